This is an optimization exercise on Yosys and OpenROAD, whose aim is small area, not a production implementation. At most, simulation tests tie the RTL to the original design; equivalence was not proved. Runs are listed by start time; runs that overlapped did not see each other's results, and the first one shown may already differ from the original design. Some runs may be left out. An edit can pass the tests and still lose a function that they never use. Function not checked in run 2: the RTL went through the layout flow alone. The flow treats the clock pin as an ideal source, which a real chip does not have.

File: flow/design.v
module romprog_core (
    input  wire        clk,
    input  wire        rst,
    input  wire        rx_valid,
    input  wire [7:0]  rx_data,
    output wire        rx_ready,
    output wire        tx_valid,
    output wire [7:0]  tx_data,
    input  wire        tx_ready,
    output wire        flash_req_valid,
    output reg  [2:0]  flash_op,
    output wire [31:0] flash_addr,
    output wire [7:0]  flash_wdata,
    input  wire        flash_resp_valid,
    input  wire [7:0]  flash_rdata
);
    localparam [2:0] M_RX = 3'd0, M_CHK = 3'd1, M_XPREP = 3'd2, M_XREQ = 3'd3,
                     M_XPOST = 3'd4, M_TOPEN = 3'd5, M_TBODY = 3'd6, M_TCLOSE = 3'd7;
    localparam [1:0] D_IDLE = 2'd0, D_IN = 2'd1, D_ESC = 2'd2;
    reg  [2:0]   main;
    reg  [1:0]   dec;
    reg          tv;         
    reg  [5:0]   cnt;        
    reg  [6:0]   idx;        
    reg  [511:0] ring;
    reg  [7:0]   opc;
    reg  [7:0]   tl;         
    reg  [15:0]  A;          
    reg          hiA;        
    reg  [15:0]  B;          
    reg          hiB;        
    reg  [1:0]   st;
    reg  [15:0]  C;          
    reg  [7:0]   R;          
    wire [7:0] ro = ring[511:504];         
    wire       slot_ok = (cnt == idx[5:0]);
    assign rx_ready = (main == M_RX) && ((dec == D_IDLE) || slot_ok);
    wire take  = rx_valid && rx_ready;
    wire is7E  = (rx_data == 8'h7E);
    wire is7D  = (rx_data == 8'h7D);
    wire full  = (idx == 7'd71);
    wire app   = take && !is7E && !full &&
                 (((dec == D_IN) && !is7D) || (dec == D_ESC));
    wire [7:0] v = rx_data ^ {2'b00, (dec == D_ESC), 5'b00000};
    wire fend  = take && (dec == D_IN) && is7E && (idx != 7'd0);
    wire [6:0] n = idx;
    wire op_ping = (opc == 8'd0), op_id = (opc == 8'd1), op_rd = (opc == 8'd2),
         op_wr = (opc == 8'd3), op_crc = (opc == 8'd4), op_er = (opc == 8'd5),
         op_chip = (opc == 8'd6);
    wire hdr_ok = (n >= 7'd3) && (tl == {1'b0, n}) && (opc <= 8'd6);
    wire len_ok = ((op_ping || op_id || op_chip) && n == 7'd3) ||
                  (op_rd && n == 7'd8) || (op_wr && n >= 7'd8) ||
                  ((op_crc || op_er) && n == 7'd11);
    wire [6:0]  addend = op_rd ? B[6:0] : (n - 7'd7);
    wire [15:0] sum    = A + {9'd0, addend};
    wire        rw     = op_rd || op_wr;
    wire [15:0] E      = rw ? sum : B;
    wire        hiE    = !rw && hiB;
    wire        e_ok   = !hiE && (!E[15] || (E[14:0] == 15'd0));
    wire        rng_ok = !hiA && e_ok && (A < E) &&
                         (!op_er || ((A[11:0] == 12'd0) && (E[11:0] == 12'd0)));
    wire        badlen = op_rd && (B[7] || (B[6] && B[5:0] != 6'd0));
    wire [1:0]  status = (!hdr_ok || !len_ok) ? 2'd1 :
                         badlen ? 2'd3 :
                         ((op_rd || op_wr || op_crc || op_er) && !rng_ok) ? 2'd2 : 2'd0;
    wire [6:0]  rlen   = (status != 2'd0) ? 7'd4 :
                         op_ping ? 7'd11 :
                         (op_id || op_crc) ? 7'd6 :
                         op_rd ? (7'd4 + B[6:0]) : 7'd4;
    wire ringw = op_rd || op_id;
    wire step_a = op_rd || op_wr || op_crc || op_er;
    wire [15:0] A_next = A + (op_er ? 16'd4096 : 16'd1);
    wire last = (step_a && A == B) || (op_id && idx[2:0] == 3'd6) || op_chip;
    assign flash_req_valid = (main == M_XREQ);
    assign flash_addr      = {16'd0, A};
    assign flash_wdata     = R;
    always @(*) begin
        case (opc[2:0])
            3'd1: flash_op = {1'b1, idx[2] & ~idx[1], idx[2] & (idx[1] ^ idx[0])};
            3'd3: flash_op = 3'd1;
            3'd5: flash_op = 3'd2;
            3'd6: flash_op = 3'd3;
            default: flash_op = 3'd0;
        endcase
    end
    function [15:0] crc16_byte;
        input [15:0] c_in;
        input [7:0]  b;
        integer k;
        reg [15:0] c;
        begin
            c = c_in ^ {b, 8'h00};
            for (k = 0; k < 8; k = k + 1)
                c = c[15] ? ((c << 1) ^ 16'h1021) : (c << 1);
            crc16_byte = c;
        end
    endfunction
    assign tx_valid = tv;
    assign tx_data  = R;
    reg [7:0] x;
    always @(*) begin
        case (idx)
            7'd0: x = opc;
            7'd1: x = tl;
            7'd2: x = 8'h00;
            7'd3: x = {6'd0, st};
            default: begin
                if (op_ping) begin
                    case (idx[2:0])
                        3'd4: x = 8'h01;
                        3'd7: x = 8'h80;
                        3'd2: x = 8'h40;
                        default: x = 8'h00;
                    endcase
                end else if (op_crc) x = idx[0] ? C[15:8] : C[7:0];
                else x = ro;
            end
        endcase
    end
    wire R7D   = (R == 8'h7D);
    wire x_esc = (x == 8'h7E) || (x == 8'h7D);
    reg       rwe;
    reg [7:0] rwd;
    always @(*) begin
        rwe = 1'b0;
        rwd = R;
        if (main == M_RX) begin
            rwe = app && slot_ok;
            rwd = v;
        end else if (main == M_XPOST) begin
            rwe = ringw && slot_ok;
        end
    end
    always @(posedge clk)
        ring <= {ring[503:0], rwe ? rwd : ro};
    always @(posedge clk) begin
        if (rst) cnt <= 6'd0;
        else     cnt <= cnt + 6'd1;
    end
    always @(posedge clk) begin
        if (rst) begin
            main <= M_RX;
            dec  <= D_IDLE;
            tv   <= 1'b0;
        end else begin
            case (main)
                M_RX: if (take) begin
                    case (dec)
                        D_IDLE: if (is7E) begin idx <= 7'd0; dec <= D_IN; end
                        D_IN: begin
                            if (is7E) begin
                                if (idx != 7'd0) begin main <= M_CHK; dec <= D_IDLE; end
                            end else if (is7D) dec <= D_ESC;
                            else if (full) begin idx <= 7'd0; dec <= D_IDLE; end
                        end
                        default: begin
                            if (is7E) begin idx <= 7'd0; dec <= D_IN; end
                            else if (full) begin idx <= 7'd0; dec <= D_IDLE; end
                            else dec <= D_IN;
                        end
                    endcase
                    if (app) begin
                        idx <= idx + 7'd1;
                        case (idx)
                            7'd0: begin opc <= v; A <= 16'd0; end
                            7'd1: tl <= v;
                            7'd2: tl[7] <= tl[7] | (v != 8'd0);
                            7'd3: A[7:0] <= v;
                            7'd4: begin A[14:8] <= v[6:0]; hiA <= v[7]; end
                            7'd5, 7'd6: hiA <= hiA | (v != 8'd0);
                            7'd7: B[7:0] <= v;
                            7'd8: B[15:8] <= v;
                            7'd9: hiB <= (v != 8'd0);
                            7'd10: hiB <= hiB | (v != 8'd0);
                            default: ;
                        endcase
                    end
                end
                M_CHK: begin
                    B   <= E;
                    tl  <= {1'b0, rlen};
                    st  <= status;
                    C   <= 16'd0;
                    idx <= op_wr ? 7'd7 : op_rd ? 7'd4 : 7'd3;
                    main <= (status != 2'd0 || op_ping) ? M_TOPEN : M_XPREP;
                end
                M_XPREP: if (!op_wr || slot_ok) begin
                    R <= op_wr ? ro : 8'd0;
                    main <= M_XREQ;
                end
                M_XREQ: if (flash_resp_valid) begin
                    R <= flash_rdata;
                    if (op_crc) C <= crc16_byte(C, flash_rdata);
                    if (step_a) A <= A_next;
                    main <= M_XPOST;
                end
                M_XPOST: if (!ringw || slot_ok) begin
                    idx <= idx + 7'd1;
                    main <= last ? M_TOPEN : M_XPREP;
                end
                M_TOPEN, M_TCLOSE: begin
                    if (!tv) begin
                        R  <= 8'h7E;
                        tv <= 1'b1;
                    end else if (tx_ready) begin
                        tv  <= 1'b0;
                        idx <= 7'd0;
                        main <= (main == M_TOPEN) ? M_TBODY : M_RX;
                    end
                end
                M_TBODY: begin
                    if (!tv) begin
                        if (slot_ok) begin
                            R  <= R7D ? (x ^ 8'h20) : x_esc ? 8'h7D : x;
                            tv <= 1'b1;
                        end
                    end else if (tx_ready) begin
                        tv <= 1'b0;
                        if (!R7D) begin
                            idx <= idx + 7'd1;
                            if (idx + 7'd1 == tl[6:0]) main <= M_TCLOSE;
                        end
                    end
                end
            endcase
        end
    end
endmodule
File: flow/run.sh
#!/bin/bash
# synth_recipe.tcl (not shown) runs the flow's synth.tcl, then flattens the netlist and writes it again
# the make line also repeats each setting of config.mk as NAME=value (left out here)
make -C /OpenROAD-flow-scripts/flow DESIGN_CONFIG=/design/flow/config.mk WORK_HOME=/design/flow/orfs CLKGATE_MAP_FILE= SYNTH_SCRIPT=/design/flow/synth_recipe.tcl finish
File: flow/constraint.sdc
create_clock -name core_clock -period 10.0 [get_ports {clk}]
set_input_delay 2.0000 -clock core_clock [delete_from_list [all_inputs] [get_ports {clk}]]
set_output_delay 2.0000 -clock core_clock [all_outputs]
set_load 0.01 [all_outputs]
File: flow/config.mk
export PLATFORM = sky130hd
export DESIGN_NAME = romprog_core
export DESIGN_NICKNAME = romprog_core
export VERILOG_FILES = /design/flow/design.v
export SDC_FILE = /design/flow/constraint.sdc
export NUM_CORES = 4
export LEC_CHECK = 0
export CAP_MARGIN = 20
export CORE_MARGIN = 2
export CORE_UTILIZATION = 40
export PLACE_DENSITY = 0.6
export SLEW_MARGIN = 20
==> out/qor.yml, run 1 <==
routing:
  avgViaCountPerCell: 4.89
  wl_um: 37900
  vias: 10400
  avgRoutedWirePerCell_um: 17.8
  postRouteAntennaNets: 0
  drt_pre_antenna_iters: 6
  detailed_route_drc_error_count: 0
  drt-initial-drc-count: 726
cells_and_area:
  areaGrowthSynthToFinish_pct: 16.3
  final_core_util_pct: 46.9
  num-nets-final: 1544
  final_layout_size_suffix_gt1_share_pct: 8.09
critical_path:
  timing_worst_setup_path_type: "reg2reg"
  setup.worst_path.start_class: "flop"
  critical_path_peak_fanout: 20
  critPathArrivalTime_ps: 7510
  worstPathRequired_ps: 10360
  setup.worst_path.end_class: "flop"
yosys:
  synthesis.instances: 1434
  sequential_share_of_the_synthesized_area_pct: 71.3
  post_synth_instance_area_mm2: 0.0182
  ys_warn_count: 1
  post_synth.cell_area_avg_um2: 12.7
  number_of_enable_type_register_cells_in_the_synthesized_netlist: 83
  postSynth.asyncResetShare_pct: 0
  synth_ff_type: "sky130_fd_sc_hd__dfxtp_1"
  number_of_synthesized_register_bits: 607
  synthDistinctLibCells: 75
floorplanning:
  core_area_mm2: 0.0452
  placement_rows: 78
  die_h_um: 217
  chipWidth_um: 217
  design.die.area_mm2: 0.0472
  design.portCount: 75
  floorplan.initialDensity_pct: 40.3
clocking:
  worst_skew_pair.late_latency_ps: 600
  clock_sink_count: 607
  setup_buffers_after_cts: 0
  clock_tree.buffer_depth: 3
  clkSlewWorstSetupHoldPaths_ps: 70
  tritoncts: "built"
  number_of_h_tree_levels: 2
  cts-resized-gates: 0
  cts-buffers-inserted: 56
  hold_buffers: 0
  clock_tree.root_cell: "sky130_fd_sc_hd__clkbuf_16"
run:
  max-cap-violations: 0
timing:
  slew_violations: 0
  maxSlewHeadroom_pct: 27.3
  layout_setup_ws_ps: 2850
  fin_crit_ps: 7150
  grt_setup_unrepaired: "false"
  transition_time_at_the_pin_with_the_least_slew_margin_ps: 1090
  fmax_mhz: 140
  fin_hold_ws_ps: 318
  report.final.hold_viol_count: 0
  setup_viol: 0
  final.period_utilization_pct: 71.5
  skew_ps: 17.9
  finalSetupTns_ps: 0
global_routing:
  grt.overflow.total: 0
  via_count_of_the_first_global_routing_pass: 10200
  largest_net_degree_at_the_start_of_global_routing: 36
  grt_first_pass_wirelength_um: 59000
  global_router_s_overall_resource_usage_pct: 16.2
  grt_antenna_before_repair: 1
place:
  preCtsSetupSlack_ps: 2870
  globalplace.congestion: 0.916
  placement.io_buffers: 58
  dpl.hpwl_um: 25400
min_path:
  hold_path_class: "reg2reg"
run_status:
  run_status: "complete, no violations"
-- stage by stage --
stage | instances | cell area [um2]
6_report | 2134 | 21200
5_1_grt | 2133 | 21200
4_1_cts | 2133 | 21200
3_5_place_dp | 2030 | 19200
3_3_place_gp | 2030 | 19200
2_1_floorplan | 1449 | 18300
-- kinds of logic (layout without fill, tap and decap cells) --
family                     Yosys count  count (layout)  share of synthesized area, %
AOI/OAI and AO/OA                  232             232                          8.05
xor gates and xnor gates            95              95                          4.57
adders and majority gates           35              35                          2.45
buffers and inverters              108             192                          2.90
DFF                                607             607                          71.3
muxes                               28              28                          1.56
other                                1              17                        0.0206
and+or+nand+nor                    328             328                          9.11
-- cell usage in the layout, fill, tap and decap left out, types with 16 or more instances in the layout --
cell                              instances
sky130_fd_sc_hd__dfxtp_1                524
sky130_fd_sc_hd__nand2_1                 88
sky130_fd_sc_hd__edfxtp_1                83
sky130_fd_sc_hd__nor2_1                  81
sky130_fd_sc_hd__o21ai_0                 66
sky130_fd_sc_hd__xnor2_1                 62
sky130_fd_sc_hd__a21oi_1                 62
sky130_fd_sc_hd__clkbuf_16               59
sky130_fd_sc_hd__clkdlybuf4s50_1         58
sky130_fd_sc_hd__ha_1                    34
sky130_fd_sc_hd__xor2_1                  33
sky130_fd_sc_hd__nand3_1                 29
sky130_fd_sc_hd__mux2i_1                 25
sky130_fd_sc_hd__nand2b_1                18
sky130_fd_sc_hd__nand4_1                 18
sky130_fd_sc_hd__inv_1                   17
sky130_fd_sc_hd__nor3_1                  16
sky130_fd_sc_hd__conb_1                  16
-- flip-flops by register name (all words and copies together) (netlist names) --
register and cells:
B 16, C 16, dec 2, main 3, cnt 6, idx 7
hiA 1, R 8, st 2, hiB 1, ring 512, tl 8
tv 1, opc 8, A 16
-- worst max-delay path, stage by stage (launching register included) --
cell                       delay, ps
sky130_fd_sc_hd__edfxtp_1        630
sky130_fd_sc_hd__nand4b_1       1000
sky130_fd_sc_hd__nor2_1          950
sky130_fd_sc_hd__o21ai_0         330
sky130_fd_sc_hd__ha_1            520
sky130_fd_sc_hd__nand4_1         130
sky130_fd_sc_hd__a21oi_1         340
sky130_fd_sc_hd__o21ai_0         160
sky130_fd_sc_hd__xnor2_1         140
sky130_fd_sc_hd__mux2i_1         280
sky130_fd_sc_hd__ha_1            310
sky130_fd_sc_hd__a21o_1          160
sky130_fd_sc_hd__a211o_1         290
sky130_fd_sc_hd__a221o_1         270
sky130_fd_sc_hd__nor3_2          200
sky130_fd_sc_hd__nand4_1         130
sky130_fd_sc_hd__o211a_1         320
sky130_fd_sc_hd__or4_4           540
sky130_fd_sc_hd__o22a_1          190
-- area by class of cell --
class	count	area (um2)
fill	4018	24000
antenna	1	2.50
clock buffer	74	1590
inverter	19	71.3
clock inverter	29	328
sequential	607	13000
tap	600	751
timing repair buffer	70	671
multi-input combinational	734	4770
-- Yosys cell counts, types with 19 or more instances --
master	count	area, um2
sky130_fd_sc_hd__ha_1	34	425
sky130_fd_sc_hd__a21oi_1	62	310
sky130_fd_sc_hd__mux2i_1	25	250
sky130_fd_sc_hd__nand3_1	29	145
sky130_fd_sc_hd__clkbuf_1	48	180
sky130_fd_sc_hd__nand2_1	88	330
sky130_fd_sc_hd__edfxtp_1	83	2490
sky130_fd_sc_hd__xor2_1	33	289
sky130_fd_sc_hd__o21ai_0	66	330
sky130_fd_sc_hd__nor2_1	81	304
sky130_fd_sc_hd__dfxtp_1	524	10500
sky130_fd_sc_hd__buf_4	28	210
sky130_fd_sc_hd__xnor2_1	62	543
sky130_fd_sc_hd__nand2b_1	19	119
-- layer usage --
metal	track usage (%)	vias to the layer above	routed length (um)
li1	-	5030	-
met1	22.6	5031	17900
met2	24.2	301	16100
met3	4.28	75	2730
met4	6.03	0	1120
met5	0	-	0
-- final timing paths --
kind	start	endpoint	slack, ps	cells after the start
hold / removal	ring[475]$_DFF_P_	ring[483]$_DFF_P_	320	0
setup reg to reg	opc[2]$_DFFE_PP_	tl[2]$_DFFE_PP_	2850	18
hold reg to reg	ring[475]$_DFF_P_	ring[483]$_DFF_P_	320	0
setup / recovery	opc[2]$_DFFE_PP_	tl[2]$_DFFE_PP_	2850	18
Power of run 1 is not shown: the default activity estimate is doubtful for this run.
==> inputs of run 2 (changes only) <==
--- a/flow/design.v
+++ b/flow/design.v
@@ -17,3 +17,3 @@
     localparam [2:0] M_RX = 3'd0, M_CHK = 3'd1, M_XPREP = 3'd2, M_XREQ = 3'd3,
-                     M_XPOST = 3'd4, M_TOPEN = 3'd5, M_TBODY = 3'd6, M_TCLOSE = 3'd7;
+                     M_XPOST = 3'd4, M_XCRC = 3'd5, M_TOPEN = 3'd6, M_TBODY = 3'd7;
     localparam [1:0] D_IDLE = 2'd0, D_IN = 2'd1, D_ESC = 2'd2;
@@ -29,6 +29,6 @@
     reg          hiA;        
-    reg  [15:0]  B;          
-    reg          hiB;        
+    reg          L, Z;       
     reg  [1:0]   st;
     reg  [15:0]  C;          
+    reg          p;          
     reg  [7:0]   R;          
@@ -44,3 +44,2 @@
     wire [7:0] v = rx_data ^ {2'b00, (dec == D_ESC), 5'b00000};
-    wire fend  = take && (dec == D_IN) && is7E && (idx != 7'd0);
     wire [6:0] n = idx;
@@ -49,3 +48,3 @@
          op_chip = (opc == 8'd6);
-    wire hdr_ok = (n >= 7'd3) && (tl == {1'b0, n}) && (opc <= 8'd6);
+    wire hdr_ok = (n >= 7'd3) && (tl == {1'b0, n});
     wire len_ok = ((op_ping || op_id || op_chip) && n == 7'd3) ||
@@ -53,22 +52,25 @@
                   ((op_crc || op_er) && n == 7'd11);
-    wire [6:0]  addend = op_rd ? B[6:0] : (n - 7'd7);
-    wire [15:0] sum    = A + {9'd0, addend};
-    wire        rw     = op_rd || op_wr;
-    wire [15:0] E      = rw ? sum : B;
-    wire        hiE    = !rw && hiB;
-    wire        e_ok   = !hiE && (!E[15] || (E[14:0] == 15'd0));
-    wire        rng_ok = !hiA && e_ok && (A < E) &&
-                         (!op_er || ((A[11:0] == 12'd0) && (E[11:0] == 12'd0)));
-    wire        badlen = op_rd && (B[7] || (B[6] && B[5:0] != 6'd0));
-    wire [1:0]  status = (!hdr_ok || !len_ok) ? 2'd1 :
-                         badlen ? 2'd3 :
-                         ((op_rd || op_wr || op_crc || op_er) && !rng_ok) ? 2'd2 : 2'd0;
-    wire [6:0]  rlen   = (status != 2'd0) ? 7'd4 :
-                         op_ping ? 7'd11 :
-                         (op_id || op_crc) ? 7'd6 :
-                         op_rd ? (7'd4 + B[6:0]) : 7'd4;
-    wire ringw = op_rd || op_id;
+    wire [7:0] ab   = cnt[0] ? A[7:0] : A[15:8];
+    wire       b_lt = (ab < ro);
+    wire       b_eq = (ab == ro);
+    wire       ro_z = (ro == 8'd0);
+    wire       c7   = (cnt == 6'd7), c8 = (cnt == 6'd8), c10 = (cnt == 6'd10);
+    wire       cr   = op_crc || op_er;
+    wire [7:0] sm  = {2'b00, A[5:0]} + {1'b0, op_rd ? ro[6:0] : n};
+    wire       rw_ok  = (A[14:6] != 9'h1FF) || (sm[7:6] == 2'b00) ||
+                        (op_rd ? (sm == 8'd64) : (sm[7:3] == 5'b01000));
+    wire       rd_ok  = rw_ok && !ro_z;
+    wire       b_ok   = L && Z && ro_z;
+    wire       badlen = op_rd && (ro[7] || (ro[6] && ro[5:0] != 6'd0));
+    wire       rng_ok = !hiA && (op_rd ? rd_ok : op_wr ? rw_ok : b_ok);
+    wire [1:0] status = (!hdr_ok || !len_ok) ? 2'd1 :
+                        badlen ? 2'd3 :
+                        ((op_rd || op_wr || cr) && !rng_ok) ? 2'd2 : 2'd0;
+    wire       chk_fin = (cr && hdr_ok && len_ok) ? c10 : c7;
+    wire ringw  = op_rd || op_id;
     wire step_a = op_rd || op_wr || op_crc || op_er;
-    wire [15:0] A_next = A + (op_er ? 16'd4096 : 16'd1);
-    wire last = (step_a && A == B) || (op_id && idx[2:0] == 3'd6) || op_chip;
+    wire idx_tl = (idx == tl[6:0]);
+    wire done   = (op_rd || op_wr) ? idx_tl :
+                  cr ? (c8 && Z && L && b_eq) :
+                  op_id ? (idx == 7'd7) : (idx == 7'd4);
     assign flash_req_valid = (main == M_XREQ);
@@ -85,14 +87,10 @@
     end
-    function [15:0] crc16_byte;
-        input [15:0] c_in;
-        input [7:0]  b;
-        integer k;
-        reg [15:0] c;
-        begin
-            c = c_in ^ {b, 8'h00};
-            for (k = 0; k < 8; k = k + 1)
-                c = c[15] ? ((c << 1) ^ 16'h1021) : (c << 1);
-            crc16_byte = c;
-        end
-    endfunction
+    wire crc_step = (main == M_XCRC);
+    wire crc_d    = R[~cnt[2:0]];
+    wire crc_fb   = C[15] ^ crc_d;
+    wire crc_al   = (cnt[3:0] == {p, 3'b000});    
+    wire [6:0] rlen = (st != 2'd0) ? 7'd4 :
+                      op_ping ? 7'd11 :
+                      (op_id || op_crc) ? 7'd6 :
+                      op_rd ? tl[6:0] : 7'd4;
     assign tx_valid = tv;
@@ -103,3 +101,3 @@
             7'd0: x = opc;
-            7'd1: x = tl;
+            7'd1: x = {1'b0, rlen};
             7'd2: x = 8'h00;
@@ -119,4 +117,6 @@
     end
-    wire R7D   = (R == 8'h7D);
-    wire x_esc = (x == 8'h7E) || (x == 8'h7D);
+    wire close   = (idx == rlen);
+    wire load_ok = (op_crc && idx[2]) ? crc_al : slot_ok;
+    wire R7D     = (R == 8'h7D);
+    wire x_esc   = (x == 8'h7E) || (x == 8'h7D);
     reg       rwe;
@@ -138,2 +138,9 @@
         else     cnt <= cnt + 6'd1;
+    end
+    always @(posedge clk) begin
+        if (main == M_CHK)
+            C <= 16'd0;
+        else
+            C <= {C[14:12], C[11] ^ (crc_step & crc_fb), C[10:5],
+                  C[4] ^ (crc_step & crc_fb), C[3:0], C[15] ^ (crc_step & crc_d)};
     end
@@ -170,6 +177,2 @@
                             7'd5, 7'd6: hiA <= hiA | (v != 8'd0);
-                            7'd7: B[7:0] <= v;
-                            7'd8: B[15:8] <= v;
-                            7'd9: hiB <= (v != 8'd0);
-                            7'd10: hiB <= hiB | (v != 8'd0);
                             default: ;
@@ -179,24 +182,53 @@
                 M_CHK: begin
-                    B   <= E;
-                    tl  <= {1'b0, rlen};
-                    st  <= status;
-                    C   <= 16'd0;
-                    idx <= op_wr ? 7'd7 : op_rd ? 7'd4 : 7'd3;
-                    main <= (status != 2'd0 || op_ping) ? M_TOPEN : M_XPREP;
-                end
-                M_XPREP: if (!op_wr || slot_ok) begin
-                    R <= op_wr ? ro : 8'd0;
-                    main <= M_XREQ;
+                    if (c7) begin
+                        L <= b_lt;
+                        Z <= ro_z;
+                    end
+                    if (c8) begin
+                        L <= b_lt || (b_eq && L);
+                        Z <= (!ro[7] || (ro == 8'h80 && Z)) &&
+                             (!op_er || (Z && ro[3:0] == 4'd0 && A[11:0] == 12'd0));
+                    end
+                    if (cnt == 6'd9)
+                        Z <= Z && ro_z;
+                    if (chk_fin) begin
+                        Z   <= 1'b0;
+                        st  <= status;
+                        p   <= 1'b0;
+                        if (!op_wr) tl <= {1'b0, 7'd4 + ro[6:0]};
+                        idx <= op_wr ? 7'd7 : op_rd ? 7'd4 : 7'd3;
+                        main <= (status != 2'd0 || op_ping) ? M_TOPEN : M_XPREP;
+                    end
+                end
+                M_XPREP: begin
+                    if (c7) begin
+                        L <= b_eq;
+                        Z <= 1'b1;
+                    end
+                    if (done)
+                        main <= M_TOPEN;
+                    else if (!(op_wr && !slot_ok) && !(cr && !(c8 && Z))) begin
+                        R <= op_wr ? ro : 8'd0;
+                        main <= M_XREQ;
+                    end
                 end
                 M_XREQ: if (flash_resp_valid) begin
+                    Z <= 1'b0;
                     R <= flash_rdata;
-                    if (op_crc) C <= crc16_byte(C, flash_rdata);
-                    if (step_a) A <= A_next;
+                    if (step_a) A <= A + (op_er ? 16'd4096 : 16'd1);
                     main <= M_XPOST;
                 end
-                M_XPOST: if (!ringw || slot_ok) begin
-                    idx <= idx + 7'd1;
-                    main <= last ? M_TOPEN : M_XPREP;
-                end
-                M_TOPEN, M_TCLOSE: begin
+                M_XPOST: begin
+                    if (op_crc) begin
+                        if (cnt[3:0] == {~p, 3'b111}) main <= M_XCRC;
+                    end else if (!ringw || slot_ok) begin
+                        idx <= idx + 7'd1;
+                        main <= M_XPREP;
+                    end
+                end
+                M_XCRC: if (cnt[2:0] == 3'b111) begin
+                    p <= ~p;
+                    main <= M_XPREP;
+                end
+                M_TOPEN: begin
                     if (!tv) begin
@@ -207,3 +239,3 @@
                         idx <= 7'd0;
-                        main <= (main == M_TOPEN) ? M_TBODY : M_RX;
+                        main <= M_TBODY;
                     end
@@ -212,4 +244,4 @@
                     if (!tv) begin
-                        if (slot_ok) begin
-                            R  <= R7D ? (x ^ 8'h20) : x_esc ? 8'h7D : x;
+                        if (close || load_ok) begin
+                            R  <= close ? 8'h7E : R7D ? (x ^ 8'h20) : x_esc ? 8'h7D : x;
                             tv <= 1'b1;
@@ -218,6 +250,4 @@
                         tv <= 1'b0;
-                        if (!R7D) begin
-                            idx <= idx + 7'd1;
-                            if (idx + 7'd1 == tl[6:0]) main <= M_TCLOSE;
-                        end
+                        if (close) main <= M_RX;
+                        else if (!R7D) idx <= idx + 7'd1;
                     end
--- a/flow/config.mk
+++ b/flow/config.mk
@@ -10,2 +10,3 @@
 export CORE_UTILIZATION = 40
+export CTS_BUF_LIST = sky130_fd_sc_hd__clkbuf_8
 export PLACE_DENSITY = 0.6
==> out/qor.yml, run 2 <==
yosys:
  number_of_enable_type_register_cells_in_the_synthesized_netlist: 53  # -36%
  post_synth_main_area_contributors: "sky130_fd_sc_hd__dfxtp_1 (63%), sky130_fd_sc_hd__edfxtp_1 (9.3%), sky130_fd_sc_hd__ha_1 (2.2%)"
  netlist.area_leader.share_pct: 63.2  # +5.5 points
  postSynth.asyncResetShare_pct: 0  # unchanged
  sequential_share_of_the_synthesized_area_pct: 72.5  # +1.1 points
  ys_warn_count: 1  # unchanged
  synth_ff_type: "sky130_fd_sc_hd__dfxtp_1"
  post_synth_instance_area_mm2: 0.0171  # -6.0%
  synthDistinctLibCells: 70  # -6.7%
  synthesis.instances: 1352  # -5.7%
  area_leader_netlist: "sky130_fd_sc_hd__dfxtp_1"
  post_synth.cell_area_avg_um2: 12.7  # -0.26%
  number_of_synthesized_register_bits: 593  # -2.3%
  synth_most_common_cell: "sky130_fd_sc_hd__dfxtp_1"
  synth.cells.most_frequent: "sky130_fd_sc_hd__dfxtp_1 (540), sky130_fd_sc_hd__nand2_1 (93), sky130_fd_sc_hd__nor2_1 (66)"
clocking:
  cts-resized-gates: 0  # unchanged
  clock_tree.root_cell: "sky130_fd_sc_hd__clkbuf_8"
  clock_sink_count: 593  # -2.3%
  setup_buffers_after_cts: 0  # unchanged
  cts-buffers-inserted: 86  # +54%
  clock_tree.buffer_depth: 3  # unchanged
  number_of_h_tree_levels: 3  # +1
  clkSlewWorstSetupHoldPaths_ps: 60  # about the same
  worst_skew_pair.late_latency_ps: 650  # +50 ps
  tritoncts: "built"
  hold_buffers: 0  # unchanged
routing:
  wl_um: 38800  # +2.3%
  avgRoutedWirePerCell_um: 18.8  # +6.0%
  postRouteAntennaNets: 0  # unchanged
  detailed_route_drc_error_count: 0  # unchanged
  vias: 10300  # -1.2%
  avgViaCountPerCell: 5.01  # +2.4%
  drt-initial-drc-count: 690  # -5.0%
  drt_pre_antenna_iters: 5  # -1
critical_path:
  setup.worst_path.end_class: "output pin"
  worstPathCellList: "inv_1 -> nand3_1 -> buf_4 -> inv_1 -> clkdlybuf4s50_1"
  setup.worst_path.start_class: "flop"
  critical-path-slowest-cell: "sky130_fd_sc_hd__dfxtp_1"
  critical-path-top-cell-by-count: "sky130_fd_sc_hd__inv_1"
  critical_path_peak_fanout: 25  # +25%
  critPathArrivalTime_ps: 3450  # -4060 ps
  max_stage_delay_ps: 890  # -110 ps
  timing_worst_setup_path_type: "reg2out"
  worstPathRequired_ps: 8000  # -2360 ps
place:
  preCtsSetupSlack_ps: 5030  # +2160 ps
  placement.io_buffers: 58  # unchanged
  place_area_mm2: 0.0182  # -5.5%
  dpl.hpwl_um: 26400  # +4.0%
  globalplace.congestion: 0.947  # +3.4%
cells_and_area:
  layout.area.seq_mm2: 0.0124  # -4.5%
  final_layout_size_suffix_gt1_share_pct: 11.0  # +2.9 points
  areaGrowthSynthToFinish_pct: 16.9
  num-nets-final: 1508  # -2.3%
  multi_input_area_mm2: 0.00432  # -9.6%
  top_flop_regs: "ring: 512 flops, A: 16 flops, C: 16 flops"
  layout.filler_cells: 3701  # -7.9%
  finish.instance_area_mm2: 0.0200  # -5.5%
  layout_commonest_cell: "sky130_fd_sc_hd__dfxtp_1"
  flip_flop_count_of_the_largest_register_after_layout: 512  # unchanged
  top_register: "ring"
  mostFrequentLayoutCells: "sky130_fd_sc_hd__dfxtp_1 (540), sky130_fd_sc_hd__clkbuf_8 (107), sky130_fd_sc_hd__nand2_1 (93)"
timing:
  skew_ps: 27.9  # +10.0 ps
  fmax_mhz: 183  # +31%
  transition_time_at_the_pin_with_the_least_slew_margin_ps: 1140  # +44.8 ps
  fin_crit_ps: 5450  # -1700 ps
  final.period_utilization_pct: 54.5  # -17 points
  report.final.hold_viol_count: 0  # unchanged
  maxSlewHeadroom_pct: 24.0  # -3.3 points
  finalSetupTns_ps: 0  # unchanged
  grt_setup_unrepaired: "false"
  slew_violations: 0  # unchanged
  setup_viol: 0  # unchanged
  layout_setup_ws_ps: 4550  # +1700 ps
global_routing:
  global_router_s_overall_resource_usage_pct: 17.7  # +1.5 points
  via_count_of_the_first_global_routing_pass: 10100  # -1.4%
  grt.overflow.total: 0  # unchanged
  grt_first_pass_wirelength_um: 58900  # -0.19%
  largest_net_degree_at_the_start_of_global_routing: 31  # -14%
  grt_antenna_before_repair: 1  # unchanged
min_path:
  hold_path_class: "reg2reg"
floorplanning:
  design.die.area_mm2: 0.0445  # -5.9%
  placement_rows: 75  # -3.8%
  design.portCount: 75  # unchanged
  core_area_mm2: 0.0421  # -6.8%
  floorplan.initialDensity_pct: 40.6  # +0.34 points
  chipWidth_um: 211  # -3.0%
  die_h_um: 211  # -3.0%
run_status:
  run_status: "complete, no violations"
run:
  max-cap-violations: 0  # unchanged
run 2: cell count changes in the layout (fill, tap and decap cells not counted), sizes merged, moves of 10 or more:
cell | previous run | this run
inv | 24 | 54
clkbuf | 74 | 107
edfxtp | 83 | 53
nor2 | 81 | 66
a21oi | 62 | 34
nor3 | 20 | 35
dfxtp | 524 | 540
mux2i | 25 | 13
xor2 | 33 | 23
xnor2 | 62 | 22
a31oi | 10 | 21
run 2: cell type report:
type	count	share of cell area, %
antenna	1	0.0125
timing repair buffer	74	3.50
clock inverter	44	1.72
tap	539	3.37
clock buffer	107	7.36
sequential	593	62.0
inverter	26	0.488
multi-input combinational	675	21.6
run 2: critical path, delay by kind of cell (launching register included):
| family | cells | cell delay, ps |
|---|---|---|
| AND/OR/NAND/NOR | 1 | 180 |
| buffers and inverters | 4 | 1730 |
| flip-flops | 1 | 890 |
run 2: cell families after synthesis:
| logic type | share of synthesized area, % |
|---|---|
| flip-flops | 72.5 |
| AND/OR/NAND/NOR | 9.90 |
| AO/OA/AOI/OAI | 8.47 |
| buffers and inverters | 2.71 |
| XOR/XNOR | 2.30 |
| adder cells (fa/ha/maj) | 2.31 |
| multiplexers | 1.81 |
| other | 0.0219 |
run 2: worst paths after layout:
kind,start,end,slack (ps),cells after the start
hold reg to reg,ring[26]$_DFF_P_,ring[34]$_DFF_P_,310,0
setup / recovery,main[2]$_SDFFE_PP0P_,flash_req_valid,4550,5
setup reg to reg,idx[0]$_DFFE_PP_,R[0]$_DFFE_PP_,5420,10
hold / removal,ring[26]$_DFF_P_,ring[34]$_DFF_P_,310,0
run 2: layer usage:
layer | wire length (um) | vias to the layer above | global-route usage [%]
met2 | 16100 | 377 | 25.0
li1 | - | 4894 | -
met4 | 1720 | 0 | 9.69
met1 | 18100 | 4937 | 24.5
met5 | 0 | - | 0
met3 | 2840 | 102 | 4.76
run 2: per-stage QoR:
stage          util (%)  instances  hold WS [ps]
3_3_place_gp       43.1       1907           310
4_1_cts            47.5       2058           321
6_report           47.5       2059           309
3_5_place_dp       43.1       1907           312
5_1_grt            47.5       2058           323
2_1_floorplan         -       1367           310
Power of run 2 is not shown: the default activity estimate is doubtful for this run.
==> inputs of run 3 (changes only) <==
--- a/flow/design.v
+++ b/flow/design.v
@@ -95,4 +95,7 @@
                       op_rd ? tl[6:0] : 7'd4;
+    wire close  = idx_tl;
+    wire mk     = (main == M_TOPEN) || close;
+    wire R_esc  = (R == 8'h7E) || (R == 8'h7D);
     assign tx_valid = tv;
-    assign tx_data  = R;
+    assign tx_data  = mk ? 8'h7E : R_esc ? 8'h7D : R;
     reg [7:0] x;
@@ -101,3 +104,3 @@
             7'd0: x = opc;
-            7'd1: x = {1'b0, rlen};
+            7'd1: x = tl;
             7'd2: x = 8'h00;
@@ -117,6 +120,3 @@
     end
-    wire close   = (idx == rlen);
     wire load_ok = (op_crc && idx[2]) ? crc_al : slot_ok;
-    wire R7D     = (R == 8'h7D);
-    wire x_esc   = (x == 8'h7E) || (x == 8'h7D);
     reg       rwe;
@@ -210,3 +210,3 @@
                     else if (!(op_wr && !slot_ok) && !(cr && !(c8 && Z))) begin
-                        R <= op_wr ? ro : 8'd0;
+                        R <= op_wr ? x : 8'd0;
                         main <= M_XREQ;
@@ -234,3 +234,3 @@
                     if (!tv) begin
-                        R  <= 8'h7E;
+                        tl <= {1'b0, rlen};
                         tv <= 1'b1;
@@ -245,3 +245,3 @@
                         if (close || load_ok) begin
-                            R  <= close ? 8'h7E : R7D ? (x ^ 8'h20) : x_esc ? 8'h7D : x;
+                            R  <= x;
                             tv <= 1'b1;
@@ -249,5 +249,11 @@
                     end else if (tx_ready) begin
-                        tv <= 1'b0;
-                        if (close) main <= M_RX;
-                        else if (!R7D) idx <= idx + 7'd1;
+                        if (close) begin
+                            tv <= 1'b0;
+                            main <= M_RX;
+                        end else if (R_esc) begin
+                            R[5] <= ~R[5];
+                        end else begin
+                            tv <= 1'b0;
+                            idx <= idx + 7'd1;
+                        end
                     end
--- a/flow/config.mk
+++ b/flow/config.mk
@@ -10,3 +10,4 @@
 export CORE_UTILIZATION = 40
-export CTS_BUF_LIST = sky130_fd_sc_hd__clkbuf_8
+export CTS_CLUSTER_DIAMETER = 80
+export CTS_CLUSTER_SIZE = 30
 export PLACE_DENSITY = 0.6
==> out/qor.yml, run 3 <==
cells_and_area:
  num-nets-final: 1386  # -8.1%
  areaGrowthSynthToFinish_pct: 11.2
  final_layout_size_suffix_gt1_share_pct: 5.52  # -5.5 points
  flip_flop_count_of_the_largest_register_after_layout: 512  # unchanged
  top_flop_regs: "ring: 512 flops, A: 16 flops, C: 16 flops"
  layout.filler_cells: 3796  # +2.6%
  mostFrequentLayoutCells: "sky130_fd_sc_hd__dfxtp_1 (540), sky130_fd_sc_hd__nand2_1 (88), sky130_fd_sc_hd__nor2_1 (67)"
  top_register: "ring"
  insertedDiodeCount: 0  # -1
  layout_commonest_cell: "sky130_fd_sc_hd__dfxtp_1"
timing:
  transition_time_at_the_pin_with_the_least_slew_margin_ps: 1110  # -27.3 ps
  grt_setup_unrepaired: "false"
  fin_crit_ps: 5320  # -127 ps
  fmax_mhz: 188  # +2.4%
  maxSlewHeadroom_pct: 26.0  # +1.9 points
  fin_hold_ws_ps: 315  # +6.57 ps
  skew_ps: 25.4  # -2.51 ps
  slew_violations: 0  # unchanged
  report.final.hold_viol_count: 0  # unchanged
  setup_viol: 0  # unchanged
  finalSetupTns_ps: 0  # unchanged
  final.period_utilization_pct: 53.2  # -1.3 points
routing:
  vias: 9318  # -9.6%
  drt-initial-drc-count: 816  # +18%
  drt_pre_antenna_iters: 6  # +1
  avgViaCountPerCell: 4.96  # -1.0%
  wl_um: 35100  # -9.5%
  detailed_route_drc_error_count: 0  # unchanged
  postRouteAntennaNets: 0  # unchanged
  avgRoutedWirePerCell_um: 18.7  # -0.92%
clocking:
  cts-resized-gates: 0  # unchanged
  clock_tree.root_cell: "sky130_fd_sc_hd__clkbuf_16"
  hold_buffers: 0  # unchanged
  setup_buffers_after_cts: 0  # unchanged
  clock_sink_count: 593  # unchanged
  clkSlewWorstSetupHoldPaths_ps: 100  # +40 ps
  tritoncts: "built"
  worst_skew_pair.late_latency_ps: 590  # -60 ps
  cts-buffers-inserted: 27  # -69%
  number_of_h_tree_levels: 1  # -2
  clock_tree.buffer_depth: 3  # unchanged
yosys:
  area_leader_netlist: "sky130_fd_sc_hd__dfxtp_1"
  synthesis.instances: 1290  # -4.6%
  sequential_share_of_the_synthesized_area_pct: 73.7  # +1.2 points
  netlist.area_leader.share_pct: 64.2  # +1.0 points
  synth_most_common_cell: "sky130_fd_sc_hd__dfxtp_1"
  post_synth_instance_area_mm2: 0.0168  # -1.6%
  postSynth.asyncResetShare_pct: 0  # unchanged
  synthDistinctLibCells: 84  # +20%
  number_of_synthesized_register_bits: 593  # unchanged
  number_of_enable_type_register_cells_in_the_synthesized_netlist: 53  # unchanged
  ys_warn_count: 1  # unchanged
  post_synth.cell_area_avg_um2: 13.1  # +3.1%
  post_synth_main_area_contributors: "sky130_fd_sc_hd__dfxtp_1 (64%), sky130_fd_sc_hd__edfxtp_1 (9.5%), sky130_fd_sc_hd__ha_1 (2.2%)"
  synth.cells.most_frequent: "sky130_fd_sc_hd__dfxtp_1 (540), sky130_fd_sc_hd__nand2_1 (88), sky130_fd_sc_hd__nor2_1 (67)"
  synth_ff_type: "sky130_fd_sc_hd__dfxtp_1"
global_routing:
  grt.overflow.total: 0  # unchanged
  via_count_of_the_first_global_routing_pass: 9027  # -10%
  grt_first_pass_wirelength_um: 54400  # -7.6%
  largest_net_degree_at_the_start_of_global_routing: 31  # unchanged
  grt_antenna_before_repair: 0  # -1
  global_router_s_overall_resource_usage_pct: 16.1  # -1.6 points
critical_path:
  worstPathCellList: "xor2_1 -> nor4_1 -> and2_1 -> nor2_1 -> o21ai_0 -> clkdlybuf4s50_1"
  path_buf_inv: 1  # -3
  max_stage_delay_ps: 900  # about the same
  critical-path-slowest-cell: "sky130_fd_sc_hd__edfxtp_1"
  worst_path_dominant_cell_family: "simple AND/OR/NAND/NOR gates"
  setup.worst_path.start_class: "flop"
  critical_path_peak_fanout: 20  # -20%
  setup.worst_path.end_class: "output pin"
  timing_worst_setup_path_type: "reg2out"
  critPathArrivalTime_ps: 3320  # -130 ps
  worstPathRequired_ps: 8000  # about the same
place:
  dpl.hpwl_um: 23900  # -9.6%
  globalplace.congestion: 0.981  # +3.7%
  placement.io_buffers: 58  # unchanged
run_status:
  run_status: "complete, no violations"
floorplanning:
  core_area_mm2: 0.0418  # -0.89%
  design.portCount: 75  # unchanged
  die_h_um: 209  # -0.80%
  chipWidth_um: 209  # -0.80%
  placement_rows: 75  # unchanged
  design.die.area_mm2: 0.0437  # -1.6%
  floorplan.initialDensity_pct: 40.3  # -0.30 points
run:
  max-cap-violations: 0  # unchanged
min_path:
  hold_path_class: "reg2reg"
[run 3: changes by cell type in the layout (fill, tap and decap cells not counted), moves of 8 or more]
cell                        delta
sky130_fd_sc_hd__buf_4        -11
sky130_fd_sc_hd__inv_1        -21
sky130_fd_sc_hd__a222oi_1      +8
sky130_fd_sc_hd__mux2i_1       +8
sky130_fd_sc_hd__nor3_1        -9
sky130_fd_sc_hd__a31oi_1      -16
sky130_fd_sc_hd__nand2b_1      -9
sky130_fd_sc_hd__clkbuf_8    -107
sky130_fd_sc_hd__clkbuf_16    +27
sky130_fd_sc_hd__and3_1       -10
[run 3: final timing paths]
path	to	startpoint	slack (ps)	depth (start not counted)
min	ring[51]$_DFF_P_	ring[43]$_DFF_P_	320	0
max reg2reg	tl[6]$_DFFE_PP_	idx[0]$_DFFE_PP_	5430	11
min reg2reg	ring[51]$_DFF_P_	ring[43]$_DFF_P_	320	0
max	tx_data[1]	idx[2]$_DFFE_PP_	4680	6
[run 3: layout make-up]
class / instances / area, um2 / share of cell area, %
Clock inverter: 9 / 166 / 0.889
Tap cell: 539 / 674 / 3.60
Clock buffer: 27 / 676 / 3.61
Multi-Input combinational cell: 619 / 4060 / 21.7
Inverter: 29 / 109 / 0.582
Timing Repair Buffer: 64 / 629 / 3.36
Sequential cell: 593 / 12400 / 66.3
[run 3: cell families after synthesis]
family / after synthesis / synth area share (%)
compound gates: 180 / 7.02
simple gates: 314 / 9.81
other cells: 1 / 0.0223
buf+inv: 93 / 2.59
xor+xnor: 44 / 2.29
flops: 593 / 73.7
mux: 34 / 2.27
fa+ha+maj: 31 / 2.35
[run 3: per-layer routing]
layer  GRT usage (%)  wire [um]  up-vias
li1                -          -     4458
met1            24.0      17000     4472
met2            23.3      14400      324
met3            2.81       2340       64
met4            6.21       1380        0
met5               0          0        -
[run 3: through the flow]
| step | instances | cell area (um2) | util [%] | setup WS, ps |
|---|---|---|---|---|
| final | 1880 | 18700 | 44.8 | 4680 |
| after global routing | 1880 | 18700 | 44.8 | 4370 |
| after CTS | 1880 | 18700 | 44.8 | 4690 |
| after detailed placement | 1844 | 17900 | 42.8 | 4380 |
| after global placement | 1843 | 17900 | 42.8 | 4350 |
| after floorplan | 1305 | 16900 | - | 5620 |
Power of run 3 is not shown: the default activity estimate is doubtful for this run.
==> inputs of run 4 (changes only) <==
==> flow/flow/run.sh (new file) <==
#!/bin/bash
# Layout flow: the standard ORFS layout (standard.sh), with two changes:
#  - the port buffers are the smallest buffer cell, buf_1, instead of the one
#    buffer_ports picks by default (clkdlybuf4s50_1);
#  - clock tree synthesis clusters more sinks per buffer and inserts no dummy
#    loads.
# Each tool's full output stays in orfs/logs/ (ORFS writes one log per step);
# the make output is kept in flow_make.log.
set -euo pipefail
export BUFFER_PORTS_ARGS="-buffer_cell sky130_fd_sc_hd__buf_1"
export CTS_ARGS="-sink_clustering_enable -repair_clock_nets -dont_use_dummy_load -sink_clustering_size 30 -sink_clustering_max_diameter 80"
bash standard.sh > flow_make.log 2>&1
==> flow/standard.sh (new file) <==
#!/bin/bash
# synth_recipe.tcl (not shown) runs the flow's synth.tcl, then flattens the netlist and writes it again
# the make line also repeats each setting of config.mk as NAME=value (left out here)
make -C /OpenROAD-flow-scripts/flow DESIGN_CONFIG=/design/flow/config.mk WORK_HOME=/design/flow/orfs CLKGATE_MAP_FILE= SYNTH_SCRIPT=/design/flow/synth_recipe.tcl "${@:-finish}"
--- a/flow/config.mk
+++ b/flow/config.mk
@@ -9,6 +9,4 @@
 export CORE_MARGIN = 2
-export CORE_UTILIZATION = 40
-export CTS_CLUSTER_DIAMETER = 80
-export CTS_CLUSTER_SIZE = 30
-export PLACE_DENSITY = 0.6
+export CORE_UTILIZATION = 70
+export PLACE_DENSITY = 0.8
 export SLEW_MARGIN = 20
removed: flow/run.sh
==> out/qor.yml, run 4 <==
yosys:
  number_of_synthesized_register_bits: 593  # unchanged
  synth_most_common_cell: "sky130_fd_sc_hd__dfxtp_1"
  sequential_share_of_the_synthesized_area_pct: 73.7  # unchanged
  post_synth_main_area_contributors: "sky130_fd_sc_hd__dfxtp_1 (64%), sky130_fd_sc_hd__edfxtp_1 (9.5%), sky130_fd_sc_hd__ha_1 (2.2%)"
  post_synth_instance_area_mm2: 0.0168  # unchanged
  ys_warn_count: 1  # unchanged
  number_of_enable_type_register_cells_in_the_synthesized_netlist: 53  # unchanged
  synth_ff_type: "sky130_fd_sc_hd__dfxtp_1"
  postSynth.asyncResetShare_pct: 0  # unchanged
  area_leader_netlist: "sky130_fd_sc_hd__dfxtp_1"
  post_synth.cell_area_avg_um2: 13.1  # unchanged
  netlist.area_leader.share_pct: 64.2  # unchanged
  synth.cells.most_frequent: "sky130_fd_sc_hd__dfxtp_1 (540), sky130_fd_sc_hd__nand2_1 (88), sky130_fd_sc_hd__nor2_1 (67)"
  synthDistinctLibCells: 84  # unchanged
  synthesis.instances: 1290  # unchanged
clocking:
  clock_tree.root_cell: "sky130_fd_sc_hd__clkbuf_16"
  cts-resized-gates: 0  # unchanged
  tritoncts: "built"
  setup_buffers_after_cts: 0  # unchanged
  clkSlewWorstSetupHoldPaths_ps: 110  # about the same
  clock_sink_count: 593  # unchanged
  number_of_h_tree_levels: 1  # unchanged
  cts-buffers-inserted: 24  # -11%
  hold_buffers: 0  # unchanged
  worst_skew_pair.late_latency_ps: 550  # -40 ps
  clock_tree.buffer_depth: 3  # unchanged
critical_path:
  worstPathCellList: "xor2_1 -> nor4_1 -> and2_1 -> nor2_1 -> and2_1 -> buf_1"
  timing_worst_setup_path_type: "reg2out"
  critical-path-slowest-cell: "sky130_fd_sc_hd__edfxtp_1"
  critical-path-top-cell-by-count: "sky130_fd_sc_hd__and2_1"
  critical_path_peak_fanout: 20  # unchanged
  setup.worst_path.end_class: "output pin"
  setup.worst_path.start_class: "flop"
  critPathArrivalTime_ps: 3100  # -220 ps
  worstPathRequired_ps: 8000  # about the same
  max_stage_delay_ps: 910  # about the same
global_routing:
  global_router_s_overall_resource_usage_pct: 33.1  # +17 points
  via_count_of_the_first_global_routing_pass: 10200  # +13%
  grt_first_pass_wirelength_um: 63000  # +16%
  grt_antenna_before_repair: 5  # +5
  grt.overflow.total: 0  # unchanged
  largest_net_degree_at_the_start_of_global_routing: 31  # unchanged
routing:
  avgViaCountPerCell: 6.10  # +23%
  vias: 10100  # +8.2%
  postRouteAntennaNets: 0  # unchanged
  avgRoutedWirePerCell_um: 25.4  # +36%
  wl_um: 42000  # +20%
  drt-initial-drc-count: 1612  # +98%
  drt_pre_antenna_iters: 7  # +1
  detailed_route_drc_error_count: 0  # unchanged
timing:
  maxSlewHeadroom_pct: 26.4  # +0.41 points
  final.period_utilization_pct: 51.0  # -2.2 points
  fin_hold_ws_ps: 329  # +13.2 ps
  skew_ps: 42.3  # +16.9 ps
  setup_viol: 0  # unchanged
  finalSetupTns_ps: 0  # unchanged
  transition_time_at_the_pin_with_the_least_slew_margin_ps: 1100  # -4.34 ps
  report.final.hold_viol_count: 0  # unchanged
  grt_setup_unrepaired: "false"
  slew_violations: 0  # unchanged
  fmax_mhz: 196  # +4.3%
  fin_crit_ps: 5100  # -222 ps
floorplanning:
  placement_rows: 56  # -25%
  design.portCount: 75  # unchanged
  design.die.area_mm2: 0.0253  # -42%
  core_area_mm2: 0.0235  # -44%
  floorplan.initialDensity_pct: 71.5  # +31 points
  die_h_um: 159  # -24%
  chipWidth_um: 159  # -24%
run_status:
  run_status: "complete, no violations"
place:
  globalplace.congestion: 1.02  # +3.9%
  dpl.hpwl_um: 27600  # +15%
  placement.io_buffers: 58  # unchanged
cells_and_area:
  layout.filler_cells: 1403  # -63%
  areaGrowthSynthToFinish_pct: 6.06
  layout.area.seq_mm2: 0.0124  # unchanged
  layout_commonest_cell: "sky130_fd_sc_hd__dfxtp_1"
  top_register: "ring"
  mostFrequentLayoutCells: "sky130_fd_sc_hd__dfxtp_1 (540), sky130_fd_sc_hd__nand2_1 (88), sky130_fd_sc_hd__nor2_1 (67)"
  top_flop_regs: "ring: 512 flops, A: 16 flops, C: 16 flops"
  flip_flop_count_of_the_largest_register_after_layout: 512  # unchanged
  num-nets-final: 1385  # -0.072%
  final_layout_size_suffix_gt1_share_pct: 4.88  # -0.63 points
  multi_input_area_mm2: 0.00406  # +0.12%
min_path:
  hold_path_class: "reg2reg"
run:
  max-cap-violations: 0  # unchanged
[run 4: metrics by stage]
stage | util, % | cell area (um2) | instances | worst slack (ps)
after detailed placement | 73.2 | 17200 | 1625 | 4810
after global routing | 75.8 | 17800 | 1650 | 4830
final | 75.9 | 17900 | 1653 | 4900
after global placement | 73.2 | 17200 | 1625 | 4920
after CTS | 75.8 | 17800 | 1649 | 5000
after floorplan | - | 16900 | 1305 | 5620
[run 4: logic make-up (layout without fill, tap and decap cells)]
logic type / Yosys count / after routing / share of synthesized area, %
xor gates and xnor gates: 44 / 44 / 2.29
buffers and inverters: 93 / 119 / 2.59
AOI/OAI and AO/OA: 180 / 180 / 7.02
and+or+nand+nor: 314 / 314 / 9.81
adders and majority gates: 31 / 31 / 2.35
muxes: 34 / 34 / 2.27
other: 1 / 19 / 0.0223
DFF: 593 / 593 / 73.7
[run 4: cell type report]
cell class              instances  share of cell area [%]
well taps                     319                    2.24
repair buffers                 66                    1.54
clock buffers                  24                    3.36
inverters                      29                   0.610
diodes                          3                  0.0420
flip-flops and latches        593                    69.5
multi-input cells             619                    22.8
[run 4: worst paths after layout]
kind	to	slack (ps)	start	depth (start not counted)
max	tx_data[7]	4900	idx[2]$_DFFE_PP_	6
min	ring[55]$_DFF_P_	330	ring[47]$_DFF_P_	0
max reg2reg	st[1]$_DFFE_PP_	5360	opc[4]$_DFFE_PP_	11
min reg2reg	ring[55]$_DFF_P_	330	ring[47]$_DFF_P_	0
[run 4: metal layers]
layer / up-vias / global-route usage, % / part of all wire (%)
li1: 4433 / - / -
met1: 4796 / 42.8 / 38
met2: 690 / 54.5 / 47
met3: 157 / 7.06 / 10
met4: 6 / 14.5 / 4.9
met5: - / 0 / 0.062
[run 4: worst max-delay path: cells and delay by family, from the launching register on]
| family | cells | cell delay (ps) |
|---|---|---|
| XOR/XNOR | 1 | 140 |
| AND/OR/NAND/NOR | 4 | 1400 |
| flip-flops | 1 | 910 |
| buffers and inverters | 1 | 120 |
Power of run 4 is not shown: the default activity estimate is doubtful for this run.
==> inputs of run 5 (changes only) <==
==> flow/run.sh (new file) <==
#!/bin/bash
# synth_recipe.tcl (not shown) runs the flow's synth.tcl, then flattens the netlist and writes it again
# the make line also repeats each setting of config.mk as NAME=value (left out here)
make -C /OpenROAD-flow-scripts/flow DESIGN_CONFIG=/design/flow/config.mk WORK_HOME=/design/flow/orfs CLKGATE_MAP_FILE= SYNTH_SCRIPT=/design/flow/synth_recipe.tcl finish
--- a/flow/config.mk
+++ b/flow/config.mk
@@ -10,2 +10,4 @@
 export CORE_UTILIZATION = 70
+export CTS_CLUSTER_DIAMETER = 80
+export CTS_CLUSTER_SIZE = 30
 export PLACE_DENSITY = 0.8
removed: flow/flow/run.sh
removed: flow/standard.sh
==> out/qor.yml, run 5 <==
run_status:
  run_status: "complete, no violations"
cells_and_area:
  finish.instance_area_mm2: 0.0183  # +2.3%
  mostFrequentLayoutCells: "sky130_fd_sc_hd__dfxtp_1 (540), sky130_fd_sc_hd__nand2_1 (88), sky130_fd_sc_hd__nor2_1 (67)"
  areaGrowthSynthToFinish_pct: 8.54
  flip_flop_count_of_the_largest_register_after_layout: 512  # unchanged
  top_register: "ring"
  final_layout_size_suffix_gt1_share_pct: 4.87  # -0.018 points
  top_flop_regs: "ring: 512 flops, A: 16 flops, C: 16 flops"
  layout_commonest_cell: "sky130_fd_sc_hd__dfxtp_1"
  num-nets-final: 1380  # -0.36%
timing:
  grt_setup_unrepaired: "false"
  slew_violations: 0  # unchanged
  transition_time_at_the_pin_with_the_least_slew_margin_ps: 1170  # +67.0 ps
  setup_viol: 0  # unchanged
  report.final.hold_viol_count: 0  # unchanged
  maxSlewHeadroom_pct: 21.9  # -4.5 points
  skew_ps: 18.2  # -24.1 ps
  fmax_mhz: 185  # -5.6%
  finalSetupTns_ps: 0  # unchanged
  fin_hold_ws_ps: 327  # -1.36 ps
  final.period_utilization_pct: 54.0  # +3.0 points
  fin_crit_ps: 5400  # +300 ps
floorplanning:
  design.portCount: 75  # unchanged
  core_area_mm2: 0.0235  # unchanged
  design.die.area_mm2: 0.0253  # unchanged
  floorplan.initialDensity_pct: 71.5  # unchanged
  die_h_um: 159  # unchanged
  chipWidth_um: 159  # unchanged
  placement_rows: 56  # unchanged
yosys:
  post_synth_instance_area_mm2: 0.0168  # unchanged
  synth_most_common_cell: "sky130_fd_sc_hd__dfxtp_1"
  synthDistinctLibCells: 84  # unchanged
  postSynth.asyncResetShare_pct: 0  # unchanged
  area_leader_netlist: "sky130_fd_sc_hd__dfxtp_1"
  number_of_enable_type_register_cells_in_the_synthesized_netlist: 53  # unchanged
  synth.cells.most_frequent: "sky130_fd_sc_hd__dfxtp_1 (540), sky130_fd_sc_hd__nand2_1 (88), sky130_fd_sc_hd__nor2_1 (67)"
  post_synth.cell_area_avg_um2: 13.1  # unchanged
  post_synth_main_area_contributors: "sky130_fd_sc_hd__dfxtp_1 (64%), sky130_fd_sc_hd__edfxtp_1 (9.5%), sky130_fd_sc_hd__ha_1 (2.2%)"
  sequential_share_of_the_synthesized_area_pct: 73.7  # unchanged
  synthesis.instances: 1290  # unchanged
  ys_warn_count: 1  # unchanged
  synth_ff_type: "sky130_fd_sc_hd__dfxtp_1"
  netlist.area_leader.share_pct: 64.2  # unchanged
  number_of_synthesized_register_bits: 593  # unchanged
routing:
  drt_pre_antenna_iters: 6  # -1
  detailed_route_drc_error_count: 0  # unchanged
  avgViaCountPerCell: 5.95  # -2.4%
  drt-initial-drc-count: 1492  # -7.4%
  wl_um: 40300  # -4.2%
  vias: 9859  # -2.2%
  avgRoutedWirePerCell_um: 24.3  # -4.4%
  postRouteAntennaNets: 0  # unchanged
clocking:
  tritoncts: "built"
  clock_tree.root_cell: "sky130_fd_sc_hd__clkbuf_16"
  setup_buffers_after_cts: 0  # unchanged
  clock_tree.buffer_depth: 3  # unchanged
  cts-resized-gates: 0  # unchanged
  clkSlewWorstSetupHoldPaths_ps: 110  # about the same
  number_of_h_tree_levels: 1  # unchanged
  cts-buffers-inserted: 24  # unchanged
  clock_sink_count: 593  # unchanged
  hold_buffers: 0  # unchanged
  worst_skew_pair.late_latency_ps: 560  # about the same
critical_path:
  critPathArrivalTime_ps: 3400  # +300 ps
  worstPathRequired_ps: 8000  # about the same
  setup.worst_path.end_class: "output pin"
  reg2reg_depth: 11  # unchanged
  critical_path_peak_fanout: 17  # -15%
  setup.worst_path.start_class: "flop"
  timing_worst_setup_path_type: "reg2out"
min_path:
  hold_path_class: "reg2reg"
  hold_path_depth: 0  # unchanged
global_routing:
  grt_antenna_before_repair: 1  # -4
  largest_net_degree_at_the_start_of_global_routing: 32  # +3.2%
  via_count_of_the_first_global_routing_pass: 9798  # -3.8%
  global_router_s_overall_resource_usage_pct: 31.2  # -1.9 points
  grt_first_pass_wirelength_um: 60100  # -4.6%
  grt.overflow.total: 0  # unchanged
place:
  placement.io_buffers: 58  # unchanged
  place_area_mm2: 0.0176  # +1.9%
  dpl.hpwl_um: 25900  # -6.1%
  globalplace.congestion: 1.08  # +5.6%
run:
  max-cap-violations: 0  # unchanged
[run 5: changes by cell type in the layout (fill, tap and decap cells not counted), sizes merged]
cell           before  now
clkdlybuf4s50       0   58
clkinv              0    2
buf                65    3
clkbuf             25   30
inv                29   31
diode               3    1
[run 5: final timing paths]
kind | from | end | slack, ps
setup / recovery | idx[0]$_DFFE_PP_ | tx_data[7] | 4600
hold / removal | ring[450]$_DFF_P_ | ring[458]$_DFF_P_ | 330
hold reg to reg | ring[450]$_DFF_P_ | ring[458]$_DFF_P_ | 330
setup reg to reg | opc[4]$_DFFE_PP_ | st[1]$_DFFE_PP_ | 5250
[run 5: metrics by stage]
stage	util (%)	worst slack (ps)	cells
after floorplan	-	5620	1305
after global placement	74.6	4690	1621
after detailed placement	74.6	4530	1621
after CTS	77.6	4630	1655
after global routing	77.6	4480	1655
final	77.6	4600	1656
[run 5: cell families after synthesis]
family / count (synthesis) / synth area share [%]
muxes: 34 / 2.27
xor gates and xnor gates: 44 / 2.29
adders and majority gates: 31 / 2.35
and+or+nand+nor: 314 / 9.81
other: 1 / 0.0223
DFF: 593 / 73.7
buffers and inverters: 93 / 2.59
AOI/OAI and AO/OA: 180 / 7.02
[run 5: final cells by class]
| type | count | area, um2 |
|---|---|---|
| repair buffers | 61 | 603 |
| clock inverters | 4 | 45.0 |
| inverters | 29 | 109 |
| diodes | 1 | 2.50 |
| clock buffers | 30 | 654 |
| multi-input cells | 619 | 4060 |
| fillers | 1382 | 5270 |
| flip-flops and latches | 593 | 12400 |
| well taps | 319 | 399 |
[run 5: metal layers]
layer / up-vias / GRT usage [%] / wire length [um]
met4: 0 / 9.13 / 1440
met5: - / 0 / 0
met1: 4679 / 41.3 / 15400
li1: 4431 / - / -
met3: 125 / 7.40 / 4520
met2: 624 / 51.7 / 18900
[run 5: critical path, stage by stage, from the launching register on]
cell,delay [ps]
sky130_fd_sc_hd__edfxtp_1,970
sky130_fd_sc_hd__xor2_1,170
sky130_fd_sc_hd__nor3_1,280
sky130_fd_sc_hd__and2_1,500
sky130_fd_sc_hd__nor2_1,180
sky130_fd_sc_hd__and2_1,230
sky130_fd_sc_hd__clkdlybuf4s50_1,480
Power of run 5 is not shown: the default activity estimate is doubtful for this run.
==> inputs of run 6 (changes only) <==
--- a/flow/design.v
+++ b/flow/design.v
@@ -32,3 +32,2 @@
     reg  [15:0]  C;          
-    reg          p;          
     reg  [7:0]   R;          
@@ -48,3 +47,3 @@
          op_chip = (opc == 8'd6);
-    wire hdr_ok = (n >= 7'd3) && (tl == {1'b0, n});
+    wire hdr_ok = (tl == {1'b0, n});
     wire len_ok = ((op_ping || op_id || op_chip) && n == 7'd3) ||
@@ -90,7 +89,8 @@
     wire crc_fb   = C[15] ^ crc_d;
-    wire crc_al   = (cnt[3:0] == {p, 3'b000});    
+    wire crc_al   = (cnt[3:0] == {~A[0], 3'b000});    
+    wire crc_clr  = (main == M_RX) || (main == M_CHK);
+    wire       keep_tl = op_rd && (st == 2'd0);
     wire [6:0] rlen = (st != 2'd0) ? 7'd4 :
                       op_ping ? 7'd11 :
-                      (op_id || op_crc) ? 7'd6 :
-                      op_rd ? tl[6:0] : 7'd4;
+                      (op_id || op_crc) ? 7'd6 : 7'd4;
     wire close  = idx_tl;
@@ -140,7 +140,4 @@
     always @(posedge clk) begin
-        if (main == M_CHK)
-            C <= 16'd0;
-        else
-            C <= {C[14:12], C[11] ^ (crc_step & crc_fb), C[10:5],
-                  C[4] ^ (crc_step & crc_fb), C[3:0], C[15] ^ (crc_step & crc_d)};
+        C <= {C[14:12], C[11] ^ (crc_step & crc_fb), C[10:5],
+              C[4] ^ (crc_step & crc_fb), C[3:0], (C[15] & ~crc_clr) ^ (crc_step & crc_d)};
     end
@@ -196,3 +193,2 @@
                         st  <= status;
-                        p   <= 1'b0;
                         if (!op_wr) tl <= {1'b0, 7'd4 + ro[6:0]};
@@ -222,3 +218,3 @@
                     if (op_crc) begin
-                        if (cnt[3:0] == {~p, 3'b111}) main <= M_XCRC;
+                        if (cnt[3:0] == {~A[0], 3'b111}) main <= M_XCRC;
                     end else if (!ringw || slot_ok) begin
@@ -229,3 +225,2 @@
                 M_XCRC: if (cnt[2:0] == 3'b111) begin
-                    p <= ~p;
                     main <= M_XPREP;
@@ -234,3 +229,3 @@
                     if (!tv) begin
-                        tl <= {1'b0, rlen};
+                        if (!keep_tl) tl <= {1'b0, rlen};
                         tv <= 1'b1;
==> flow/flow/run.sh (new file) <==
#!/bin/bash
# Layout flow: the standard ORFS layout (standard.sh), with two changes:
#  - the port buffers are the smallest buffer cell, buf_1, instead of the one
#    buffer_ports picks by default (clkdlybuf4s50_1);
#  - clock tree synthesis clusters more sinks per buffer and inserts no dummy
#    loads.
# Each tool's full output stays in orfs/logs/ (ORFS writes one log per step);
# the make output is kept in flow_make.log.
set -euo pipefail
export BUFFER_PORTS_ARGS="-buffer_cell sky130_fd_sc_hd__buf_1"
export CTS_ARGS="-sink_clustering_enable -repair_clock_nets -dont_use_dummy_load -sink_clustering_size 30 -sink_clustering_max_diameter 80"
bash standard.sh > flow_make.log 2>&1
==> flow/standard.sh (new file) <==
#!/bin/bash
# synth_recipe.tcl (not shown) runs the flow's synth.tcl, then flattens the netlist and writes it again
# the make line also repeats each setting of config.mk as NAME=value (left out here)
make -C /OpenROAD-flow-scripts/flow DESIGN_CONFIG=/design/flow/config.mk WORK_HOME=/design/flow/orfs CLKGATE_MAP_FILE= SYNTH_SCRIPT=/design/flow/synth_recipe.tcl "${@:-finish}"
--- a/flow/config.mk
+++ b/flow/config.mk
@@ -9,6 +9,4 @@
 export CORE_MARGIN = 2
-export CORE_UTILIZATION = 70
-export CTS_CLUSTER_DIAMETER = 80
-export CTS_CLUSTER_SIZE = 30
-export PLACE_DENSITY = 0.8
+export CORE_UTILIZATION = 60
+export PLACE_DENSITY = 0.75
 export SLEW_MARGIN = 20
removed: flow/run.sh
==> out/qor.yml, run 6 <==
clocking:
  tritoncts: "built"
  setup_buffers_after_cts: 0  # unchanged
  hold_buffers: 0  # unchanged
  cts-buffers-inserted: 24  # unchanged
  clock_sink_count: 592  # -0.17%
  clock_tree.root_cell: "sky130_fd_sc_hd__clkbuf_16"
  cts-resized-gates: 0  # unchanged
  clkSlewWorstSetupHoldPaths_ps: 110  # about the same
  clock_tree.buffer_depth: 3  # unchanged
  number_of_h_tree_levels: 1  # unchanged
  worst_skew_pair.late_latency_ps: 570  # about the same
yosys:
  synth.cells.most_frequent: "sky130_fd_sc_hd__dfxtp_1 (540), sky130_fd_sc_hd__nand2_1 (83), sky130_fd_sc_hd__nor2_1 (62)"
  ys_warn_count: 1  # unchanged
  synth_most_common_cell: "sky130_fd_sc_hd__dfxtp_1"
  synthDistinctLibCells: 79  # -6.0%
  number_of_enable_type_register_cells_in_the_synthesized_netlist: 52  # -1.9%
  sequential_share_of_the_synthesized_area_pct: 74.4  # +0.78 points
  synth_simple_gate_area_share_pct: 8.92  # -0.89 points
  xor_and_xnor_area_share_after_synthesis_pct: 2.21  # -0.075 points
  netlist.area_leader.share_pct: 65.1  # +0.84 points
  synthesis.instances: 1252  # -2.9%
  synth_ff_type: "sky130_fd_sc_hd__dfxtp_1"
  post_synth.cell_area_avg_um2: 13.3  # +1.7%
  largest_family_of_logic_cells_by_synthesized_area: "simple AND/OR/NAND/NOR gates"
  area_leader_netlist: "sky130_fd_sc_hd__dfxtp_1"
  synth_fa_ha_area_share_pct: 2.38  # +0.031 points
  postSynth.asyncResetShare_pct: 0  # unchanged
  yosys-mux-area-fraction_pct: 2.01  # -0.26 points
  number_of_synthesized_register_bits: 592  # -0.17%
  post_synth_instance_area_mm2: 0.0166  # -1.3%
  post_synth_main_area_contributors: "sky130_fd_sc_hd__dfxtp_1 (65%), sky130_fd_sc_hd__edfxtp_1 (9.4%), sky130_fd_sc_hd__ha_1 (2.3%)"
  synth_compound_gate_area_share_pct: 7.66  # +0.65 points
timing:
  final.period_utilization_pct: 51.2  # -2.8 points
  report.final.hold_viol_count: 0  # unchanged
  grt_setup_unrepaired: "false"
  maxSlewHeadroom_pct: 28.1  # +6.2 points
  transition_time_at_the_pin_with_the_least_slew_margin_ps: 1070  # -98.9 ps
  skew_ps: 39.0  # +20.8 ps
  fmax_mhz: 195  # +5.6%
  finalSetupTns_ps: 0  # unchanged
  setup_viol: 0  # unchanged
  slew_violations: 0  # unchanged
  fin_crit_ps: 5120  # -284 ps
  layout_setup_ws_ps: 4880  # +284 ps
routing:
  drt_pre_antenna_iters: 7  # +1
  avgRoutedWirePerCell_um: 19.8  # -19%
  vias: 9220  # -6.5%
  avgViaCountPerCell: 5.51  # -7.4%
  postRouteAntennaNets: 0  # unchanged
  drt-initial-drc-count: 776  # -48%
  detailed_route_drc_error_count: 0  # unchanged
  wl_um: 33000  # -18%
global_routing:
  grt.overflow.total: 0  # unchanged
  grt_antenna_before_repair: 0  # -1
  global_router_s_overall_resource_usage_pct: 22.8  # -8.4 points
  via_count_of_the_first_global_routing_pass: 8833  # -9.8%
  grt_first_pass_wirelength_um: 50100  # -17%
  largest_net_degree_at_the_start_of_global_routing: 31  # -3.1%
place:
  dpl.hpwl_um: 23200  # -10%
  preCtsSetupSlack_ps: 4860  # +339 ps
  place_area_mm2: 0.0171  # -2.5%
  globalplace.congestion: 0.979  # -9.1%
  placement.io_buffers: 58  # unchanged
floorplanning:
  floorplan.initialDensity_pct: 61.3  # -10 points
  chipWidth_um: 170  # +7.1%
  die_h_um: 170  # +7.1%
  design.portCount: 75  # unchanged
  placement_rows: 60  # +7.1%
  core_area_mm2: 0.0271  # +15%
  design.die.area_mm2: 0.0290  # +15%
min_path:
  hold_path_class: "reg2reg"
cells_and_area:
  areaGrowthSynthToFinish_pct: 6.66
  num-nets-final: 1353  # -2.0%
  top_flop_regs: "ring: 512 flops, A: 16 flops, C: 16 flops"
  mostFrequentLayoutCells: "sky130_fd_sc_hd__dfxtp_1 (540), sky130_fd_sc_hd__nand2_1 (83), sky130_fd_sc_hd__nor2_1 (62)"
  final_core_util_pct: 65.4  # -12 points
  final_layout_size_suffix_gt1_share_pct: 4.93  # +0.062 points
  layout_commonest_cell: "sky130_fd_sc_hd__dfxtp_1"
  finish.instance_area_mm2: 0.0177  # -3.0%
  flip_flop_count_of_the_largest_register_after_layout: 512  # unchanged
  top_register: "ring"
critical_path:
  worstPathRequired_ps: 8000  # about the same
  critical_path_peak_fanout: 10  # -7
  setup.worst_path.end_class: "output pin"
  timing_worst_setup_path_type: "reg2out"
  setup.worst_path.start_class: "flop"
  critPathArrivalTime_ps: 3120  # -280 ps
run_status:
  run_status: "complete, no violations"
run:
  max-cap-violations: 0  # unchanged
-- run 6: changes by cell type after synthesis, moves of 6 or more --
cell	before	now
sky130_fd_sc_hd__o22ai_1	2	15
sky130_fd_sc_hd__xnor2_1	20	11
sky130_fd_sc_hd__xor2_1	24	31
sky130_fd_sc_hd__and2_1	22	6
sky130_fd_sc_hd__clkbuf_1	34	26
sky130_fd_sc_hd__o21ai_0	60	42
sky130_fd_sc_hd__a21oi_1	37	31
sky130_fd_sc_hd__a31oi_1	5	15
sky130_fd_sc_hd__nand4_1	13	6
-- run 6: final cells by class --
type                            instances  area (um2)
Tap cell                              372         465
Fill cell                            2030        9380
Multi-Input combinational cell        593        3920
Sequential cell                       592       12400
Timing Repair Buffer                   65         270
Inverter                               25        93.8
Clock buffer                           24         601
Antenna cell                            1        2.50
-- run 6: worst max-delay path, stage by stage, from the launching register on --
cell	delay, ps
sky130_fd_sc_hd__edfxtp_1	600
sky130_fd_sc_hd__xor2_1	240
sky130_fd_sc_hd__nor4_1	460
sky130_fd_sc_hd__nand2_1	360
sky130_fd_sc_hd__o21ai_1	530
sky130_fd_sc_hd__or2_2	220
sky130_fd_sc_hd__buf_1	150
-- run 6: worst paths after layout --
path | slack [ps] | depth (start not counted) | end | startpoint
worst max register to register | 5970 | 11 | main[2]$_SDFFE_PP0P_ | opc[2]$_DFFE_PP_
worst min-delay path | 310 | 0 | ring[174]$_DFF_P_ | ring[166]$_DFF_P_
worst min register to register | 310 | 0 | ring[174]$_DFF_P_ | ring[166]$_DFF_P_
worst max-delay path | 4880 | 6 | tx_data[2] | idx[4]$_DFFE_PP_
-- run 6: cell families after synthesis --
| group | after synthesis |
|---|---|
| AO/OA/AOI/OAI | 187 |
| XOR/XNOR | 42 |
| adder cells (fa/ha/maj) | 31 |
| buffers and inverters | 82 |
| flip-flops | 592 |
| multiplexers | 30 |
| other | 1 |
| AND/OR/NAND/NOR | 287 |
-- run 6: routing by layer --
layer | part of all wire, % | vias up | routed length (um) | GRT usage [%]
met5 | 0 | - | 0 | 0
met4 | 3.7 | 0 | 1230 | 8.73
met3 | 8.3 | 73 | 2740 | 3.35
met2 | 42 | 371 | 14000 | 33.9
met1 | 46 | 4401 | 15100 | 33.9
li1 | - | 4375 | - | -
-- run 6: per-stage QoR --
step                hold slack [ps]  instances
finish                          307       1672
floorplan                       310       1267
detailed placement              312       1647
global route                    315       1671
global placement                310       1647
CTS                             312       1671
Power of run 6 is not shown: the default activity estimate is doubtful for this run.
==> inputs of run 7 (changes only) <==
--- a/flow/flow/run.sh
+++ b/flow/flow/run.sh
@@ -5,3 +5,5 @@
 #  - clock tree synthesis clusters more sinks per buffer and inserts no dummy
-#    loads.
+#    loads;
+#  - global routing recovers power (RECOVER_POWER): gates on paths with slack
+#    are sized down, which also makes them smaller.
 # Each tool's full output stays in orfs/logs/ (ORFS writes one log per step);
@@ -11,2 +13,3 @@
 export CTS_ARGS="-sink_clustering_enable -repair_clock_nets -dont_use_dummy_load -sink_clustering_size 30 -sink_clustering_max_diameter 80"
+export RECOVER_POWER=100
 bash standard.sh > flow_make.log 2>&1
==> out/qor.yml, run 7 <==
timing:
  slew_violations: 17  # +17
  fmax_mhz: 181  # -7.3%
  maxSlewHeadroom_pct: -8.49  # -37 points
  finalSetupTns_ps: 0  # unchanged
  grt_setup_unrepaired: "false"
  skew_ps: 41.0  # +1.98 ps
  fin_crit_ps: 5520  # +403 ps
  final.period_utilization_pct: 55.2  # +4.0 points
  transition_time_at_the_pin_with_the_least_slew_margin_ps: 1610  # +538 ps
  report.final.hold_viol_count: 0  # unchanged
  fin_hold_ws_ps: 303  # -3.44 ps
  setup_viol: 0  # unchanged
run_status:
  check.faults: "max-capacitance violations, max-slew violations"
  run_status: "finished with violations"
cells_and_area:
  flip_flop_count_of_the_largest_register_after_layout: 512  # unchanged
  layout.filler_cells: 2041  # +0.54%
  mostFrequentLayoutCells: "sky130_fd_sc_hd__dfxtp_1 (540), sky130_fd_sc_hd__nand2_1 (83), sky130_fd_sc_hd__nor2_1 (62)"
  final_core_util_pct: 65.2  # -0.18 points
  areaGrowthSynthToFinish_pct: 6.37
  layout.area.seq_mm2: 0.0124  # unchanged
  top_register: "ring"
  layout_commonest_cell: "sky130_fd_sc_hd__dfxtp_1"
  finish.instance_area_mm2: 0.0177  # -0.27%
  num-nets-final: 1353  # unchanged
  final_layout_size_suffix_gt1_share_pct: 4.16  # -0.77 points
  multi_input_area_mm2: 0.00389  # -0.83%
  top_flop_regs: "ring: 512 flops, A: 16 flops, C: 16 flops"
yosys:
  synth_ff_type: "sky130_fd_sc_hd__dfxtp_1"
  sequential_share_of_the_synthesized_area_pct: 74.4  # unchanged
  ys_warn_count: 1  # unchanged
  postSynth.asyncResetShare_pct: 0  # unchanged
  number_of_synthesized_register_bits: 592  # unchanged
  synth.cells.most_frequent: "sky130_fd_sc_hd__dfxtp_1 (540), sky130_fd_sc_hd__nand2_1 (83), sky130_fd_sc_hd__nor2_1 (62)"
  number_of_enable_type_register_cells_in_the_synthesized_netlist: 52  # unchanged
  post_synth.cell_area_avg_um2: 13.3  # unchanged
  netlist.area_leader.share_pct: 65.1  # unchanged
  synth_most_common_cell: "sky130_fd_sc_hd__dfxtp_1"
  synthDistinctLibCells: 79  # unchanged
  post_synth_main_area_contributors: "sky130_fd_sc_hd__dfxtp_1 (65%), sky130_fd_sc_hd__edfxtp_1 (9.4%), sky130_fd_sc_hd__ha_1 (2.3%)"
  area_leader_netlist: "sky130_fd_sc_hd__dfxtp_1"
  post_synth_instance_area_mm2: 0.0166  # unchanged
  synthesis.instances: 1252  # unchanged
clocking:
  clock_tree.root_cell: "sky130_fd_sc_hd__clkbuf_16"
  clock_tree.buffer_depth: 3  # unchanged
  setup_buffers_after_cts: 0  # unchanged
  clkSlewWorstSetupHoldPaths_ps: 110  # about the same
  hold_buffers: 0  # unchanged
  number_of_h_tree_levels: 1  # unchanged
  worst_skew_pair.late_latency_ps: 570  # about the same
  cts-buffers-inserted: 24  # unchanged
  cts-resized-gates: 0  # unchanged
  clock_sink_count: 592  # unchanged
  tritoncts: "built"
floorplanning:
  placement_rows: 60  # unchanged
  core_area_mm2: 0.0271  # unchanged
  floorplan.initialDensity_pct: 61.3  # unchanged
  chipWidth_um: 170  # unchanged
  design.portCount: 75  # unchanged
  die_h_um: 170  # unchanged
  design.die.area_mm2: 0.0290  # unchanged
critical_path:
  worstPathCellList: "clkbuf_1 -> xor2_1 -> nor3_1 -> nand2_1 -> o21ai_0 -> or2_2 -> buf_1"
  max_stage_delay_ps: 870  # +270 ps
  reg2reg_depth: 8  # -3
  critical-path-slowest-cell: "sky130_fd_sc_hd__clkbuf_1"
  setup.worst_path.start_class: "flop"
  critPathArrivalTime_ps: 3520  # +400 ps
  r2r_endpoint: "idx[6]$_DFFE_PP_"
  critical_path_peak_fanout: 15  # +5
  worstPathRequired_ps: 8000  # about the same
  rr_startpoint: "idx[0]$_DFFE_PP_"
  timing_worst_setup_path_type: "reg2out"
  path_buf_inv: 2  # +1
  regToRegSetupSlack_ps: 5540  # -430 ps
  setup.worst_path.end_class: "output pin"
  worst_path_dominant_cell_family: "buffers and inverters"
min_path:
  min_from: "ring[166]$_DFF_P_"
  hold_path_depth: 0  # unchanged
  hold_path_class: "reg2reg"
  hold-path-endpoint: "ring[174]$_DFF_P_"
global_routing:
  largest_net_degree_at_the_start_of_global_routing: 31  # unchanged
  global_router_s_overall_resource_usage_pct: 22.8  # unchanged
  grt.overflow.total: 0  # unchanged
  grt_antenna_before_repair: 0  # unchanged
  via_count_of_the_first_global_routing_pass: 8833  # unchanged
  grt_first_pass_wirelength_um: 50100  # unchanged
routing:
  detailed_route_drc_error_count: 0  # unchanged
  drt-initial-drc-count: 881  # +14%
  avgRoutedWirePerCell_um: 19.8  # about the same
  postRouteAntennaNets: 0  # unchanged
  vias: 9217  # -0.033%
  drt_pre_antenna_iters: 8  # +1
  wl_um: 33100  # about the same
  avgViaCountPerCell: 5.51  # about the same
place:
  globalplace.congestion: 0.979  # unchanged
  dpl.hpwl_um: 23200  # unchanged
  place_area_mm2: 0.0171  # unchanged
  placement.io_buffers: 58  # unchanged
run:
  max-cap-violations: 1  # +1
==> run 7: cell counts after synthesis <==
No cell type changed its count.
==> run 7: cell families after synthesis <==
logic type      count (synthesis)  synth area share [%]
compound gates                187                  7.66
buf+inv                        82                  2.34
mux                            30                  2.01
other cells                     1                0.0226
xor+xnor                       42                  2.21
simple gates                  287                  8.92
fa+ha+maj                      31                  2.38
flops                         592                  74.4
==> run 7: worst max-delay path by stage <==
stage	startpoint	slack [ps]	cells past startpoint	end
2_1_floorplan	rx_data[3]	5790	5	idx[0]$_DFFE_PP_
3_3_place_gp	rx_data[2]	4910	6	idx[4]$_DFFE_PP_
3_5_place_dp	rx_data[2]	4860	6	idx[1]$_DFFE_PP_
4_1_cts	idx[4]$_DFFE_PP_	4930	6	tx_data[2]
5_1_grt	idx[0]$_DFFE_PP_	4290	7	tx_data[2]
6_report	idx[0]$_DFFE_PP_	4480	7	tx_data[3]
==> run 7: layer usage <==
layer / routed length [um] / global-route usage, %
met2: 14000 / 33.9
met4: 1200 / 8.73
met1: 15400 / 33.9
met3: 2390 / 3.35
met5: 0 / 0
==> run 7: through the flow <==
| stage | cells | setup slack [ps] |
|---|---|---|
| 2_1_floorplan | 1267 | 5790 |
| 3_3_place_gp | 1647 | 4910 |
| 3_5_place_dp | 1647 | 4860 |
| 4_1_cts | 1671 | 4930 |
| 5_1_grt | 1671 | 4290 |
| 6_report | 1672 | 4480 |
==> run 7: final cells by class <==
| cell class | instances | area share, % |
|---|---|---|
| diodes | 1 | 0.0142 |
| clock buffers | 24 | 3.40 |
| inverters | 25 | 0.531 |
| multi-input cells | 593 | 22.0 |
| flip-flops and latches | 592 | 70.0 |
| well taps | 372 | 2.63 |
| repair buffers | 65 | 1.44 |
Power of run 7 is not shown: the default activity estimate is doubtful for this run.
==> inputs of run 8 (changes only) <==
==> flow/flow/run.sh (replaced) <==
#!/bin/bash
# Layout flow: the standard ORFS layout (standard.sh), with these changes:
#  - the port buffers are the smallest buffer cell, buf_1, instead of the one
#    buffer_ports picks by default (clkdlybuf4s50_1);
#  - clock tree synthesis clusters more sinks per buffer and inserts no dummy
#    loads;
#  - before global routing, gates on paths with slack are sized down
#    (pre_grt.tcl); global routing's repair then fixes slew and capacitance.
# Each tool's full output stays in orfs/logs/ (ORFS writes one log per step);
# the make output is kept in flow_make.log.
set -euo pipefail
export BUFFER_PORTS_ARGS="-buffer_cell sky130_fd_sc_hd__buf_1"
export CTS_ARGS="-sink_clustering_enable -repair_clock_nets -dont_use_dummy_load -sink_clustering_size 30 -sink_clustering_max_diameter 80"
export PRE_GLOBAL_ROUTE_TCL="$PWD/flow/pre_grt.tcl"
bash standard.sh > flow_make.log 2>&1
==> flow/flow/pre_grt.tcl (new file) <==
# Runs at the start of ORFS's global route step (PRE_GLOBAL_ROUTE_TCL), on the
# placed design with its clock tree: size down gates on paths with slack. The
# global route step then repairs slew and capacitance as usual.
estimate_parasitics -placement
repair_timing -recover_power 100 -match_cell_footprint -verbose
detailed_placement
==> out/qor.yml, run 8 <==
run_status:
  run_status: "complete, no violations"
routing:
  postRouteAntennaNets: 0  # unchanged
  drt-initial-drc-count: 843  # -4.3%
  detailed_route_drc_error_count: 0  # unchanged
  vias: 9260  # +0.47%
  avgRoutedWirePerCell_um: 19.8  # about the same
  drt_pre_antenna_iters: 9  # +1
  wl_um: 33100  # +0.16%
  avgViaCountPerCell: 5.53  # +0.41%
yosys:
  area_leader_netlist: "sky130_fd_sc_hd__dfxtp_1"
  post_synth_instance_area_mm2: 0.0166  # unchanged
  number_of_enable_type_register_cells_in_the_synthesized_netlist: 52  # unchanged
  synthDistinctLibCells: 79  # unchanged
  post_synth.cell_area_avg_um2: 13.3  # unchanged
  synth_ff_type: "sky130_fd_sc_hd__dfxtp_1"
  synthesis.instances: 1252  # unchanged
  netlist.area_leader.share_pct: 65.1  # unchanged
  postSynth.asyncResetShare_pct: 0  # unchanged
  number_of_synthesized_register_bits: 592  # unchanged
  synth.cells.most_frequent: "sky130_fd_sc_hd__dfxtp_1 (540), sky130_fd_sc_hd__nand2_1 (83), sky130_fd_sc_hd__nor2_1 (62)"
  sequential_share_of_the_synthesized_area_pct: 74.4  # unchanged
  post_synth_main_area_contributors: "sky130_fd_sc_hd__dfxtp_1 (65%), sky130_fd_sc_hd__edfxtp_1 (9.4%), sky130_fd_sc_hd__ha_1 (2.3%)"
  synth_most_common_cell: "sky130_fd_sc_hd__dfxtp_1"
  ys_warn_count: 1  # unchanged
clocking:
  cts-buffers-inserted: 24  # unchanged
  worst_skew_pair.late_latency_ps: 570  # about the same
  clock_sink_count: 592  # unchanged
  clock_tree.buffer_depth: 3  # unchanged
  cts-resized-gates: 0  # unchanged
  hold_buffers: 0  # unchanged
  tritoncts: "built"
  number_of_h_tree_levels: 1  # unchanged
  clkSlewWorstSetupHoldPaths_ps: 110  # about the same
  setup_buffers_after_cts: 0  # unchanged
  clock_tree.root_cell: "sky130_fd_sc_hd__clkbuf_16"
global_routing:
  largest_net_degree_at_the_start_of_global_routing: 31  # unchanged
  groute.layer.met3.usage_pct: 3.53  # +0.19 points
  via_count_of_the_first_global_routing_pass: 8816  # -0.19%
  use_met2_pct: 33.9  # about the same
  grt_most_used_layer: "met1"
  grt.overflow.total: 0  # unchanged
  grt_util_met1_pct: 33.9  # about the same
  grt_first_pass_wirelength_um: 50200  # about the same
  grt_antenna_before_repair: 0  # unchanged
  global_router_s_overall_resource_usage_pct: 22.8  # +0.030 points
cells_and_area:
  final_layout_size_suffix_gt1_share_pct: 4.61  # +0.45 points
  flip_flop_count_of_the_largest_register_after_layout: 512  # unchanged
  insertedDiodeCount: 0  # -1
  areaGrowthSynthToFinish_pct: 6.47  # about the same
  top_register: "ring"
  layout_commonest_cell: "sky130_fd_sc_hd__dfxtp_1"
  num-nets-final: 1355  # +0.15%
  top_flop_regs: "ring: 512 flops, A: 16 flops, C: 16 flops"
  mostFrequentLayoutCells: "sky130_fd_sc_hd__dfxtp_1 (540), sky130_fd_sc_hd__nand2_1 (83), sky130_fd_sc_hd__nor2_1 (62)"
  layout.filler_cells: 2040  # -0.049%
timing:
  slew_violations: 0  # -17
  setup_viol: 0  # unchanged
  transition_time_at_the_pin_with_the_least_slew_margin_ps: 1110  # -502 ps
  report.final.hold_viol_count: 0  # unchanged
  fin_crit_ps: 5060  # -459 ps
  skew_ps: 41.3  # +0.286 ps
  grt_setup_unrepaired: "false"
  finalSetupTns_ps: 0  # unchanged
  fmax_mhz: 198  # +9.1%
  maxSlewHeadroom_pct: 26.1  # +35 points
  final.period_utilization_pct: 50.6  # -4.6 points
critical_path:
  rr_startpoint: "opc[5]$_DFFE_PP_"
  critical_path_peak_fanout: 10  # -5
  reg2reg_depth: 12  # +4
  setup.worst_path.end_class: "output pin"
  regToRegSetupSlack_ps: 5730  # +190 ps
  timing_worst_setup_path_type: "reg2out"
  worstPathRequired_ps: 8000  # about the same
  setup.worst_path.start_class: "flop"
  critPathArrivalTime_ps: 3060  # -460 ps
  r2r_endpoint: "main[2]$_SDFFE_PP0P_"
min_path:
  min_from: "ring[166]$_DFF_P_"
  hold-path-endpoint: "ring[174]$_DFF_P_"
  hold_path_depth: 0  # unchanged
  hold_path_class: "reg2reg"
floorplanning:
  chipWidth_um: 170  # unchanged
  floorplan.initialDensity_pct: 61.3  # unchanged
  placement_rows: 60  # unchanged
  design.portCount: 75  # unchanged
  design.die.area_mm2: 0.0290  # unchanged
  core_area_mm2: 0.0271  # unchanged
  die_h_um: 170  # unchanged
place:
  globalplace.congestion: 0.979  # unchanged
  dpl.hpwl_um: 23200  # unchanged
  placement.io_buffers: 58  # unchanged
run:
  max-cap-violations: 0  # -1
-- run 8: logic make-up after synthesis --
| kind of cell | after synthesis | synth area share [%] |
|---|---|---|
| XOR/XNOR | 42 | 2.21 |
| adder cells (fa/ha/maj) | 31 | 2.38 |
| flip-flops | 592 | 74.4 |
| AND/OR/NAND/NOR | 287 | 8.92 |
| multiplexers | 30 | 2.01 |
| AO/OA/AOI/OAI | 187 | 7.66 |
| other | 1 | 0.0226 |
| buffers and inverters | 82 | 2.34 |
-- run 8: worst max-delay path, cell delays in order, from the launching register on --
cell and delay, ps:
sky130_fd_sc_hd__edfxtp_1 590, sky130_fd_sc_hd__xor2_1 240, sky130_fd_sc_hd__nor4_1 450, sky130_fd_sc_hd__nand2_1 360
sky130_fd_sc_hd__o21ai_1 510, sky130_fd_sc_hd__or2_2 220, sky130_fd_sc_hd__buf_1 150
-- run 8: how the worst max path moves through the flow --
stage,from,to,slack [ps],cells after the start
global placement,rx_data[2],idx[4]$_DFFE_PP_,4910,6
floorplan,rx_data[3],idx[0]$_DFFE_PP_,5790,5
global route,idx[4]$_DFFE_PP_,tx_data[2],4750,6
CTS,idx[4]$_DFFE_PP_,tx_data[2],4930,6
finish,idx[4]$_DFFE_PP_,tx_data[2],4940,6
detailed placement,rx_data[2],idx[1]$_DFFE_PP_,4860,6
-- run 8: layer usage --
metal	wire [um]	up-vias
met2	14000	353
li1	-	4380
met3	2440	78
met1	15300	4449
met4	1320	0
met5	0	-
-- run 8: area by class of cell --
class                   instances  area [um2]  share of cell area [%]
flip-flops and latches        592       12400                    69.9
repair buffers                 67         275                    1.56
well taps                     372         465                    2.63
inverters                      25        93.8                   0.530
clock buffers                  24         601                    3.39
multi-input cells             593        3890                    22.0
-- run 8: per-stage QoR --
stage	cell area, um2	instances	hold WS, ps	setup slack (ps)	utilization [%]
finish	17700	1673	306	4940	65.3
global route	17700	1673	315	4750	65.3
CTS	17700	1671	312	4930	65.4
detailed placement	17100	1647	312	4860	63.2
global placement	17100	1647	310	4910	63.2
floorplan	16700	1267	310	5790	-
Power of run 8 is not shown: the default activity estimate is doubtful for this run.
==> inputs of run 9 (changes only) <==
==> flow/flow/run.sh (replaced) <==
#!/bin/bash
# Layout flow: the standard ORFS layout (standard.sh), with two changes:
#  - the port buffers are the smallest buffer cell, buf_1, instead of the one
#    buffer_ports picks by default (clkdlybuf4s50_1);
#  - clock tree synthesis clusters more sinks per buffer and inserts no dummy
#    loads.
# Each tool's full output stays in orfs/logs/ (ORFS writes one log per step);
# the make output is kept in flow_make.log.
set -euo pipefail
export BUFFER_PORTS_ARGS="-buffer_cell sky130_fd_sc_hd__buf_1"
export CTS_ARGS="-sink_clustering_enable -repair_clock_nets -dont_use_dummy_load -sink_clustering_size 30 -sink_clustering_max_diameter 80"
bash standard.sh > flow_make.log 2>&1
--- a/flow/config.mk
+++ b/flow/config.mk
@@ -9,4 +9,4 @@
 export CORE_MARGIN = 2
-export CORE_UTILIZATION = 60
-export PLACE_DENSITY = 0.75
+export CORE_UTILIZATION = 70
+export PLACE_DENSITY = 0.8
 export SLEW_MARGIN = 20
removed: flow/flow/pre_grt.tcl
==> out/qor.yml, run 9 <==
cells_and_area:
  layout_commonest_cell: "sky130_fd_sc_hd__dfxtp_1"
  num-nets-final: 1355  # unchanged
  flip_flop_count_of_the_largest_register_after_layout: 512  # unchanged
  insertedDiodeCount: 0  # unchanged
  top_flop_regs: "ring: 512 flops, A: 16 flops, C: 16 flops"
  mostFrequentLayoutCells: "sky130_fd_sc_hd__dfxtp_1 (540), sky130_fd_sc_hd__nand2_1 (83), sky130_fd_sc_hd__nor2_1 (62)"
  layout.filler_cells: 1416  # -31%
  top_register: "ring"
  areaGrowthSynthToFinish_pct: 6.36  # about the same
  final_layout_size_suffix_gt1_share_pct: 5.15  # +0.54 points
floorplanning:
  design.portCount: 75  # unchanged
  floorplan.initialDensity_pct: 71.0  # +9.7 points
  core_area_mm2: 0.0234  # -14%
  design.die.area_mm2: 0.0250  # -14%
  placement_rows: 56  # -6.7%
  die_h_um: 158  # -7.2%
  chipWidth_um: 158  # -7.2%
min_path:
  hold-path-endpoint: "ring[9]$_DFF_P_"
  min_from: "ring[1]$_DFF_P_"
  hold_path_class: "reg2reg"
  hold_path_depth: 0  # unchanged
timing:
  transition_time_at_the_pin_with_the_least_slew_margin_ps: 1010  # -96.8 ps
  skew_ps: 63.0  # +21.8 ps
  fmax_mhz: 195  # -1.2%
  final.period_utilization_pct: 51.2  # +0.63 points
  fin_crit_ps: 5120  # +63.1 ps
  maxSlewHeadroom_pct: 32.5  # +6.4 points
  grt_setup_unrepaired: "false"
  report.final.hold_viol_count: 0  # unchanged
  slew_violations: 0  # unchanged
  setup_viol: 0  # unchanged
  finalSetupTns_ps: 0  # unchanged
yosys:
  synthesis.instances: 1252  # unchanged
  netlist.area_leader.share_pct: 65.1  # unchanged
  synth_ff_type: "sky130_fd_sc_hd__dfxtp_1"
  sequential_share_of_the_synthesized_area_pct: 74.4  # unchanged
  post_synth_main_area_contributors: "sky130_fd_sc_hd__dfxtp_1 (65%), sky130_fd_sc_hd__edfxtp_1 (9.4%), sky130_fd_sc_hd__ha_1 (2.3%)"
  synth_most_common_cell: "sky130_fd_sc_hd__dfxtp_1"
  postSynth.asyncResetShare_pct: 0  # unchanged
  area_leader_netlist: "sky130_fd_sc_hd__dfxtp_1"
  number_of_synthesized_register_bits: 592  # unchanged
  ys_warn_count: 1  # unchanged
  synthDistinctLibCells: 79  # unchanged
  synth.cells.most_frequent: "sky130_fd_sc_hd__dfxtp_1 (540), sky130_fd_sc_hd__nand2_1 (83), sky130_fd_sc_hd__nor2_1 (62)"
  number_of_enable_type_register_cells_in_the_synthesized_netlist: 52  # unchanged
  post_synth_instance_area_mm2: 0.0166  # unchanged
  post_synth.cell_area_avg_um2: 13.3  # unchanged
place:
  globalplace.congestion: 0.963  # -1.6%
  dpl.hpwl_um: 24900  # +7.1%
  placement.io_buffers: 58  # unchanged
clocking:
  number_of_h_tree_levels: 1  # unchanged
  cts-resized-gates: 0  # unchanged
  tritoncts: "built"
  hold_buffers: 0  # unchanged
  cts-buffers-inserted: 24  # unchanged
  worst_skew_pair.late_latency_ps: 560  # about the same
  clock_sink_count: 592  # unchanged
  clock_tree.buffer_depth: 3  # unchanged
  clkSlewWorstSetupHoldPaths_ps: 110  # about the same
  setup_buffers_after_cts: 0  # unchanged
  clock_tree.root_cell: "sky130_fd_sc_hd__clkbuf_16"
critical_path:
  worstPathCellList: "xor2_1 -> nor4_1 -> nand2_1 -> o21ai_1 -> or2_2 -> buf_1"
  reg2reg_depth: 12  # unchanged
  critical_path_peak_fanout: 10  # unchanged
  timing_worst_setup_path_type: "reg2out"
  critPathArrivalTime_ps: 3120  # +60 ps
  rr_startpoint: "opc[2]$_DFFE_PP_"
  regToRegSetupSlack_ps: 5890  # +160 ps
  setup.worst_path.start_class: "flop"
  setup.worst_path.end_class: "output pin"
  r2r_endpoint: "main[2]$_SDFFE_PP0P_"
  critical-path-slowest-cell: "sky130_fd_sc_hd__edfxtp_1"
  worstPathRequired_ps: 8000  # about the same
  max_stage_delay_ps: 620  # +30 ps
routing:
  wl_um: 37500  # +13%
  vias: 9625  # +3.9%
  drt_pre_antenna_iters: 6  # -3
  drt-initial-drc-count: 1162  # +38%
  avgViaCountPerCell: 5.94  # +7.3%
  postRouteAntennaNets: 0  # unchanged
  detailed_route_drc_error_count: 0  # unchanged
  avgRoutedWirePerCell_um: 23.2  # +17%
global_routing:
  global_router_s_overall_resource_usage_pct: 30.3  # +7.5 points
  via_count_of_the_first_global_routing_pass: 9369  # +6.3%
  grt.overflow.total: 0  # unchanged
  grt_first_pass_wirelength_um: 55900  # +11%
  grt_antenna_before_repair: 0  # unchanged
  largest_net_degree_at_the_start_of_global_routing: 31  # unchanged
run:
  max-cap-violations: 0  # unchanged
run_status:
  run_status: "complete, no violations"
-- run 9: worst max path at each step --
stage                           startpoint          endpoint  slack (ps)  cells after the start
after detailed placement        rx_data[2]  idx[3]$_DFFE_PP_        4760                      6
after global placement          rx_data[2]  idx[3]$_DFFE_PP_        4890                      6
final                     idx[5]$_DFFE_PP_        tx_data[4]        4880                      6
after CTS                 idx[5]$_DFFE_PP_        tx_data[4]        4920                      6
after floorplan                 rx_data[3]  idx[0]$_DFFE_PP_        5790                      5
after global routing      idx[5]$_DFFE_PP_        tx_data[2]        4710                      6
-- run 9: kinds of logic after synthesis --
family          after synthesis  synth area share, %
mux                          30                 2.01
simple gates                287                 8.92
flops                       592                 74.4
buf+inv                      82                 2.34
fa+ha+maj                    31                 2.38
xor+xnor                     42                 2.21
other cells                   1               0.0226
compound gates              187                 7.66
-- run 9: per-stage QoR --
stage	hold WS [ps]	instance area (um2)	worst slack, ps	utilization [%]	instances
6_report	293	17700	4880	75.5	1620
5_1_grt	278	17700	4710	75.5	1620
4_1_cts	289	17700	4920	75.5	1620
3_5_place_dp	312	17100	4760	72.9	1596
3_3_place_gp	310	17100	4890	72.9	1596
2_1_floorplan	310	16700	5790	-	1267
-- run 9: area by class of cell --
cell class | instances | area [um2] | share of cell area (%)
Sequential cell | 592 | 12400 | 70.0
Tap cell | 319 | 399 | 2.26
Inverter | 25 | 93.8 | 0.531
Multi-Input combinational cell | 593 | 3930 | 22.2
Clock buffer | 24 | 601 | 3.40
Timing Repair Buffer | 67 | 285 | 1.61
-- run 9: routing by layer --
layer	global-route usage (%)	part of all wire (%)	up-vias
met1	42.0	41	4540
met4	11.1	4.1	0
met3	5.20	9.3	123
met2	48.4	46	588
li1	-	-	4374
met5	0	0	-
-- run 9: worst max-delay path, delay by kind of cell, from the launching register on --
kind / cells / cell delay (ps)
XOR/XNOR: 1 / 240
flip-flops: 1 / 620
buffers and inverters: 1 / 150
AO/OA/AOI/OAI: 1 / 520
AND/OR/NAND/NOR: 3 / 1040
Power of run 9 is not shown: the default activity estimate is doubtful for this run.
==> inputs of run 10 (changes only) <==
--- a/flow/design.v
+++ b/flow/design.v
@@ -28,3 +28,2 @@
     reg  [15:0]  A;          
-    reg          hiA;        
     reg          L, Z;       
@@ -63,3 +62,3 @@
     wire       badlen = op_rd && (ro[7] || (ro[6] && ro[5:0] != 6'd0));
-    wire       rng_ok = !hiA && (op_rd ? rd_ok : op_wr ? rw_ok : b_ok);
+    wire       rng_ok = !A[15] && (op_rd ? rd_ok : op_wr ? rw_ok : b_ok);
     wire [1:0] status = (!hdr_ok || !len_ok) ? 2'd1 :
@@ -172,4 +171,4 @@
                             7'd3: A[7:0] <= v;
-                            7'd4: begin A[14:8] <= v[6:0]; hiA <= v[7]; end
-                            7'd5, 7'd6: hiA <= hiA | (v != 8'd0);
+                            7'd4: A[15:8] <= v;
+                            7'd5, 7'd6: A[15] <= A[15] | (v != 8'd0);
                             default: ;
--- a/flow/config.mk
+++ b/flow/config.mk
@@ -9,4 +9,4 @@
 export CORE_MARGIN = 2
-export CORE_UTILIZATION = 70
-export PLACE_DENSITY = 0.8
+export CORE_UTILIZATION = 60
+export PLACE_DENSITY = 0.75
 export SLEW_MARGIN = 20
==> out/qor.yml, run 10 <==
floorplanning:
  chipWidth_um: 171  # +8.0%
  design.die.area_mm2: 0.0292  # +17%
  design.portCount: 75  # unchanged
  floorplan.initialDensity_pct: 60.6  # -10 points
  core_area_mm2: 0.0276  # +18%
  placement_rows: 61  # +8.9%
  die_h_um: 171  # +8.0%
yosys:
  netlist.area_leader.share_pct: 64.8  # -0.26 points
  sequential_share_of_the_synthesized_area_pct: 74.0  # -0.48 points
  synth_most_common_cell: "sky130_fd_sc_hd__dfxtp_1"
  post_synth.cell_area_avg_um2: 13.1  # -1.6%
  synthDistinctLibCells: 72  # -8.9%
  postSynth.asyncResetShare_pct: 0  # unchanged
  area_leader_netlist: "sky130_fd_sc_hd__dfxtp_1"
  post_synth_instance_area_mm2: 0.0167  # +0.41%
  number_of_enable_type_register_cells_in_the_synthesized_netlist: 51  # -1.9%
  synth.cells.most_frequent: "sky130_fd_sc_hd__dfxtp_1 (540), sky130_fd_sc_hd__nand2_1 (82), sky130_fd_sc_hd__nor2_1 (74)"
  ys_warn_count: 1  # unchanged
  synthesis.instances: 1277  # +2.0%
  post_synth_main_area_contributors: "sky130_fd_sc_hd__dfxtp_1 (65%), sky130_fd_sc_hd__edfxtp_1 (9.2%), sky130_fd_sc_hd__ha_1 (2.2%)"
  number_of_synthesized_register_bits: 591  # -0.17%
  synth_ff_type: "sky130_fd_sc_hd__dfxtp_1"
cells_and_area:
  mostFrequentLayoutCells: "sky130_fd_sc_hd__dfxtp_1 (540), sky130_fd_sc_hd__nand2_1 (82), sky130_fd_sc_hd__nor2_1 (74)"
  areaGrowthSynthToFinish_pct: 7.27
  top_register: "ring"
  final_core_util_pct: 65.0  # -11 points
  multi_input_area_mm2: 0.00403  # +2.6%
  layout.cells.non_filler: 1712  # +5.7%
  layout.filler_cells: 2058  # +45%
  final_layout_size_suffix_gt1_share_pct: 5.85  # +0.70 points
  layout.area.seq_mm2: 0.0123  # -0.24%
  flip_flop_count_of_the_largest_register_after_layout: 512  # unchanged
  top_flop_regs: "ring: 512 flops, A: 16 flops, C: 16 flops"
  num-nets-final: 1387  # +2.4%
  finish.instance_area_mm2: 0.0179  # +1.3%
  layout_commonest_cell: "sky130_fd_sc_hd__dfxtp_1"
routing:
  vias: 9544  # -0.84%
  wl_um: 35000  # -6.6%
  drt-initial-drc-count: 966  # -17%
  avgRoutedWirePerCell_um: 20.5  # -12%
  avgViaCountPerCell: 5.57  # -6.2%
  drt_pre_antenna_iters: 7  # +1
  postRouteAntennaNets: 0  # unchanged
  detailed_route_drc_error_count: 0  # unchanged
clocking:
  number_of_h_tree_levels: 1  # unchanged
  cts-buffers-inserted: 26  # +8.3%
  hold_buffers: 0  # unchanged
  worst_skew_pair.late_latency_ps: 570  # about the same
  tritoncts: "built"
  clock_tree.root_cell: "sky130_fd_sc_hd__clkbuf_16"
  clock_sink_count: 591  # -0.17%
  cts-resized-gates: 0  # unchanged
  setup_buffers_after_cts: 0  # unchanged
  clock_tree.buffer_depth: 3  # unchanged
  clkSlewWorstSetupHoldPaths_ps: 100  # about the same
place:
  dpl.hpwl_um: 23800  # -4.4%
  numPlacedInstances: 1685  # +5.6%
  place_area_mm2: 0.0172  # +0.97%
  globalplace.congestion: 0.993  # +3.1%
  placement.io_buffers: 58  # unchanged
global_routing:
  global_router_s_overall_resource_usage_pct: 24.0  # -6.3 points
  grt_first_pass_wirelength_um: 53000  # -5.2%
  grt.overflow.total: 0  # unchanged
  grt_antenna_before_repair: 2  # +2
  via_count_of_the_first_global_routing_pass: 9152  # -2.3%
  largest_net_degree_at_the_start_of_global_routing: 32  # +3.2%
critical_path:
  timing_worst_setup_path_type: "reg2out"
  setup.worst_path.end_class: "output pin"
  critPathArrivalTime_ps: 3380  # +260 ps
  worstPathRequired_ps: 8000  # about the same
  critical_path_peak_fanout: 24  # +14
  setup.worst_path.start_class: "flop"
run_status:
  run_status: "complete, no violations"
run:
  max-cap-violations: 0  # unchanged
timing:
  fmax_mhz: 186  # -4.7%
  final.period_utilization_pct: 53.8  # +2.5 points
  maxSlewHeadroom_pct: 28.9  # -3.5 points
  fin_crit_ps: 5380  # +253 ps
  grt_setup_unrepaired: "false"
  finalSetupTns_ps: 0  # unchanged
  transition_time_at_the_pin_with_the_least_slew_margin_ps: 1060  # +44.8 ps
  slew_violations: 0  # unchanged
  report.final.hold_viol_count: 0  # unchanged
  skew_ps: 72.9  # +9.89 ps
  setup_viol: 0  # unchanged
min_path:
  hold_path_class: "reg2reg"
run 10: stage by stage:
step,worst slack (ps),hold WS (ps)
finish,4620,298
global route,4470,273
CTS,4760,286
detailed placement,5060,312
global placement,5170,310
floorplan,5650,310
run 10: layout make-up:
type	instances	area share (%)
Sequential cell	591	69.0
Multi-Input combinational cell	621	22.5
Clock buffer	26	3.64
Tap cell	378	2.64
Timing Repair Buffer	70	1.72
Inverter	25	0.524
Antenna cell	1	0.0140
run 10: cells by family (layout without fill, tap and decap cells):
logic type	Yosys count	after routing	share of synthesized area [%]
xor+xnor	43	43	2.26
fa+ha+maj	31	31	2.37
flops	591	591	74.0
mux	22	22	1.54
other cells	1	17	0.0225
buf+inv	80	121	2.29
compound gates	192	192	7.78
simple gates	317	317	9.79
run 10: metal layers:
layer	GRT usage (%)	wire length (um)	part of all wire (%)	vias up
li1	-	-	-	4470
met1	34.6	15500	44	4530
met2	36.5	15100	43	445
met3	4.42	3090	8.8	99
met4	8.58	1330	3.8	0
met5	0	0	0	-
run 10: final timing paths:
| kind | slack, ps | depth (start not counted) | to | from |
|---|---|---|---|---|
| setup / recovery | 4620 | 5 | flash_req_valid | main[1]$_SDFFE_PP0P_ |
| hold / removal | 300 | 0 | C[6]$_DFF_P_ | C[5]$_DFF_P_ |
| setup reg to reg | 5520 | 9 | tl[0]$_DFFE_PP_ | idx[0]$_DFFE_PP_ |
| hold reg to reg | 300 | 0 | C[6]$_DFF_P_ | C[5]$_DFF_P_ |
run 10: worst max-delay path, stage by stage, from the launching register on:
cell and delay [ps]:
sky130_fd_sc_hd__dfxtp_1 850, sky130_fd_sc_hd__inv_1 370, sky130_fd_sc_hd__nor2_1 260, sky130_fd_sc_hd__nand2_1 490, sky130_fd_sc_hd__inv_1 670, sky130_fd_sc_hd__buf_1 210
Power of run 10 is not shown: the default activity estimate is doubtful for this run.
==> inputs of run 11 (changes only) <==
--- a/flow/design.v
+++ b/flow/design.v
@@ -88,3 +88,3 @@
     wire crc_fb   = C[15] ^ crc_d;
-    wire crc_al   = (cnt[3:0] == {~A[0], 3'b000});    
+    wire crc_al   = (cnt[3:0] == {~A[0] ^ idx[0], 3'b000});
     wire crc_clr  = (main == M_RX) || (main == M_CHK);
@@ -114,3 +114,3 @@
                     endcase
-                end else if (op_crc) x = idx[0] ? C[15:8] : C[7:0];
+                end else if (op_crc) x = C[7:0];
                 else x = ro;
--- a/flow/flow/run.sh
+++ b/flow/flow/run.sh
@@ -10,3 +10,3 @@
 export BUFFER_PORTS_ARGS="-buffer_cell sky130_fd_sc_hd__buf_1"
-export CTS_ARGS="-sink_clustering_enable -repair_clock_nets -dont_use_dummy_load -sink_clustering_size 30 -sink_clustering_max_diameter 80"
+export CTS_ARGS="-sink_clustering_enable -repair_clock_nets -dont_use_dummy_load -sink_clustering_size 33 -sink_clustering_max_diameter 85"
 bash standard.sh > flow_make.log 2>&1
==> out/qor.yml, run 11 <==
yosys:
  post_synth_instance_area_mm2: 0.0165  # -1.3%
  synth_simple_gate_area_share_pct: 9.31  # -0.47 points
  post_synth_main_area_contributors: "sky130_fd_sc_hd__dfxtp_1 (66%), sky130_fd_sc_hd__edfxtp_1 (9.3%), sky130_fd_sc_hd__nand2_1 (2.3%)"
  postSynth.asyncResetShare_pct: 0  # unchanged
  largest_family_of_logic_cells_by_synthesized_area: "simple AND/OR/NAND/NOR gates"
  xor_and_xnor_area_share_after_synthesis_pct: 2.29  # +0.031 points
  yosys-mux-area-fraction_pct: 1.24  # -0.30 points
  post_synth.cell_area_avg_um2: 13.1  # about the same
  synth.cells.most_frequent: "sky130_fd_sc_hd__dfxtp_1 (540), sky130_fd_sc_hd__nand2_1 (101), sky130_fd_sc_hd__nor2_1 (60)"
  synth_compound_gate_area_share_pct: 7.47  # -0.30 points
  area_leader_netlist: "sky130_fd_sc_hd__dfxtp_1"
  synth_ff_type: "sky130_fd_sc_hd__dfxtp_1"
  ys_warn_count: 1  # unchanged
  synth_fa_ha_area_share_pct: 2.40  # +0.032 points
  number_of_synthesized_register_bits: 591  # unchanged
  synthesis.instances: 1260  # -1.3%
  synth_most_common_cell: "sky130_fd_sc_hd__dfxtp_1"
  netlist.area_leader.share_pct: 65.7  # +0.88 points
  number_of_enable_type_register_cells_in_the_synthesized_netlist: 51  # unchanged
  sequential_share_of_the_synthesized_area_pct: 75.0  # +1.0 points
  synthDistinctLibCells: 68  # -5.6%
global_routing:
  via_count_of_the_first_global_routing_pass: 8692  # -5.0%
  global_router_s_overall_resource_usage_pct: 22.8  # -1.2 points
  grt_antenna_before_repair: 0  # -2
  grt_first_pass_wirelength_um: 50000  # -5.5%
  grt.overflow.total: 0  # unchanged
  largest_net_degree_at_the_start_of_global_routing: 34  # +6.3%
floorplanning:
  core_area_mm2: 0.0270  # -2.2%
  die_h_um: 170  # -0.66%
  design.die.area_mm2: 0.0288  # -1.3%
  placement_rows: 60  # -1.6%
  chipWidth_um: 170  # -0.66%
  design.portCount: 75  # unchanged
  floorplan.initialDensity_pct: 61.1  # +0.52 points
cells_and_area:
  mostFrequentLayoutCells: "sky130_fd_sc_hd__dfxtp_1 (540), sky130_fd_sc_hd__nand2_1 (101), sky130_fd_sc_hd__nor2_1 (60)"
  final_layout_size_suffix_gt1_share_pct: 4.05  # -1.8 points
  top_flop_regs: "ring: 512 flops, A: 16 flops, C: 16 flops"
  flip_flop_count_of_the_largest_register_after_layout: 512  # unchanged
  insertedDiodeCount: 0  # -1
  num-nets-final: 1362  # -1.8%
  areaGrowthSynthToFinish_pct: 6.16
  layout_commonest_cell: "sky130_fd_sc_hd__dfxtp_1"
  top_register: "ring"
timing:
  maxSlewHeadroom_pct: 35.6  # +6.6 points
  skew_ps: 54.5  # -18.4 ps
  finalSetupTns_ps: 0  # unchanged
  report.final.hold_viol_count: 0  # unchanged
  grt_setup_unrepaired: "false"
  slew_violations: 0  # unchanged
  fin_hold_ws_ps: 291  # -7.05 ps
  setup_viol: 0  # unchanged
  fmax_mhz: 198  # +6.4%
  fin_crit_ps: 5050  # -323 ps
  transition_time_at_the_pin_with_the_least_slew_margin_ps: 965  # -91.3 ps
  final.period_utilization_pct: 50.5  # -3.2 points
clocking:
  hold_buffers: 0  # unchanged
  cts-buffers-inserted: 21  # -19%
  clock_tree.root_cell: "sky130_fd_sc_hd__clkbuf_16"
  cts-resized-gates: 0  # unchanged
  setup_buffers_after_cts: 0  # unchanged
  worst_skew_pair.late_latency_ps: 560  # about the same
  clkSlewWorstSetupHoldPaths_ps: 110  # about the same
  clock_sink_count: 591  # unchanged
  clock_tree.buffer_depth: 3  # unchanged
  number_of_h_tree_levels: 1  # unchanged
  tritoncts: "built"
critical_path:
  setup.worst_path.start_class: "flop"
  regToRegSetupSlack_ps: 5760  # +240 ps
  setup.worst_path.end_class: "output pin"
  critPathArrivalTime_ps: 3050  # -330 ps
  reg2reg_depth: 12  # +3
  critical_path_peak_fanout: 24  # unchanged
  timing_worst_setup_path_type: "reg2out"
  worstPathRequired_ps: 8000  # about the same
  r2r_endpoint: "main[2]$_SDFFE_PP0P_"
  rr_startpoint: "opc[0]$_DFFE_PP_"
min_path:
  hold_path_depth: 0  # unchanged
  hold_path_class: "reg2reg"
  hold-path-endpoint: "ring[224]$_DFF_P_"
  min_from: "ring[216]$_DFF_P_"
routing:
  wl_um: 33200  # -5.3%
  drt_pre_antenna_iters: 6  # -1
  postRouteAntennaNets: 0  # unchanged
  vias: 9192  # -3.7%
  detailed_route_drc_error_count: 0  # unchanged
  drt-initial-drc-count: 1022  # +5.8%
  avgViaCountPerCell: 5.57  # about the same
  avgRoutedWirePerCell_um: 20.1  # -1.7%
place:
  dpl.hpwl_um: 23200  # -2.4%
  placement.io_buffers: 58  # unchanged
  globalplace.congestion: 1.05  # +6.1%
run:
  max-cap-violations: 0  # unchanged
run_status:
  run_status: "complete, no violations"
-- run 11: cell count changes after synthesis, moves of 6 or more --
| cell | previous run | this run |
|---|---|---|
| sky130_fd_sc_hd__nand2_1 | 82 | 101 |
| sky130_fd_sc_hd__or2_2 | 13 | 7 |
| sky130_fd_sc_hd__xnor2_1 | 24 | 18 |
| sky130_fd_sc_hd__nor2_1 | 74 | 60 |
| sky130_fd_sc_hd__nand4_1 | 17 | 10 |
| sky130_fd_sc_hd__xor2_1 | 19 | 25 |
| sky130_fd_sc_hd__o21ai_0 | 44 | 56 |
-- run 11: cell type report --
type / count / area, um2
timing repair buffer: 66 / 278
fill: 1975 / 9480
clock buffer: 21 / 526
sequential: 591 / 12300
tap: 341 / 427
inverter: 27 / 101
multi-input combinational: 603 / 3800
-- run 11: worst max path at each step --
| stage | startpoint | to | depth (start not counted) |
|---|---|---|---|
| 3_5_place_dp | rx_data[3] | idx[4]$_DFFE_PP_ | 9 |
| 5_1_grt | idx[4]$_DFFE_PP_ | tx_data[2] | 6 |
| 6_report | main[2]$_SDFFE_PP0P_ | flash_req_valid | 5 |
| 4_1_cts | main[2]$_SDFFE_PP0P_ | flash_req_valid | 5 |
| 2_1_floorplan | rx_data[0] | idx[0]$_DFFE_PP_ | 6 |
| 3_3_place_gp | rx_data[2] | idx[4]$_DFFE_PP_ | 9 |
-- run 11: cells by family (layout without fill, tap and decap cells) --
family                   after synthesis  after routing
AO/OA/AOI/OAI                        191            191
XOR/XNOR                              43             43
adder cells (fa/ha/maj)               31             31
buffers and inverters                 81            114
flip-flops                           591            591
multiplexers                          17             17
other                                  1             16
AND/OR/NAND/NOR                      305            305
-- run 11: per-stage QoR --
step	util, %	std cells	instance area, um2	setup WS [ps]
detailed placement	62.9	1628	16900	5220
floorplan	-	1275	16500	5850
global placement	62.9	1628	16900	5350
CTS	64.8	1649	17500	5080
global route	64.8	1649	17500	4850
finish	64.8	1649	17500	4950
-- run 11: critical path: stages (launching register included) --
cell and delay, ps:
sky130_fd_sc_hd__dfxtp_1 970, sky130_fd_sc_hd__inv_1 410, sky130_fd_sc_hd__nand3_1 160, sky130_fd_sc_hd__buf_4 310, sky130_fd_sc_hd__inv_1 390, sky130_fd_sc_hd__buf_1 240
-- run 11: routing by layer --
| metal | vias up | share of wire [%] | global-route usage (%) |
|---|---|---|---|
| met4 | 0 | 3.2 | 6.73 |
| met5 | - | 0 | 0 |
| met1 | 4342 | 47 | 34.0 |
| met3 | 73 | 8.6 | 4.99 |
| met2 | 408 | 42 | 33.4 |
| li1 | 4369 | - | - |
Power of run 11 is not shown: the default activity estimate is doubtful for this run.
==> inputs of run 12 (changes only) <==
==> flow/flow/run.sh (replaced) <==
#!/bin/bash
# Layout flow: the standard ORFS layout (standard.sh), with two changes:
#  - the port buffers are the smallest buffer cell, buf_1, instead of the one
#    buffer_ports picks by default (clkdlybuf4s50_1);
#  - clock tree synthesis uses clkbuf_8 buffers, clusters sinks for them and inserts no dummy
#    loads.
# Each tool's full output stays in orfs/logs/ (ORFS writes one log per step);
# the make output is kept in flow_make.log.
set -euo pipefail
export BUFFER_PORTS_ARGS="-buffer_cell sky130_fd_sc_hd__buf_1"
export CTS_ARGS="-sink_clustering_enable -repair_clock_nets -dont_use_dummy_load -buf_list sky130_fd_sc_hd__clkbuf_8 -sink_clustering_size 20 -sink_clustering_max_diameter 60"
bash standard.sh > flow_make.log 2>&1
==> out/qor.yml, run 12 <==
yosys:
  netlist.area_leader.share_pct: 65.7  # unchanged
  synth.cells.most_frequent: "sky130_fd_sc_hd__dfxtp_1 (540), sky130_fd_sc_hd__nand2_1 (101), sky130_fd_sc_hd__nor2_1 (60)"
  ys_warn_count: 1  # unchanged
  synthDistinctLibCells: 68  # unchanged
  synth_ff_type: "sky130_fd_sc_hd__dfxtp_1"
  post_synth_main_area_contributors: "sky130_fd_sc_hd__dfxtp_1 (66%), sky130_fd_sc_hd__edfxtp_1 (9.3%), sky130_fd_sc_hd__nand2_1 (2.3%)"
  post_synth_instance_area_mm2: 0.0165  # unchanged
  sequential_share_of_the_synthesized_area_pct: 75.0  # unchanged
  synth_most_common_cell: "sky130_fd_sc_hd__dfxtp_1"
  synthesis.instances: 1260  # unchanged
  number_of_synthesized_register_bits: 591  # unchanged
  area_leader_netlist: "sky130_fd_sc_hd__dfxtp_1"
  postSynth.asyncResetShare_pct: 0  # unchanged
  post_synth.cell_area_avg_um2: 13.1  # unchanged
  number_of_enable_type_register_cells_in_the_synthesized_netlist: 51  # unchanged
critical_path:
  setup.worst_path.end_class: "output pin"
  worstPathRequired_ps: 8000  # about the same
  setup.worst_path.start_class: "flop"
  cp-startpoint: "idx[4]$_DFFE_PP_"
  timing_worst_setup_path_type: "reg2out"
  critical_path_peak_fanout: 11  # -54%
  critPathArrivalTime_ps: 2930  # -120 ps
  rr_startpoint: "opc[0]$_DFFE_PP_"
cells_and_area:
  flip_flop_count_of_the_largest_register_after_layout: 512  # unchanged
  areaGrowthSynthToFinish_pct: 5.97
  layout_commonest_cell: "sky130_fd_sc_hd__dfxtp_1"
  insertedDiodeCount: 0  # unchanged
  top_register: "ring"
  top_flop_regs: "ring: 512 flops, A: 16 flops, C: 16 flops"
  final_layout_size_suffix_gt1_share_pct: 5.14  # +1.1 points
  layout.filler_cells: 2001  # +1.3%
  mostFrequentLayoutCells: "sky130_fd_sc_hd__dfxtp_1 (540), sky130_fd_sc_hd__nand2_1 (101), sky130_fd_sc_hd__nor2_1 (60)"
  num-nets-final: 1377  # +1.1%
routing:
  avgViaCountPerCell: 5.56  # -0.18%
  postRouteAntennaNets: 0  # unchanged
  wl_um: 33200  # +0.13%
  vias: 9259  # +0.73%
  drt_pre_antenna_iters: 6  # unchanged
  drt-initial-drc-count: 1026  # +0.39%
  avgRoutedWirePerCell_um: 20.0  # -0.77%
  detailed_route_drc_error_count: 0  # unchanged
floorplanning:
  floorplan.initialDensity_pct: 61.1  # unchanged
  placement_rows: 60  # unchanged
  die_h_um: 170  # unchanged
  chipWidth_um: 170  # unchanged
  design.portCount: 75  # unchanged
  design.die.area_mm2: 0.0288  # unchanged
  core_area_mm2: 0.0270  # unchanged
place:
  dpl.hpwl_um: 23200  # unchanged
  globalplace.congestion: 1.05  # unchanged
  placement.io_buffers: 58  # unchanged
clocking:
  number_of_h_tree_levels: 2  # +1
  tritoncts: "built"
  clock_tree.buffer_depth: 3  # unchanged
  cts-resized-gates: 0  # unchanged
  worst_skew_pair.late_latency_ps: 570  # about the same
  setup_buffers_after_cts: 0  # unchanged
  cts-buffers-inserted: 36  # +71%
  clkSlewWorstSetupHoldPaths_ps: 100  # about the same
  hold_buffers: 0  # unchanged
  clock_tree.root_cell: "sky130_fd_sc_hd__clkbuf_8"
  clock_sink_count: 591  # unchanged
global_routing:
  global_router_s_overall_resource_usage_pct: 23.0  # +0.23 points
  largest_net_degree_at_the_start_of_global_routing: 25  # -26%
  grt.overflow.total: 0  # unchanged
  grt_first_pass_wirelength_um: 50300  # +0.54%
  via_count_of_the_first_global_routing_pass: 8801  # +1.3%
  grt_antenna_before_repair: 0  # unchanged
run_status:
  run_status: "complete, no violations"
timing:
  report.final.hold_viol_count: 0  # unchanged
  slew_violations: 0  # unchanged
  final.period_utilization_pct: 49.3  # -1.2 points
  setup_viol: 0  # unchanged
  grt_setup_unrepaired: "false"
  fmax_mhz: 203  # +2.5%
  fin_crit_ps: 4930  # -121 ps
  skew_ps: 88.6  # +34.1 ps
  transition_time_at_the_pin_with_the_least_slew_margin_ps: 941  # -24.2 ps
  finalSetupTns_ps: 0  # unchanged
  maxSlewHeadroom_pct: 36.4  # +0.81 points
min_path:
  hold_path_class: "reg2reg"
  min_from: "ring[317]$_DFF_P_"
run:
  max-cap-violations: 0  # unchanged
run 12: logic make-up after synthesis:
family | Yosys count | synth area share, %
flip-flops | 591 | 75.0
AND/OR/NAND/NOR | 305 | 9.31
AO/OA/AOI/OAI | 191 | 7.47
buffers and inverters | 81 | 2.30
XOR/XNOR | 43 | 2.29
adder cells (fa/ha/maj) | 31 | 2.40
multiplexers | 17 | 1.24
other | 1 | 0.0228
run 12: critical path, stage by stage, from the launching register on:
cell	delay, ps
sky130_fd_sc_hd__edfxtp_1	610
sky130_fd_sc_hd__xor2_1	240
sky130_fd_sc_hd__nor4_1	310
sky130_fd_sc_hd__nand4_1	550
sky130_fd_sc_hd__nand2_1	370
sky130_fd_sc_hd__or2_2	150
sky130_fd_sc_hd__buf_1	150
run 12: final cells by class:
type | count | area (um2) | area share [%]
flip-flops and latches | 591 | 12300 | 70.7
repair buffers | 66 | 278 | 1.59
inverters | 27 | 101 | 0.581
well taps | 341 | 427 | 2.45
clock buffers | 36 | 495 | 2.84
multi-input cells | 603 | 3800 | 21.8
run 12: final timing paths:
| path | to | slack (ps) | depth (start not counted) |
|---|---|---|---|
| hold reg to reg | ring[325]$_DFF_P_ | 310 | 0 |
| hold / removal | ring[325]$_DFF_P_ | 310 | 0 |
| setup / recovery | tx_data[2] | 5070 | 6 |
| setup reg to reg | main[2]$_SDFFE_PP0P_ | 5670 | 12 |
run 12: through the flow:
stage,util (%),cell area (um2),hold slack (ps),worst slack (ps),cells
after global routing,64.7,17400,308,4860,1664
after global placement,62.9,16900,310,5350,1628
after CTS,64.7,17400,303,5110,1664
after detailed placement,62.9,16900,312,5220,1628
final,64.7,17400,308,5070,1664
after floorplan,-,16500,310,5850,1275
run 12: per-layer routing:
| metal | vias to the layer above | GRT usage (%) | routed length (um) |
|---|---|---|---|
| met2 | 409 | 32.9 | 13700 |
| met3 | 77 | 6.11 | 3090 |
| li1 | 4403 | - | - |
| met5 | - | 0 | 0 |
| met1 | 4370 | 34.0 | 15400 |
| met4 | 0 | 7.80 | 976 |
Power of run 12 is not shown: the default activity estimate is doubtful for this run.
==> inputs of run 13 (changes only) <==
--- a/flow/config.mk
+++ b/flow/config.mk
@@ -7,3 +7,3 @@
 export LEC_CHECK = 0
-export CAP_MARGIN = 20
+export CAP_MARGIN = 0
 export CORE_MARGIN = 2
@@ -11,2 +11,2 @@
 export PLACE_DENSITY = 0.75
-export SLEW_MARGIN = 20
+export SLEW_MARGIN = 0
==> out/qor.yml, run 13 <==
run_status:
  run_status: "complete, no violations"
routing:
  avgRoutedWirePerCell_um: 20.0  # +0.16%
  drt-initial-drc-count: 1057  # +3.0%
  vias: 9197  # -0.67%
  drt_pre_antenna_iters: 6  # unchanged
  wl_um: 33300  # +0.16%
  avgViaCountPerCell: 5.53  # -0.67%
  detailed_route_drc_error_count: 0  # unchanged
  postRouteAntennaNets: 0  # unchanged
critical_path:
  critPathArrivalTime_ps: 2940  # about the same
  worst_path_dominant_cell_family: "simple AND/OR/NAND/NOR gates"
  timing_worst_setup_path_type: "reg2out"
  critical_path_peak_fanout: 11  # unchanged
  regToRegSetupSlack_ps: 5600  # -70 ps
  critical-path-slowest-cell: "sky130_fd_sc_hd__edfxtp_1"
  rr_startpoint: "opc[0]$_DFFE_PP_"
  reg2reg_depth: 12  # unchanged
  setup.worst_path.start_class: "flop"
  max_stage_delay_ps: 620  # about the same
  r2r_endpoint: "main[2]$_SDFFE_PP0P_"
  cp.depth: 6  # unchanged
  worstPathCellList: "xor2_1 -> nor4_1 -> nand4_1 -> nand2_1 -> or2_2 -> buf_1"
  worstPathRequired_ps: 8000  # about the same
  path_buf_inv: 1  # unchanged
  setup.worst_path.end_class: "output pin"
yosys:
  ys_warn_count: 1  # unchanged
  netlist.area_leader.share_pct: 65.7  # unchanged
  number_of_synthesized_register_bits: 591  # unchanged
  postSynth.asyncResetShare_pct: 0  # unchanged
  post_synth_instance_area_mm2: 0.0165  # unchanged
  sequential_share_of_the_synthesized_area_pct: 75.0  # unchanged
  synth_most_common_cell: "sky130_fd_sc_hd__dfxtp_1"
  post_synth_main_area_contributors: "sky130_fd_sc_hd__dfxtp_1 (66%), sky130_fd_sc_hd__edfxtp_1 (9.3%), sky130_fd_sc_hd__nand2_1 (2.3%)"
  synth.cells.most_frequent: "sky130_fd_sc_hd__dfxtp_1 (540), sky130_fd_sc_hd__nand2_1 (101), sky130_fd_sc_hd__nor2_1 (60)"
  post_synth.cell_area_avg_um2: 13.1  # unchanged
  area_leader_netlist: "sky130_fd_sc_hd__dfxtp_1"
  synthDistinctLibCells: 68  # unchanged
  synthesis.instances: 1260  # unchanged
  synth_ff_type: "sky130_fd_sc_hd__dfxtp_1"
  number_of_enable_type_register_cells_in_the_synthesized_netlist: 51  # unchanged
min_path:
  hold_path_depth: 0  # unchanged
  min_from: "ring[317]$_DFF_P_"
  hold_path_class: "reg2reg"
  hold-path-endpoint: "ring[325]$_DFF_P_"
timing:
  transition_time_at_the_pin_with_the_least_slew_margin_ps: 1210  # +270 ps
  report.final.hold_viol_count: 0  # unchanged
  skew_ps: 92.5  # +3.88 ps
  slew_violations: 0  # unchanged
  grt_setup_unrepaired: "false"
  layout_setup_ws_ps: 5060  # -7.70 ps
  setup_viol: 0  # unchanged
  final.period_utilization_pct: 49.4  # +0.077 points
  finalSetupTns_ps: 0  # unchanged
  fmax_mhz: 202  # -0.16%
  maxSlewHeadroom_pct: 19.3  # -17 points
  fin_crit_ps: 4940  # +7.70 ps
cells_and_area:
  top_flop_regs: "ring: 512 flops, A: 16 flops, C: 16 flops"
  areaGrowthSynthToFinish_pct: 5.95  # about the same
  layout.filler_cells: 1999  # -0.10%
  mostFrequentLayoutCells: "sky130_fd_sc_hd__dfxtp_1 (540), sky130_fd_sc_hd__nand2_1 (101), sky130_fd_sc_hd__nor2_1 (60)"
  insertedDiodeCount: 0  # unchanged
  flip_flop_count_of_the_largest_register_after_layout: 512  # unchanged
  final_layout_size_suffix_gt1_share_pct: 5.06  # -0.076 points
  multi_input_area_mm2: 0.00380  # about the same
  top_register: "ring"
  num-nets-final: 1377  # unchanged
  layout_commonest_cell: "sky130_fd_sc_hd__dfxtp_1"
  layout.area.seq_mm2: 0.0123  # unchanged
clocking:
  cts-resized-gates: 0  # unchanged
  clock_tree.root_cell: "sky130_fd_sc_hd__clkbuf_8"
  hold_buffers: 0  # unchanged
  clock_sink_count: 591  # unchanged
  cts-buffers-inserted: 36  # unchanged
  setup_buffers_after_cts: 0  # unchanged
  clkSlewWorstSetupHoldPaths_ps: 100  # about the same
  tritoncts: "built"
  clock_tree.buffer_depth: 3  # unchanged
  worst_skew_pair.late_latency_ps: 570  # about the same
  number_of_h_tree_levels: 2  # unchanged
place:
  dpl.hpwl_um: 23200  # unchanged
  globalplace.congestion: 1.05  # unchanged
  placement.io_buffers: 58  # unchanged
  preCtsSetupSlack_ps: 5220  # unchanged
global_routing:
  largest_net_degree_at_the_start_of_global_routing: 25  # unchanged
  grt_first_pass_wirelength_um: 50300  # unchanged
  grt_antenna_before_repair: 0  # unchanged
  grt.overflow.total: 0  # unchanged
  via_count_of_the_first_global_routing_pass: 8801  # unchanged
  global_router_s_overall_resource_usage_pct: 23.0  # unchanged
floorplanning:
  design.portCount: 75  # unchanged
  floorplan.initialDensity_pct: 61.1  # unchanged
  design.die.area_mm2: 0.0288  # unchanged
  placement_rows: 60  # unchanged
  core_area_mm2: 0.0270  # unchanged
  chipWidth_um: 170  # unchanged
  die_h_um: 170  # unchanged
run:
  max-cap-violations: 0  # unchanged
-- run 13: cell counts after synthesis --
No cell type changed its count.
-- run 13: cell families after synthesis --
group / share of synthesized area, %
other: 0.0228
AOI/OAI and AO/OA: 7.47
adders and majority gates: 2.40
xor gates and xnor gates: 2.29
and+or+nand+nor: 9.31
muxes: 1.24
buffers and inverters: 2.30
DFF: 75.0
-- run 13: area by class of cell --
type	instances	share of cell area (%)
Clock buffer	36	2.84
Inverter	27	0.581
Multi-Input combinational cell	603	21.8
Sequential cell	591	70.8
Tap cell	341	2.45
Timing Repair Buffer	66	1.59
-- run 13: worst reg2reg max path, cell delays in order (launching register included) --
cell and delay [ps]:
sky130_fd_sc_hd__edfxtp_1 700, sky130_fd_sc_hd__nor2b_1 460, sky130_fd_sc_hd__nand3_1 430, sky130_fd_sc_hd__o21ai_0 470
sky130_fd_sc_hd__ha_1 320, sky130_fd_sc_hd__a211oi_1 280, sky130_fd_sc_hd__o21bai_1 120, sky130_fd_sc_hd__a21oi_1 230
sky130_fd_sc_hd__or3b_1 370, sky130_fd_sc_hd__a21oi_1 140, sky130_fd_sc_hd__o31ai_1 140, sky130_fd_sc_hd__o311a_1 410
sky130_fd_sc_hd__a21o_1 180
-- run 13: through the flow --
stage / instances / area (um2) / hold WS (ps) / util, %
6_report: 1664 / 17400 / 310 / 64.7
5_1_grt: 1664 / 17400 / 308 / 64.7
4_1_cts: 1664 / 17400 / 303 / 64.7
3_5_place_dp: 1628 / 16900 / 312 / 62.9
3_3_place_gp: 1628 / 16900 / 310 / 62.9
2_1_floorplan: 1275 / 16500 / 310 / -
-- run 13: per-layer routing --
layer	vias up	wire, um	GRT usage, %
li1	4406	-	-
met4	0	1050	7.80
met3	78	3000	6.11
met5	-	0	0
met2	397	13700	32.9
met1	4316	15500	34.0
-- run 13: worst max path at each step --
| stage | startpoint | endpoint | slack (ps) |
|---|---|---|---|
| floorplan | rx_data[0] | idx[0]$_DFFE_PP_ | 5850 |
| global placement | rx_data[2] | idx[4]$_DFFE_PP_ | 5350 |
| detailed placement | rx_data[3] | idx[4]$_DFFE_PP_ | 5220 |
| CTS | idx[4]$_DFFE_PP_ | tx_data[2] | 5110 |
| global route | idx[4]$_DFFE_PP_ | tx_data[2] | 4860 |
| finish | idx[4]$_DFFE_PP_ | tx_data[2] | 5060 |
Power of run 13 is not shown: the default activity estimate is doubtful for this run.

==> static timing again, ports no longer ideal <==
In the flow no input, the clock included, has a driving cell. The finished layouts below were timed again as built, in two steps. Step 1 sets driving cells, clkbuf_16 on the clock port and buf_2 on the other inputs (assumed; they add their load-dependent delay and slew). Step 2 moves the port delays by t, midway between the first and last clock arrival at a register: inputs arrive t later, outputs are due t later. That takes back most of the time a late clock gives input paths. Three values: ideal, step 1, step 2; two values: the first two.
run | t (ns) | slack for setup (ns) | worst register clock-pin slew, ns | worst slew at a driven data input, ns
run 1 | 0.647 | 2.849 / 2.849 / 2.849 | 0.07 / 0.07 | 0.07
run 2 | 0.673 | 4.550 / 4.506 / 4.982 | 0.07 / 0.07 | 0.07
run 3 | 0.630 | 4.677 / 4.621 / 4.373 | 0.11 / 0.11 | 0.04
run 4 | 0.586 | 4.899 / 4.846 / 5.019 | 0.11 / 0.11 | 0.05
run 5 | 0.599 | 4.598 / 4.550 / 4.398 | 0.11 / 0.11 | 0.04
run 6 | 0.603 | 4.883 / 4.831 / 4.828 | 0.11 / 0.11 | 0.04
run 7 | 0.603 | 4.479 / 4.428 / 4.189 | 0.11 / 0.11 | 0.04
run 8 | 0.605 | 4.938 / 4.885 / 4.651 | 0.11 / 0.11 | 0.04
run 9 | 0.583 | 4.875 / 4.824 / 5.036 | 0.11 / 0.11 | 0.05
run 10 | 0.588 | 4.622 / 4.573 / 4.949 | 0.11 / 0.11 | 0.04
run 11 | 0.576 | 4.946 / 4.900 / 5.118 | 0.11 / 0.11 | 0.06
run 12 | 0.572 | 5.067 / 5.025 / 5.117 | 0.11 / 0.11 | 0.07
run 13 | 0.570 | 5.059 / 5.017 / 5.104 | 0.12 / 0.12 | 0.06
For run 3, which loses most, drivers alone change the setup slack by -0.056 ns; drivers and shift together by -0.304 ns.
